From an optimization exercise on the open Yosys and OpenROAD flow, aimed at small area, a short achievable clock period and few clock cycles; shortcuts taken in it are not production practice.
The RTL was checked by simulation tests, not by an equivalence proof against the original design.
The runs stand in the order in which they began. Some may have run side by side, so a run need not build on the results above it, and the first need not be the original design.
Some runs may be left out. An edit can pass the tests and still lose a function that they never use.

File: flow/design.v
module rs_codec (
    input  wire       clk,
    input  wire       rst,
    output wire       ready,
    input  wire       start,
    input  wire       mode,
    input  wire [4:0] k,
    input  wire [7:0] len,
    input  wire       in_valid,
    input  wire [7:0] in_data,
    output wire       in_ready,
    output reg        out_valid,
    output reg  [7:0] out_pos,
    output reg  [7:0] out_val,
    output reg        done,
    output reg        ok,
    output reg  [3:0] nerr
);
    function [3:0] m4;
        input [3:0] a;
        input [3:0] b;
        integer i;
        reg [3:0] p, aa;
        begin
            p  = 4'h0;
            aa = a;
            for (i = 0; i < 4; i = i + 1) begin
                if (b[i]) p = p ^ aa;
                aa = {aa[2:0], 1'b0} ^ (aa[3] ? 4'h3 : 4'h0);
            end
            m4 = p;
        end
    endfunction
    function [7:0] gf_mul;
        input [7:0] a;
        input [7:0] b;
        reg [3:0] hh, ll, mm;
        begin
            hh = m4(a[7:4], b[7:4]);
            ll = m4(a[3:0], b[3:0]);
            mm = m4(a[7:4] ^ a[3:0], b[7:4] ^ b[3:0]);
            gf_mul = {mm ^ ll, ll ^ m4(hh, 4'h9)};
        end
    endfunction
    function [7:0] gf_inv;
        input [7:0] a;
        reg [3:0] d, di;
        begin
            d = m4(m4(a[7:4], a[7:4]), 4'h9) ^ m4(a[7:4], a[3:0]) ^ m4(a[3:0], a[3:0]);
            case (d)
                4'h0: di = 4'h0;
                4'h1: di = 4'h1;
                4'h2: di = 4'h9;
                4'h3: di = 4'he;
                4'h4: di = 4'hd;
                4'h5: di = 4'hb;
                4'h6: di = 4'h7;
                4'h7: di = 4'h6;
                4'h8: di = 4'hf;
                4'h9: di = 4'h2;
                4'ha: di = 4'hc;
                4'hb: di = 4'h5;
                4'hc: di = 4'ha;
                4'hd: di = 4'h4;
                4'he: di = 4'h3;
                4'hf: di = 4'h8;
                default: di = 4'h0;
            endcase
            gf_inv = {m4(di, a[7:4]), m4(di, a[7:4] ^ a[3:0])};
        end
    endfunction
    function [7:0] phi;
        input [7:0] a;
        begin
            phi[0] = a[0] ^ a[1] ^ a[3];
            phi[1] = a[1] ^ a[5];
            phi[2] = a[1] ^ a[3] ^ a[4] ^ a[7];
            phi[3] = a[1] ^ a[2] ^ a[5];
            phi[4] = a[4] ^ a[7];
            phi[5] = a[1] ^ a[3] ^ a[4];
            phi[6] = a[2] ^ a[5] ^ a[6];
            phi[7] = a[5];
        end
    endfunction
    function [7:0] phi_inv;
        input [7:0] a;
        begin
            phi_inv[0] = a[0] ^ a[2] ^ a[4];
            phi_inv[1] = a[1] ^ a[7];
            phi_inv[2] = a[1] ^ a[3];
            phi_inv[3] = a[1] ^ a[2] ^ a[4] ^ a[7];
            phi_inv[4] = a[2] ^ a[4] ^ a[5];
            phi_inv[5] = a[7];
            phi_inv[6] = a[1] ^ a[3] ^ a[6] ^ a[7];
            phi_inv[7] = a[2] ^ a[5];
        end
    endfunction
    function [127:0] gen_tab;
        input [4:0] kk;
        begin
            case (kk)
                5'd1: gen_tab = 128'h01000000000000000000000000000000;
                5'd2: gen_tab = 128'h2e2f0000000000000000000000000000;
                5'd3: gen_tab = 128'h66422500000000000000000000000000;
                5'd4: gen_tab = 128'h43999b40000000000000000000000000;
                5'd5: gen_tab = 128'h7733bd0ef60000000000000000000000;
                5'd6: gen_tab = 128'hbd016acab0ad00000000000000000000;
                5'd7: gen_tab = 128'hfdb42a960b08f7000000000000000000;
                5'd8: gen_tab = 128'he90b7599ddb271110000000000000000;
                5'd9: gen_tab = 128'hb11762e39596bb1d8300000000000000;
                5'd10: gen_tab = 128'h457b63c9323637bf4c55000000000000;
                5'd11: gen_tab = 128'hb33bf0d1b56bf18f20f6de0000000000;
                5'd12: gen_tab = 128'h08d86ed90d77663c19fd298b00000000;
                5'd13: gen_tab = 128'h3064b035eb35b66c88c15a5c9b000000;
                5'd14: gen_tab = 128'h429991279c46c1627afdb94f94f00000;
                5'd15: gen_tab = 128'h581cc9f0be4a0aaeae1f5c46ca733e00;
                5'd16: gen_tab = 128'hf56caf8608617625f041eed7a5d182f5;
                default: gen_tab = 128'h0;
            endcase
        end
    endfunction
    function [7:0] aneg_k;
        input [4:0] kk;
        begin
            case (kk)
                5'd1:  aneg_k = 8'h56; 5'd2:  aneg_k = 8'h26; 5'd3:  aneg_k = 8'hb2; 5'd4:  aneg_k = 8'h45;
                5'd5:  aneg_k = 8'he7; 5'd6:  aneg_k = 8'h99; 5'd7:  aneg_k = 8'h3f; 5'd8:  aneg_k = 8'h3a;
                5'd9:  aneg_k = 8'h17; 5'd10: aneg_k = 8'hba; 5'd11: aneg_k = 8'ha0; 5'd12: aneg_k = 8'hd2;
                5'd13: aneg_k = 8'hea; 5'd14: aneg_k = 8'h51; 5'd15: aneg_k = 8'ha7; 5'd16: aneg_k = 8'h53;
                default: aneg_k = 8'h00;
            endcase
        end
    endfunction
    function [7:0] aneg_2k;
        input [4:0] kk;
        begin
            case (kk)
                5'd1:  aneg_2k = 8'h26; 5'd2:  aneg_2k = 8'h45; 5'd3:  aneg_2k = 8'h99; 5'd4:  aneg_2k = 8'h3a;
                5'd5:  aneg_2k = 8'hba; 5'd6:  aneg_2k = 8'hd2; 5'd7:  aneg_2k = 8'h51; 5'd8:  aneg_2k = 8'h53;
                5'd9:  aneg_2k = 8'h1f; 5'd10: aneg_2k = 8'h95; 5'd11: aneg_2k = 8'h84; 5'd12: aneg_2k = 8'he3;
                5'd13: aneg_2k = 8'hb4; 5'd14: aneg_2k = 8'h20; 5'd15: aneg_2k = 8'h82; 5'd16: aneg_2k = 8'h24;
                default: aneg_2k = 8'h00;
            endcase
        end
    endfunction
    localparam [127:0] ALPHA_POS  = 128'had1a7238bbf6f4581440ca3425482f01;
    localparam [135:0] ALPHA_NEG  = 136'h53a751ead2a0ba173a3f99e745b2265601;
    localparam [135:0] ALPHA_NEG2 = 136'h248220b4e384951f5351d2ba3a99452601;
    reg       st_idle;     
    reg       st_in;       
    reg       st_bma;      
    reg       st_bmb;      
    reg       st_uph;      
    reg       st_chn;      
    reg       st_out;      
    reg       inr_r;
    reg       mode_r;
    reg [4:0] k_r;
    reg [7:0] len_r;
    reg [7:0] rem;         
    reg       rem1;        
    reg       rem2;        
    reg       init_r;      
    reg [7:0] d_r;         
    reg       v_r;         
    reg       last_r;      
    reg [7:0] cnt;         
    reg       lastit;      
    reg       pos0;        
    reg [4:0] oc;          
    reg       oc1;         
    reg [4:0] L;
    reg       lc_r;        
    reg       dlnz;        
    reg [3:0] fcnt;        
    reg       pend;        
    reg [7:0] dl;          
    reg [7:0] dinv;        
    reg [7:0] zz;          
    reg       fp_v;        
    reg [7:0] fp_pos, fp_uz, fp_inv;
    reg       syn_r, enc_r, rot_r, inj_r, wr_r, fsel_r;
    reg [7:0] fp_slot;     
    reg [7:0] R   [0:15];
    reg [7:0] lam [1:8];   
    reg [7:0] bt  [0:7];   
    wire [3:0] t = k_r[4:1];
    assign ready    = st_idle;
    assign in_ready = inr_r;
    wire take = in_valid & inr_r;
    wire is_last = v_r ? rem2 : rem1;
    wire [127:0] gen = gen_tab(init_r ? k_r : 5'd0);    
    wire [7:0]   fb  = d_r ^ R[15];
    wire         st_fb = !(st_bma | st_bmb | st_chn);
    reg  [7:0] ym   [1:8];    
    reg  [7:0] mp   [1:8];    
    reg  [7:0] xn   [0:7];    
    reg  [7:0] yn   [0:7];    
    reg  [7:0] np   [0:7];    
    reg  [7:0] bus;
    reg  [7:0] dot;           
    reg  [7:0] csum;          
    reg  [7:0] codd;          
    reg  [7:0] uval;          
    reg  [7:0] inv_in, inv_out;
    reg  [7:0] codd_sel;      
    reg  [7:0] fe;            
    integer i;
    always @* begin
        csum = 8'h01;
        codd = 8'h00;
        for (i = 1; i < 9; i = i + 1) begin
            csum = csum ^ lam[i];
            if (i % 2 == 1) codd = codd ^ lam[i];
        end
        uval = 8'h00;
        for (i = 0; i < 8; i = i + 1)
            uval = uval ^ bt[i];
        bus = ({8{st_bma}} & dinv) | ({8{st_bmb}} & dl) | ({8{st_chn}} & zz) | ({8{st_fb}} & fb);
        for (i = 1; i < 9; i = i + 1)
            ym[i] = mode_r ? R[7+i] : fb;
        for (i = 0; i < 8; i = i + 1) begin
            xn[i] = bt[i];
            yn[i] = bus;
        end
        codd_sel = codd;
        inv_in  = st_chn ? codd_sel : dl;
        inv_out = gf_inv(inv_in);
        if (st_chn) begin
            xn[0] = uval;           
            xn[1] = aneg_k(k_r);    
        end
        if (fsel_r) begin
            xn[2] = fp_uz;      
            yn[2] = fp_inv;
        end
        for (i = 1; i < 9; i = i + 1)
            mp[i] = gf_mul(lam[i], ym[i]);
        for (i = 0; i < 8; i = i + 1)
            np[i] = gf_mul(xn[i], yn[i]);
        fe = np[2];
        dot = R[7];
        for (i = 1; i < 9; i = i + 1)
            dot = dot ^ mp[i];
    end
    wire root = (csum == 8'h00);
    wire step = st_chn;
    wire [2:0] slot_ix = L[2:0] - 3'd1 - fcnt[2:0];
    wire [7:0] slot_oh = 8'h01 << slot_ix;
    wire len0     = (len_r == 8'd0);
    wire in2out   = st_in & ((init_r & len0) | (last_r & !mode_r));
    wire in2bma   = st_in & last_r & mode_r;
    wire uph_fin  = st_uph & ((L > {1'b0, t}) | (L == 5'd0));
    wire uph2chn  = st_uph & !uph_fin & (cnt[3:0] == L[3:0] - 4'd1);
    wire chn2out  = st_chn & root & (fcnt + 4'd1 == L[3:0]);
    wire chn_fail = st_chn & !chn2out & pos0;
    wire out_fin  = st_out & oc1;
    wire n_idle   = (st_idle & !start) | uph_fin | chn_fail | out_fin;
    wire n_in     = (st_idle & start) | (st_in & !in2out & !in2bma);
    wire n_bma    = in2bma | (st_bmb & !lastit);
    wire n_bmb    = st_bma;
    wire n_uph    = (st_bmb & lastit) | (st_uph & !uph_fin & !uph2chn);
    wire n_chn    = uph2chn | (st_chn & !chn2out & !chn_fail);
    wire n_out    = in2out | chn2out | (st_out & !out_fin);
    always @(posedge clk) begin
        out_valid <= 1'b0;
        done      <= 1'b0;
        v_r       <= take & !rst;
        last_r    <= take & is_last & !rst;
        d_r       <= phi(in_data);
        init_r    <= 1'b0;
        fp_v      <= 1'b0;
        syn_r     <= take & mode_r & !rst;
        enc_r     <= take & !mode_r & !rst;
        rot_r     <= !rst & (n_bmb | n_uph | n_out);
        inj_r     <= !rst & ((st_bma & lastit) | n_uph);
        fsel_r    <= !rst & (n_chn | n_out);
        wr_r      <= !rst & st_chn & root & !chn2out;
        if (rst) begin
            st_idle <= 1'b1;
            st_in   <= 1'b0;
            st_bma  <= 1'b0;
            st_bmb  <= 1'b0;
            st_uph  <= 1'b0;
            st_chn  <= 1'b0;
            st_out  <= 1'b0;
            inr_r   <= 1'b0;
            ok      <= 1'b0;
            nerr    <= 4'd0;
        end else begin
            if (v_r) begin
                rem  <= rem - 8'd1;
                rem1 <= (rem == 8'd2);
                rem2 <= (rem == 8'd3);
            end
            if (take && is_last) inr_r <= 1'b0;
            if (st_idle && start) begin
                mode_r  <= mode;
                k_r     <= k;
                len_r   <= len;
                rem     <= len;
                rem1    <= (len == 8'd1);
                rem2    <= (len == 8'd2);
                inr_r   <= (len != 8'd0);
                init_r  <= 1'b1;
            end
            if (st_in) begin
                if ((init_r && len_r == 8'd0) || (last_r && !mode_r)) begin
                    cnt    <= len_r;
                    oc     <= k_r;
                    oc1    <= (k_r == 5'd1);
                end else if (last_r) begin
                    cnt    <= 8'd0;
                    lastit <= (k_r == 5'd1);
                    L      <= 5'd0;
                    pend   <= 1'b0;
                end
            end
            if (st_bma) begin
                dl     <= dot;
                dlnz   <= (dot != 8'h00);
                lc_r   <= ({L, 1'b0} <= {1'b0, cnt[4:0]});
                pend   <= 1'b0;
            end
            if (st_bmb) begin
                if (dlnz && lc_r) begin
                    L    <= cnt[4:0] + 5'd1 - L;
                    dinv <= inv_out;
                    pend <= 1'b1;
                end
                if (lastit) begin
                    cnt    <= 8'd0;
                end else begin
                    cnt    <= cnt + 8'd1;
                    lastit <= (cnt[4:0] + 5'd2 == k_r);
                end
            end
            if (st_uph) begin
                zz <= 8'h01;
                if (L > {1'b0, t} || L == 5'd0) begin
                    done    <= 1'b1;
                    ok      <= (L == 5'd0);
                    nerr    <= 4'd0;
                end else if (cnt[3:0] == L[3:0] - 4'd1) begin
                    cnt     <= len_r - 8'd1;
                    pos0    <= (len_r == 8'd1);
                    fcnt    <= 4'd0;
                end else begin
                    cnt <= cnt + 8'd1;
                end
            end
            if (st_chn) begin
                zz <= np[1];
                if (root) begin
                    fp_v    <= 1'b1;
                    fp_pos  <= cnt;
                    fp_uz   <= np[0];
                    fp_inv  <= inv_out;
                    fp_slot <= slot_oh;
                    fcnt    <= fcnt + 4'd1;
                end
                if (root && fcnt + 4'd1 == L[3:0]) begin
                    oc     <= L;
                    oc1    <= (L == 5'd1);
                end else if (pos0) begin
                    done    <= 1'b1;
                    ok      <= 1'b0;
                    nerr    <= 4'd0;
                end else begin
                    cnt  <= cnt - 8'd1;
                    pos0 <= (cnt == 8'd1);
                end
            end
            if (st_out) begin
                out_valid <= 1'b1;
                oc        <= oc - 5'd1;
                oc1       <= (oc == 5'd2);
                cnt       <= cnt + 8'd1;
                if (!mode_r) begin
                    out_pos <= cnt;
                    out_val <= phi_inv(R[15]);
                end else if (fp_v) begin
                    out_pos <= fp_pos;
                    out_val <= phi_inv(fe);
                end else begin
                    out_pos <= R[7];
                    out_val <= phi_inv(R[15]);
                end
                if (oc1) begin
                    done    <= 1'b1;
                    ok      <= 1'b1;
                    nerr    <= mode_r ? L[3:0] : 4'd0;
                end
            end
            st_idle <= n_idle;
            st_in   <= n_in;
            st_bma  <= n_bma;
            st_bmb  <= n_bmb;
            st_uph  <= n_uph;
            st_chn  <= n_chn;
            st_out  <= n_out;
        end
    end
    wire r_syn  = syn_r;
    wire r_enc  = enc_r;
    wire r_rot  = rot_r;
    wire inject = inj_r;
    wire r_wr   = wr_r;
    always @(posedge clk) begin
        if (init_r) begin
            for (i = 0; i < 16; i = i + 1)
                R[i] <= 8'h00;
        end else if (r_syn) begin
            for (i = 0; i < 8; i = i + 1)
                R[i] <= gf_mul(R[i], ALPHA_POS[8*(7-i) +: 8]) ^ d_r;
            for (i = 8; i < 16; i = i + 1)
                R[i] <= gf_mul(R[i], ALPHA_POS[8*(23-i) +: 8]) ^ d_r;
        end else if (r_enc) begin
            R[0] <= np[0];
            for (i = 1; i < 8; i = i + 1)
                R[i] <= R[i-1] ^ np[i];
            for (i = 8; i < 16; i = i + 1)
                R[i] <= R[i-1] ^ mp[i-7];
        end else if (r_rot) begin
            R[0] <= R[15];
            for (i = 1; i < 16; i = i + 1)
                R[i] <= R[i-1];
            if (inject) R[7] <= 8'h00;
        end else if (r_wr) begin
            for (i = 0; i < 8; i = i + 1)
                if (fp_slot[i]) begin
                    R[7-i]  <= fp_pos;
                    R[15-i] <= fe;
                end
        end
        if (init_r) begin
            for (i = 1; i < 9; i = i + 1)
                lam[i] <= mode_r ? 8'h00 : gen[8*(i+7) +: 8];
        end else if (st_bmb) begin
            for (i = 1; i < 9; i = i + 1)
                lam[i] <= lam[i] ^ np[i-1];
        end else if (step) begin
            for (i = 1; i < 9; i = i + 1)
                lam[i] <= gf_mul(lam[i], ALPHA_NEG[8*i +: 8]);
        end
        if (init_r) begin
            for (i = 0; i < 8; i = i + 1)
                bt[i] <= mode_r ? ((i == 0) ? 8'h01 : 8'h00) : gen[8*i +: 8];
        end else if (st_bma) begin
            if (pend)
                for (i = 0; i < 8; i = i + 1)
                    bt[i] <= np[i];
        end else if (st_bmb) begin
            if (dlnz && lc_r) begin
                bt[0] <= 8'h01;
                for (i = 1; i < 8; i = i + 1)
                    bt[i] <= lam[i];
            end else begin
                bt[0] <= 8'h00;
                for (i = 1; i < 8; i = i + 1)
                    bt[i] <= bt[i-1];
            end
        end else if (st_uph) begin
            for (i = 0; i < 8; i = i + 1)
                if (cnt[2:0] == i[2:0])
                    bt[i] <= dot;
                else if (cnt[2:0] == 3'd0)
                    bt[i] <= 8'h00;
        end else if (step) begin
            for (i = 0; i < 8; i = i + 1)
                bt[i] <= gf_mul(bt[i], ALPHA_NEG[8*i +: 8]);
        end
    end
endmodule
File: flow/run.sh
#!/bin/bash
# synth_recipe.tcl (not shown) runs the flow's synth.tcl, then flattens the netlist and writes it again
# the make line also repeats each setting of config.mk as NAME=value (left out here)
make -C /OpenROAD-flow-scripts/flow DESIGN_CONFIG=/design/flow/config.mk WORK_HOME=/design/flow/orfs CLKGATE_MAP_FILE= SYNTH_SCRIPT=/design/flow/synth_recipe.tcl finish
File: flow/config.mk
export PLATFORM = sky130hd
export DESIGN_NAME = rs_codec
export DESIGN_NICKNAME = rs_codec
export VERILOG_FILES = /design/flow/design.v
export SDC_FILE = /design/flow/constraint.sdc
export NUM_CORES = 4
export LEC_CHECK = 0
export CAP_MARGIN = 20
export CORE_MARGIN = 2
export CORE_UTILIZATION = 40
export SETUP_SLACK_MARGIN = 5
export SLEW_MARGIN = 20
File: flow/constraint.sdc
create_clock -name core_clock -period 10.0 [get_ports {clk}]
set_input_delay 2.0000 -clock core_clock [delete_from_list [all_inputs] [get_ports {clk}]]
set_output_delay 2.0000 -clock core_clock [all_outputs]
set_load 0.01 [all_outputs]
==> qor.yml, run 1 <==
worstReg2RegStart: "d_r[0]"
design.die.area_mm2: 0.127
hold_class: "flip-flop to flip-flop"
rows: 129
synth.yosys.seq_area_share: 0.220
hold_depth: 2
post_synth_instance_area_mm2: 0.0497
gpl.final_weighted_congestion: 1.04
post_drt_wl_per_cell_um: 30.2
async_flop_share: 0
cts.path.max_buffers: 3
ys.warnings.count: 9
via_count: 49400
syn-instance-count: 6316
reg2regPathDepth: 14
worst_slew_margin_rel: 0.159
via_count_of_the_first_global_routing_pass: 44900
commonest_cells_after_routing_fill_and_taps_aside: "sky130_fd_sc_hd__xnor2_1, sky130_fd_sc_hd__nand2_1, sky130_fd_sc_hd__nor2_1, sky130_fd_sc_hd__xor2_1, sky130_fd_sc_hd__a21oi_1"
drt_iter0_drc: 7610
finalSetupTns_ps: 0
master_cell_of_the_clock_root_buffer: "sky130_fd_sc_hd__clkbuf_16"
firstDrtPassIters: 8
arrival_time_of_data_at_the_critical_path_endpoint_ps: 5680
critical-path-top-cell-by-count: "sky130_fd_sc_hd__buf_4"
synth.avg_cell_area_um2: 7.87
status: "timing/DRC/antenna clean"
timing.reg2reg.setup_slack_ps: 4900
initial_core_utilization: 0.403
critPathCaptureType: "flip-flop"
width_of_the_chip_um: 357
dp_hpwl_mm: 174
final_cell_area_mm2: 0.0548
mostFrequentLayoutCell: "sky130_fd_sc_hd__xnor2_1"
grt_max_degree: 117
synth_edf_count: 252
critPathLaunch: "d_r[0]"
crit-reg2reg-capture: "R[13][7]"
layout_overhead_on_the_synthesized_area_pct: 10.1
synthDominantAreaCellType: "sky130_fd_sc_hd__xnor2_1"
clock_tree.htree_level_count: 2
max_freq_ghz: 0.196
final-instance-count-excl-fill: 7840
detail-route-antenna-nets: 0
grt.overflow.total: 0
clkTransAtPathRegs_ps: 70
grt_antenna_before_repair: 8
critPathTopFamily: "XOR/XNOR gates"
cp_cell_sequence: "buf_4 -> xnor2_1 -> o2111ai_4 -> buf_4 -> a32oi_1 -> xor2_1 -> xnor2_1 -> xnor3_1 -> xnor2_2 -> buf_4 -> nand2_1 -> a221oi_1 -> a211oi_1 -> nor3_1"
synth_cell_types: 99
hold_slack_ps: 504
timing_hold_violations_final: 0
tritoncts: "done"
portBuffers: 50
report.final.setup_viol: 0
drt_wl_total_mm: 236
grt_pass1_wl_mm: 332
cp.buffers_inverters: 3
max_slew.worst_pin.slew_ps: 1250
worstSetupStartpointType: "flip-flop"
timing.critical_path.slowest_stage_cell: "sky130_fd_sc_hd__dfxtp_2"
placed_area_mm2: 0.0515
synth.top_cell.area_share: 0.202
clock-sinks: 421
nNetsFinal: 6243
timing.critical_path.fanout_max: 28
period_minus_slack_ps: 5100
worst_skew_ps: 34.8
ys_ff_latch: 421
yosys-top-cells-area: "sky130_fd_sc_hd__xnor2_1, sky130_fd_sc_hd__edfxtp_1, sky130_fd_sc_hd__xor2_1"
synth_fp_nets: 6407
drive_above_1_share: 0.0892
timing_max_transition_violations_final: 0
dominant_register_cell_in_the_synthesized_netlist: "sky130_fd_sc_hd__edfxtp_1"
grt_use_total: 0.357
worst_hold_startpoint: "R[1][3]"
timing.hold.worst_endpoint: "R[1][3]"
cts_made_buffers: 53
critical_path_cell_count: 14
critPathRequiredTime_ps: 10580
core-area_mm2: 0.123
top_level_ports: 51
rsz0062_at_grt: "false"
placed_cells: 7659
category_of_the_most_critical_setup_path: "flip-flop to flip-flop"
post-route-period-util: 0.510
clk_latency_ps: 680
cap_viol_max_count: 0
drc: 0
critical_path.max_stage_delay_ps: 700
die-height_um: 357
avgViaCountPerCell: 6.31
area by class of cell:
| cell class | count | area, µm² |
|---|---|---|
| multi-input cells | 5272 | 36900 |
| flip-flops and latches | 421 | 11000 |
| fillers | 12300 | 68700 |
| clock inverters | 30 | 369 |
| diodes | 6 | 15.0 |
| repair buffers | 288 | 2420 |
| clock buffers | 70 | 1520 |
| inverters | 116 | 455 |
| well taps | 1637 | 2050 |
flip-flops by register name, summed over array words and instances (netlist names), 5 cells and up, named ones only:
| name | cells |
|---|---|
| R | 128 |
| bt | 64 |
| lam | 64 |
| cnt | 8 |
| d_r | 8 |
| dinv | 8 |
| dl | 8 |
| fp_inv | 8 |
| fp_pos | 8 |
| fp_slot | 8 |
| fp_uz | 8 |
| len_r | 8 |
| out_pos | 8 |
| out_val | 8 |
| rem | 8 |
| zz | 8 |
| L | 5 |
| k_r | 5 |
| oc | 5 |
how the worst max path moves through the flow:
stage / to / slack [ps]
floorplan: dinv[3] / 5030
global placement: dinv[2] / 3100
detailed placement: dinv[2] / 3080
CTS: dlnz / 5000
global route: dinv[3] / 4980
finish: R[13][7] / 4900
metrics by stage:
step	util	setup slack, ps
2_1_floorplan	-	5030
3_3_place_gp	0.417	3100
3_5_place_dp	0.417	3080
4_1_cts	0.437	5000
5_1_grt	0.443	4980
6_report	0.443	4900
per-layer routing:
layer | track usage | part of all wire | vias up
li1 | - | - | 21400
met1 | 0.463 | 0.39 | 23800
met2 | 0.529 | 0.42 | 3422
met3 | 0.0804 | 0.12 | 754
met4 | 0.239 | 0.082 | 4
met5 | 0 | 0.000097 | -
Yosys cell counts (all sizes together), types with 50 or more instances:
master  count
xnor3      62
o211ai     85
buf       149
a21oi     385
inv       109
clkbuf    359
nor2      524
o21ai     361
xnor2    1169
xor2      468
a22oi      66
nand3      59
a211oi     75
nor3       87
mux2i     150
edfxtp    252
dfxtp     169
o22ai     113
nand2     910
nor2b      50
ha         63
nand2b     72
tightest hold or removal path: cells and delay by family, from the launching register on:
kind / cells / cell delay [ps]
and+or+nand+nor: 1 / 70
AOI/OAI and AO/OA: 1 / 50
DFF: 1 / 340
cell families (layout without fill, tap and decap cells):
group / after synthesis / count (layout) / share of synthesized area
xor+xnor: 1699 / 1699 / 0.320
other cells: 0 / 6 / 0
flops: 421 / 421 / 0.220
simple gates: 1830 / 1830 / 0.156
fa+ha+maj: 65 / 65 / 0.0167
compound gates: 1480 / 1481 / 0.192
mux: 197 / 197 / 0.0421
buf+inv: 624 / 504 / 0.0526
timing repair:
action                     in CTS  in global routing
gates cloned                    1                  2
setup buffers                  25                 47
gates resized for setup        50                 62
hold buffers                    0                  0
setup endpoints to repair     128                114
pin swaps                      12                 26
Testbench counts, summed over its fixed seeds: cycles 70,442.
Power of run 1 is not shown: default switching activity piles up to over one toggle a cycle in this logic, so the estimate is an artifact.
==> run 2: changes to the inputs <==
--- a/flow/design.v
+++ b/flow/design.v
@@ -11,6 +11,6 @@
     output wire       in_ready,
     output reg        out_valid,
-    output reg  [7:0] out_pos,
-    output reg  [7:0] out_val,
+    output wire [7:0] out_pos,
+    output wire [7:0] out_val,
     output reg        done,
     output reg        ok,
@@ -73,11 +73,11 @@
         input [7:0] a;
         begin
-            phi[0] = a[0] ^ a[1] ^ a[3];
-            phi[1] = a[1] ^ a[5];
-            phi[2] = a[1] ^ a[3] ^ a[4] ^ a[7];
-            phi[3] = a[1] ^ a[2] ^ a[5];
-            phi[4] = a[4] ^ a[7];
-            phi[5] = a[1] ^ a[3] ^ a[4];
-            phi[6] = a[2] ^ a[5] ^ a[6];
+            phi[0] = a[0];
+            phi[1] = a[5] ^ a[7];
+            phi[2] = a[2] ^ a[5];
+            phi[3] = a[1] ^ a[4] ^ a[6] ^ a[7];
+            phi[4] = a[2] ^ a[4] ^ a[5] ^ a[6] ^ a[7];
+            phi[5] = a[2] ^ a[5] ^ a[6];
+            phi[6] = a[1] ^ a[3] ^ a[4] ^ a[5];
             phi[7] = a[5];
         end
@@ -86,12 +86,12 @@
         input [7:0] a;
         begin
-            phi_inv[0] = a[0] ^ a[2] ^ a[4];
-            phi_inv[1] = a[1] ^ a[7];
-            phi_inv[2] = a[1] ^ a[3];
-            phi_inv[3] = a[1] ^ a[2] ^ a[4] ^ a[7];
-            phi_inv[4] = a[2] ^ a[4] ^ a[5];
+            phi_inv[0] = a[0];
+            phi_inv[1] = a[2] ^ a[3] ^ a[4];
+            phi_inv[2] = a[2] ^ a[7];
+            phi_inv[3] = a[1] ^ a[2] ^ a[3] ^ a[5] ^ a[6];
+            phi_inv[4] = a[1] ^ a[4] ^ a[5] ^ a[7];
             phi_inv[5] = a[7];
-            phi_inv[6] = a[1] ^ a[3] ^ a[6] ^ a[7];
-            phi_inv[7] = a[2] ^ a[5];
+            phi_inv[6] = a[2] ^ a[5];
+            phi_inv[7] = a[1] ^ a[7];
         end
     endfunction
@@ -101,19 +101,19 @@
             case (kk)
                 5'd1: gen_tab = 128'h01000000000000000000000000000000;
-                5'd2: gen_tab = 128'h2e2f0000000000000000000000000000;
-                5'd3: gen_tab = 128'h66422500000000000000000000000000;
-                5'd4: gen_tab = 128'h43999b40000000000000000000000000;
-                5'd5: gen_tab = 128'h7733bd0ef60000000000000000000000;
-                5'd6: gen_tab = 128'hbd016acab0ad00000000000000000000;
-                5'd7: gen_tab = 128'hfdb42a960b08f7000000000000000000;
-                5'd8: gen_tab = 128'he90b7599ddb271110000000000000000;
-                5'd9: gen_tab = 128'hb11762e39596bb1d8300000000000000;
-                5'd10: gen_tab = 128'h457b63c9323637bf4c55000000000000;
-                5'd11: gen_tab = 128'hb33bf0d1b56bf18f20f6de0000000000;
-                5'd12: gen_tab = 128'h08d86ed90d77663c19fd298b00000000;
-                5'd13: gen_tab = 128'h3064b035eb35b66c88c15a5c9b000000;
-                5'd14: gen_tab = 128'h429991279c46c1627afdb94f94f00000;
-                5'd15: gen_tab = 128'h581cc9f0be4a0aaeae1f5c46ca733e00;
-                5'd16: gen_tab = 128'hf56caf8608617625f041eed7a5d182f5;
+                5'd2: gen_tab = 128'h49480000000000000000000000000000;
+                5'd3: gen_tab = 128'h7d3c4000000000000000000000000000;
+                5'd4: gen_tab = 128'h3dd2d638000000000000000000000000;
+                5'd5: gen_tab = 128'h655e930ba20000000000000000000000;
+                5'd6: gen_tab = 128'h930172f69d8a00000000000000000000;
+                5'd7: gen_tab = 128'hab9e4ad8090ca3000000000000000000;
+                5'd8: gen_tab = 128'hb10961d2e99962180000000000000000;
+                5'd9: gen_tab = 128'h9c1f7eb9ddd89417c300000000000000;
+                5'd10: gen_tab = 128'h3a6a7ff35f5c5d973723000000000000;
+                5'd11: gen_tab = 128'h9852a5e69f73a4cc42a2ec0000000000;
+                5'd12: gen_tab = 128'h0ceb71ea0e657d5414ab4fcf00000000;
+                5'd13: gen_tab = 128'h5b799d59b5599a75caff292ed6000000;
+                5'd14: gen_tab = 128'h3cd2de44d03fff7e6bab9032dca50000;
+                5'd15: gen_tab = 128'h2d16f3a59630088f8f132e3ff6665000;
+                5'd16: gen_tab = 128'ha7758ec10c7b6440a539b7e186e6c2a7;
                 default: gen_tab = 128'h0;
             endcase
@@ -124,8 +124,8 @@
         begin
             case (kk)
-                5'd1:  aneg_k = 8'h56; 5'd2:  aneg_k = 8'h26; 5'd3:  aneg_k = 8'hb2; 5'd4:  aneg_k = 8'h45;
-                5'd5:  aneg_k = 8'he7; 5'd6:  aneg_k = 8'h99; 5'd7:  aneg_k = 8'h3f; 5'd8:  aneg_k = 8'h3a;
-                5'd9:  aneg_k = 8'h17; 5'd10: aneg_k = 8'hba; 5'd11: aneg_k = 8'ha0; 5'd12: aneg_k = 8'hd2;
-                5'd13: aneg_k = 8'hea; 5'd14: aneg_k = 8'h51; 5'd15: aneg_k = 8'ha7; 5'd16: aneg_k = 8'h53;
+                5'd1:  aneg_k = 8'h26; 5'd2:  aneg_k = 8'h45; 5'd3:  aneg_k = 8'h99; 5'd4:  aneg_k = 8'h3a;
+                5'd5:  aneg_k = 8'hba; 5'd6:  aneg_k = 8'hd2; 5'd7:  aneg_k = 8'h51; 5'd8:  aneg_k = 8'h53;
+                5'd9:  aneg_k = 8'h1f; 5'd10: aneg_k = 8'h95; 5'd11: aneg_k = 8'h84; 5'd12: aneg_k = 8'he3;
+                5'd13: aneg_k = 8'hb4; 5'd14: aneg_k = 8'h20; 5'd15: aneg_k = 8'h82; 5'd16: aneg_k = 8'h24;
                 default: aneg_k = 8'h00;
             endcase
@@ -136,15 +136,15 @@
         begin
             case (kk)
-                5'd1:  aneg_2k = 8'h26; 5'd2:  aneg_2k = 8'h45; 5'd3:  aneg_2k = 8'h99; 5'd4:  aneg_2k = 8'h3a;
-                5'd5:  aneg_2k = 8'hba; 5'd6:  aneg_2k = 8'hd2; 5'd7:  aneg_2k = 8'h51; 5'd8:  aneg_2k = 8'h53;
-                5'd9:  aneg_2k = 8'h1f; 5'd10: aneg_2k = 8'h95; 5'd11: aneg_2k = 8'h84; 5'd12: aneg_2k = 8'he3;
-                5'd13: aneg_2k = 8'hb4; 5'd14: aneg_2k = 8'h20; 5'd15: aneg_2k = 8'h82; 5'd16: aneg_2k = 8'h24;
+                5'd1:  aneg_2k = 8'h45; 5'd2:  aneg_2k = 8'h3a; 5'd3:  aneg_2k = 8'hd2; 5'd4:  aneg_2k = 8'h53;
+                5'd5:  aneg_2k = 8'h95; 5'd6:  aneg_2k = 8'he3; 5'd7:  aneg_2k = 8'h20; 5'd8:  aneg_2k = 8'h24;
+                5'd9:  aneg_2k = 8'h13; 5'd10: aneg_2k = 8'hdd; 5'd11: aneg_2k = 8'hc5; 5'd12: aneg_2k = 8'hb9;
+                5'd13: aneg_2k = 8'h9e; 5'd14: aneg_2k = 8'h42; 5'd15: aneg_2k = 8'hc2; 5'd16: aneg_2k = 8'h41;
                 default: aneg_2k = 8'h00;
             endcase
         end
     endfunction
-    localparam [127:0] ALPHA_POS  = 128'had1a7238bbf6f4581440ca3425482f01;
-    localparam [135:0] ALPHA_NEG  = 136'h53a751ead2a0ba173a3f99e745b2265601;
-    localparam [135:0] ALPHA_NEG2 = 136'h248220b4e384951f5351d2ba3a99452601;
+    localparam [127:0] ALPHA_POS  = 128'h8a11675794a2a62d1a38f65840344801;
+    localparam [135:0] ALPHA_NEG  = 136'h248220b4e384951f5351d2ba3a99452601;
+    localparam [135:0] ALPHA_NEG2 = 136'h41c2429eb9c5dd132420e39553d23a4501;
     reg       st_idle;     
     reg       st_in;       
@@ -153,4 +153,5 @@
     reg       st_uph;      
     reg       st_chn;      
+    reg       st_fw;       
     reg       st_out;      
     reg       inr_r;
@@ -158,5 +159,4 @@
     reg [4:0] k_r;
     reg [7:0] len_r;
-    reg [7:0] rem;         
     reg       rem1;        
     reg       rem2;        
@@ -169,16 +169,15 @@
     reg       pos0;        
     reg [4:0] oc;          
-    reg       oc1;         
+    reg       oc2;         
     reg [4:0] L;
     reg       lc_r;        
     reg       dlnz;        
-    reg [3:0] fcnt;        
     reg       pend;        
     reg [7:0] dl;          
-    reg [7:0] dinv;        
-    reg [7:0] zz;          
+    reg [7:0] iv;          
     reg       fp_v;        
-    reg [7:0] fp_pos, fp_uz, fp_inv;
+    reg [7:0] fp_pos, fp_uz;
     reg       syn_r, enc_r, rot_r, inj_r, wr_r, fsel_r;
+    reg       s0_r;        
     reg [7:0] fp_slot;     
     reg [7:0] R   [0:15];
@@ -188,4 +187,6 @@
     assign ready    = st_idle;
     assign in_ready = inr_r;
+    assign out_pos  = mode_r ? R[7] : cnt;
+    assign out_val  = phi_inv(R[15]);
     wire take = in_valid & inr_r;
     wire is_last = v_r ? rem2 : rem1;
@@ -217,5 +218,5 @@
         for (i = 0; i < 8; i = i + 1)
             uval = uval ^ bt[i];
-        bus = ({8{st_bma}} & dinv) | ({8{st_bmb}} & dl) | ({8{st_chn}} & zz) | ({8{st_fb}} & fb);
+        bus = ({8{st_bma}} & iv) | ({8{st_bmb | st_chn}} & dl) | ({8{st_fb}} & fb);
         for (i = 1; i < 9; i = i + 1)
             ym[i] = mode_r ? R[7+i] : fb;
@@ -233,5 +234,5 @@
         if (fsel_r) begin
             xn[2] = fp_uz;      
-            yn[2] = fp_inv;
+            yn[2] = iv;
         end
         for (i = 1; i < 9; i = i + 1)
@@ -246,21 +247,24 @@
     wire root = (csum == 8'h00);
     wire step = st_chn;
-    wire [2:0] slot_ix = L[2:0] - 3'd1 - fcnt[2:0];
+    wire [2:0] slot_ix = L[2:0] - 3'd1 - oc[2:0];
     wire [7:0] slot_oh = 8'h01 << slot_ix;
     wire len0     = (len_r == 8'd0);
     wire in2out   = st_in & ((init_r & len0) | (last_r & !mode_r));
-    wire in2bma   = st_in & last_r & mode_r;
+    wire in2bma   = st_in & last_r & mode_r;        
     wire uph_fin  = st_uph & ((L > {1'b0, t}) | (L == 5'd0));
     wire uph2chn  = st_uph & !uph_fin & (cnt[3:0] == L[3:0] - 4'd1);
-    wire chn2out  = st_chn & root & (fcnt + 4'd1 == L[3:0]);
-    wire chn_fail = st_chn & !chn2out & pos0;
-    wire out_fin  = st_out & oc1;
-    wire n_idle   = (st_idle & !start) | uph_fin | chn_fail | out_fin;
+    wire chn2fw   = st_chn & root & (oc + 5'd1 == L);
+    wire chn_fail = st_chn & !chn2fw & pos0;
+    wire show1    = in2out | st_fw;
+    wire one      = st_fw ? (L == 5'd1) : (k_r == 5'd1);
+    wire last_sh  = (show1 & one) | (st_out & oc2);
+    wire n_idle   = (st_idle & !start) | uph_fin | chn_fail | last_sh;
     wire n_in     = (st_idle & start) | (st_in & !in2out & !in2bma);
-    wire n_bma    = in2bma | (st_bmb & !lastit);
-    wire n_bmb    = st_bma;
+    wire n_bma    = st_bmb & !lastit;
+    wire n_bmb    = st_bma | in2bma;
     wire n_uph    = (st_bmb & lastit) | (st_uph & !uph_fin & !uph2chn);
-    wire n_chn    = uph2chn | (st_chn & !chn2out & !chn_fail);
-    wire n_out    = in2out | chn2out | (st_out & !out_fin);
+    wire n_chn    = uph2chn | (st_chn & !chn2fw & !chn_fail);
+    wire n_fw     = chn2fw;
+    wire n_out    = (show1 & !one) | (st_out & !oc2);
     always @(posedge clk) begin
         out_valid <= 1'b0;
@@ -274,7 +278,7 @@
         enc_r     <= take & !mode_r & !rst;
         rot_r     <= !rst & (n_bmb | n_uph | n_out);
-        inj_r     <= !rst & ((st_bma & lastit) | n_uph);
-        fsel_r    <= !rst & (n_chn | n_out);
-        wr_r      <= !rst & st_chn & root & !chn2out;
+        inj_r     <= !rst & ((st_bma & lastit) | (in2bma & (k_r == 5'd1)) | n_uph);
+        fsel_r    <= !rst & (n_chn | n_fw);
+        wr_r      <= !rst & st_chn & root;
         if (rst) begin
             st_idle <= 1'b1;
@@ -284,4 +288,5 @@
             st_uph  <= 1'b0;
             st_chn  <= 1'b0;
+            st_fw   <= 1'b0;
             st_out  <= 1'b0;
             inr_r   <= 1'b0;
@@ -290,7 +295,7 @@
         end else begin
             if (v_r) begin
-                rem  <= rem - 8'd1;
-                rem1 <= (rem == 8'd2);
-                rem2 <= (rem == 8'd3);
+                cnt  <= cnt - 8'd1;
+                rem1 <= (cnt == 8'd2);
+                rem2 <= (cnt == 8'd3);
             end
             if (take && is_last) inr_r <= 1'b0;
@@ -299,5 +304,5 @@
                 k_r     <= k;
                 len_r   <= len;
-                rem     <= len;
+                cnt     <= len;
                 rem1    <= (len == 8'd1);
                 rem2    <= (len == 8'd2);
@@ -308,6 +313,4 @@
                 if ((init_r && len_r == 8'd0) || (last_r && !mode_r)) begin
                     cnt    <= len_r;
-                    oc     <= k_r;
-                    oc1    <= (k_r == 5'd1);
                 end else if (last_r) begin
                     cnt    <= 8'd0;
@@ -315,4 +318,7 @@
                     L      <= 5'd0;
                     pend   <= 1'b0;
+                    dl     <= R[7] ^ d_r;
+                    dlnz   <= (R[7] != d_r);
+                    lc_r   <= 1'b1;
                 end
             end
@@ -326,5 +332,5 @@
                 if (dlnz && lc_r) begin
                     L    <= cnt[4:0] + 5'd1 - L;
-                    dinv <= inv_out;
+                    iv   <= inv_out;
                     pend <= 1'b1;
                 end
@@ -337,5 +343,5 @@
             end
             if (st_uph) begin
-                zz <= 8'h01;
+                dl <= 8'h01;
                 if (L > {1'b0, t} || L == 5'd0) begin
                     done    <= 1'b1;
@@ -345,5 +351,5 @@
                     cnt     <= len_r - 8'd1;
                     pos0    <= (len_r == 8'd1);
-                    fcnt    <= 4'd0;
+                    oc      <= 5'd0;
                 end else begin
                     cnt <= cnt + 8'd1;
@@ -351,16 +357,14 @@
             end
             if (st_chn) begin
-                zz <= np[1];
+                dl <= np[1];
                 if (root) begin
                     fp_v    <= 1'b1;
                     fp_pos  <= cnt;
                     fp_uz   <= np[0];
-                    fp_inv  <= inv_out;
+                    iv      <= inv_out;
                     fp_slot <= slot_oh;
-                    fcnt    <= fcnt + 4'd1;
+                    oc      <= oc + 5'd1;
                 end
-                if (root && fcnt + 4'd1 == L[3:0]) begin
-                    oc     <= L;
-                    oc1    <= (L == 5'd1);
+                if (chn2fw) begin
                 end else if (pos0) begin
                     done    <= 1'b1;
@@ -372,24 +376,19 @@
                 end
             end
+            if (show1) begin
+                out_valid <= 1'b1;
+                oc        <= st_fw ? L : k_r;
+                oc2       <= st_fw ? (L == 5'd2) : (k_r == 5'd2);
+            end
             if (st_out) begin
                 out_valid <= 1'b1;
                 oc        <= oc - 5'd1;
-                oc1       <= (oc == 5'd2);
+                oc2       <= (oc == 5'd3);
                 cnt       <= cnt + 8'd1;
-                if (!mode_r) begin
-                    out_pos <= cnt;
-                    out_val <= phi_inv(R[15]);
-                end else if (fp_v) begin
-                    out_pos <= fp_pos;
-                    out_val <= phi_inv(fe);
-                end else begin
-                    out_pos <= R[7];
-                    out_val <= phi_inv(R[15]);
-                end
-                if (oc1) begin
-                    done    <= 1'b1;
-                    ok      <= 1'b1;
-                    nerr    <= mode_r ? L[3:0] : 4'd0;
-                end
+            end
+            if (last_sh) begin
+                done    <= 1'b1;
+                ok      <= 1'b1;
+                nerr    <= mode_r ? L[3:0] : 4'd0;
             end
             st_idle <= n_idle;
@@ -399,4 +398,5 @@
             st_uph  <= n_uph;
             st_chn  <= n_chn;
+            st_fw   <= n_fw;
             st_out  <= n_out;
         end
--- a/flow/config.mk
+++ b/flow/config.mk
@@ -8,5 +8,5 @@
 export CAP_MARGIN = 20
 export CORE_MARGIN = 2
-export CORE_UTILIZATION = 40
+export CORE_UTILIZATION = 60
 export SETUP_SLACK_MARGIN = 5
 export SLEW_MARGIN = 20
==> run 2 against run 1 <==
Wire length fell by 9.7%. Largest cell class unchanged. First-iteration DRC count rose by 2.2%. Final area fell by 5.4%. Clock skew rose by 12 ps. Still clean on timing, DRC and antenna. Synthesized cell count fell by 0.24%. Fmax fell by 0.54%. Via count fell by 0.44%. Non-clock buffer count fell by 30. Sequential share of layout area fell by 1.4 points.
==> qor.yml, run 2 <==
avgViaCountPerCell: 6.85
via_count: 49200
dominant_register_cell_in_the_synthesized_netlist: "sky130_fd_sc_hd__edfxtp_1"
tritoncts: "done"
crit-reg2reg-capture: "bt[6][6]"
timing.reg2reg.setup_slack_ps: 4980
finalSetupTns_ps: 0
timing_max_transition_violations_final: 0
max_freq_ghz: 0.195
max_slew.worst_pin.slew_ps: 1290
reg2regPathDepth: 15
ys_ff_latch: 377
hold_class: "flip-flop to flip-flop"
gpl.final_weighted_congestion: 1.10
cap_viol_max_count: 0
cp.buffers_inverters: 2
synth_fp_nets: 6384
yosys-top-cells-area: "sky130_fd_sc_hd__xnor2_1, sky130_fd_sc_hd__edfxtp_1, sky130_fd_sc_hd__xor2_1"
design.die.area_mm2: 0.0817
rsz0062_at_grt: "false"
biggestRegsByFlops: "R: 128 flops, bt: 64 flops, lam: 64 flops"
syn-instance-count: 6301
width_of_the_chip_um: 286
timing.critical_path.slowest_stage_cell: "sky130_fd_sc_hd__o21ai_0"
cp-endpoint: "out_pos[2]"
master_cell_of_the_clock_root_buffer: "sky130_fd_sc_hd__clkbuf_16"
synth_cell_types: 91
post_drt_wl_per_cell_um: 29.7
nNetsFinal: 6174
critPathRequiredTime_ps: 8000
timing_hold_violations_final: 0
category_of_the_most_critical_setup_path: "flip-flop to primary output"
drc: 0
commonest_cells_after_routing_fill_and_taps_aside: "sky130_fd_sc_hd__xnor2_1, sky130_fd_sc_hd__nand2_1, sky130_fd_sc_hd__nor2_1, sky130_fd_sc_hd__xor2_1, sky130_fd_sc_hd__a21oi_1"
drt_wl_total_mm: 213
postCtsHoldBufs: 0
period_minus_slack_ps: 5130
rows: 103
synth.yosys.seq_area_share: 0.202
post_synth_instance_area_mm2: 0.0477
initial_core_utilization: 0.604
drive_above_1_share: 0.0841
core-area_mm2: 0.0789
cts.path.max_buffers: 3
die-height_um: 286
grt_use_total: 0.502
ranking_of_synthesized_cells_by_instance_count: "sky130_fd_sc_hd__xnor2_1, sky130_fd_sc_hd__nand2_1, sky130_fd_sc_hd__nor2_1, sky130_fd_sc_hd__xor2_1, sky130_fd_sc_hd__a21oi_1"
status: "timing/DRC/antenna clean"
ys.warnings.count: 9
largest_register_ff_count: 128
mostFrequentLayoutCell: "sky130_fd_sc_hd__xnor2_1"
synthDominantAreaCellType: "sky130_fd_sc_hd__xnor2_1"
grt_max_degree: 140
portBuffers: 50
async_flop_share: 0
grt_antenna_before_repair: 8
cts_made_buffers: 49
critPathTopFamily: "buffers and inverters"
grt_pass1_wl_mm: 306
critical_path.max_stage_delay_ps: 910
grt.overflow.total: 0
top_level_ports: 51
post-synth-top-count-cell: "sky130_fd_sc_hd__xnor2_1"
dp_hpwl_mm: 154
worstReg2RegStart: "d_r[1]"
firstDrtPassIters: 12
clk_latency_ps: 670
synth.avg_cell_area_um2: 7.57
layout_overhead_on_the_synthesized_area_pct: 8.60
arrival_time_of_data_at_the_critical_path_endpoint_ps: 3130
drt_iter0_drc: 7776
critPathCaptureType: "primary output"
critPathLaunch: "cnt[2]"
clock_tree.htree_level_count: 2
clkTransAtPathRegs_ps: 60
via_count_of_the_first_global_routing_pass: 44600
worst_slew_margin_rel: 0.133
worst_skew_ps: 46.9
worstSetupStartpointType: "flip-flop"
registers.top_by_ff_count: "R"
clock-sinks: 377
detail-route-antenna-nets: 0
cp_cell_sequence: "clkinv_1 -> o21ai_0 -> clkdlybuf4s50_1"
synth_edf_count: 208
synth.top_cell.area_share: 0.211
report.final.setup_viol: 0
post-route-period-util: 0.513
timing.critical_path.fanout_max: 11
diodes: 0
critical_path_cell_count: 3
## run 2: tightest hold or removal path, delay by kind of cell (launching register included)
family	cells	cell delay, ps
flops	1	320
compound gates	2	130
## run 2: area by class of cell
| type | count | area, µm² |
|---|---|---|
| flip-flops and latches | 377 | 9660 |
| repair buffers | 258 | 2220 |
| multi-input cells | 5281 | 36300 |
| well taps | 1050 | 1310 |
| fillers | 7047 | 27100 |
| clock inverters | 34 | 433 |
| inverters | 124 | 480 |
| clock buffers | 58 | 1330 |
## run 2: kinds of logic after synthesis
logic type      synth area share
flops                      0.202
mux                       0.0440
compound gates             0.204
simple gates               0.160
xor+xnor                   0.321
buf+inv                   0.0537
fa+ha+maj                 0.0153
## run 2: worst min path at each step
stage / from / endpoint / depth (start not counted)
2_1_floorplan: cnt[4] / fp_pos[4] / 0
3_3_place_gp: R[4][3] / R[4][3] / 2
3_5_place_dp: R[4][3] / R[4][3] / 2
4_1_cts: R[4][2] / R[4][2] / 2
5_1_grt: R[4][2] / R[4][2] / 2
6_report: inr_r / inr_r / 2
## run 2: per-stage QoR
stage           util  worst slack [ps]  instances  instance area, µm²  hold WS (ps)
2_1_floorplan      -              5400       6301               47700           424
3_3_place_gp   0.616              4120       7023               48600           486
3_5_place_dp   0.616              4010       7023               48600           494
4_1_cts        0.647              5000       7153               51000           502
5_1_grt        0.656              4940       7182               51800           530
6_report       0.656              4870       7182               51800           502
## run 2: layer usage
metal / vias to the layer above / track usage / routed length [µm]
li1: 21200 / - / -
met1: 23000 / 0.639 / 76500
met2: 3954 / 0.713 / 84600
met3: 1039 / 0.162 / 32500
met4: 8 / 0.357 / 19700
met5: - / 0.00756 / 132
## run 2: timing repair
item	4_1_cts	5_1_grt
resized for setup	50	90
pin swaps	13	18
hold endpoints to repair	0	0
cloned	0	2
setup buffers	38	26
endpoints found under the setup margin	90	108
Testbench counts for the RTL of run 2, summed over its fixed seeds: cycles 69,930.
Power of run 2 is left out for the same reason.
==> run 3: changes to the inputs <==
--- a/flow/design.v
+++ b/flow/design.v
@@ -403,4 +403,15 @@
     end
     wire r_syn  = syn_r;
+    wire r_sh   = enc_r | rot_r;        
+    reg  [7:0] ra [0:15];
+    reg  [7:0] rb [0:15];
+    always @* begin
+        for (i = 0; i < 16; i = i + 1) begin
+            ra[i] = ({8{syn_r}} & gf_mul(R[i], ALPHA_POS[8*((i < 8) ? (7-i) : (23-i)) +: 8]))
+                  | ({8{r_sh}} & ((i == 0) ? ({8{rot_r}} & R[15]) : R[(i+15)%16]));
+            rb[i] = ({8{syn_r}} & d_r) | ({8{enc_r}} & ((i < 8) ? np[i] : mp[i-7]));
+        end
+        if (inj_r) ra[7] = 8'h00;
+    end
     wire r_enc  = enc_r;
     wire r_rot  = rot_r;
@@ -408,23 +419,7 @@
     wire r_wr   = wr_r;
     always @(posedge clk) begin
-        if (init_r) begin
+        if (init_r | r_syn | r_enc | r_rot) begin
             for (i = 0; i < 16; i = i + 1)
-                R[i] <= 8'h00;
-        end else if (r_syn) begin
-            for (i = 0; i < 8; i = i + 1)
-                R[i] <= gf_mul(R[i], ALPHA_POS[8*(7-i) +: 8]) ^ d_r;
-            for (i = 8; i < 16; i = i + 1)
-                R[i] <= gf_mul(R[i], ALPHA_POS[8*(23-i) +: 8]) ^ d_r;
-        end else if (r_enc) begin
-            R[0] <= np[0];
-            for (i = 1; i < 8; i = i + 1)
-                R[i] <= R[i-1] ^ np[i];
-            for (i = 8; i < 16; i = i + 1)
-                R[i] <= R[i-1] ^ mp[i-7];
-        end else if (r_rot) begin
-            R[0] <= R[15];
-            for (i = 1; i < 16; i = i + 1)
-                R[i] <= R[i-1];
-            if (inject) R[7] <= 8'h00;
+                R[i] <= ra[i] ^ rb[i];
         end else if (r_wr) begin
             for (i = 0; i < 8; i = i + 1)
==> run 3 against run 2 <==
Still clean on timing, DRC and antenna. Final cell count shrank 8.7%. Hold slack lost 4.9 ps. Count of clock-buffer cells in the layout shrank 2. Non-clock buffer count shrank 12. Global-route usage shrank 0.067 points. Register-to-register slack lost 70 ps. Wire length shrank 4.8%. Fmax grew 0.75%. Clock skew grew 5.8 ps. Flip-flop and latch count is the same. Critical path depth grew 9. Critical path type is now flip-flop to flip-flop.
==> qor.yml, run 3 <==
status: "timing/DRC/antenna clean"
layout_overhead_on_the_synthesized_area_pct: 8.68
postCtsHoldBufs: 0
timing_hold_violations_final: 0
initial_core_utilization: 0.604
biggestRegsByFlops: "R: 128 flops, bt: 64 flops, lam: 64 flops"
ys.warnings.count: 11
timing_max_transition_violations_final: 0
post_drt_wl_per_cell_um: 31.0
worstSetupStartpointType: "flip-flop"
timing.reg2reg.setup_slack_ps: 4910
timing.critical_path.fanout_max: 44
mostFrequentLayoutCell: "sky130_fd_sc_hd__xnor2_1"
critPathLaunch: "st_bmb"
arrival_time_of_data_at_the_critical_path_endpoint_ps: 5480
finalSetupTns_ps: 0
via_count_of_the_first_global_routing_pass: 40900
grt_pass1_wl_mm: 288
detail-route-antenna-nets: 0
master_cell_of_the_clock_root_buffer: "sky130_fd_sc_hd__clkbuf_16"
grt_antenna_before_repair: 15
rsz0062_at_grt: "true"
worst_slew_margin_rel: 0.216
synth_cell_types: 97
drt_wl_total_mm: 203
design.die.area_mm2: 0.0785
timing.critical_path.slowest_stage_cell: "sky130_fd_sc_hd__xnor2_1"
reg2regPathDepth: 12
portBuffers: 50
cap_viol_max_count: 0
timing.hold.worst_endpoint: "nerr[1]"
firstDrtPassIters: 10
max_slew.worst_pin.slew_ps: 1170
critPathCaptureType: "flip-flop"
critPathRequiredTime_ps: 10390
cts_made_buffers: 49
synth.top_cell.area_share: 0.221
synth.avg_cell_area_um2: 8.12
utilization: 0.657
worstReg2RegStart: "st_bmb"
dp_hpwl_mm: 150
async_flop_share: 0
crit-reg2reg-capture: "R[6][3]"
top_level_ports: 51
die-height_um: 280
cp_cell_sequence: "or2_1 -> a22o_1 -> a21o_1 -> buf_4 -> nand2_1 -> o21ai_0 -> a22oi_1 -> xnor2_1 -> xnor2_1 -> o21bai_2 -> xor2_1 -> a21o_1"
largest_register_ff_count: 128
category_of_the_most_critical_setup_path: "flip-flop to flip-flop"
hold_class: "flip-flop to flip-flop"
dominant_register_cell_in_the_synthesized_netlist: "sky130_fd_sc_hd__edfxtp_1"
rows: 101
clk_latency_ps: 660
cts.path.max_buffers: 3
post_synth_instance_area_mm2: 0.0457
syn-instance-count: 5634
post-synth-top-count-cell: "sky130_fd_sc_hd__xnor2_1"
critical_path.max_stage_delay_ps: 890
report.final.setup_viol: 0
core-area_mm2: 0.0757
drt_iter0_drc: 7652
synth.yosys.seq_area_share: 0.239
worst_skew_ps: 52.7
gpl.final_weighted_congestion: 1.14
clkTransAtPathRegs_ps: 60
ranking_of_synthesized_cells_by_instance_count: "sky130_fd_sc_hd__xnor2_1, sky130_fd_sc_hd__nand2_1, sky130_fd_sc_hd__xor2_1, sky130_fd_sc_hd__nor2_1, sky130_fd_sc_hd__a21oi_1"
width_of_the_chip_um: 280
drive_above_1_share: 0.0843
grt.overflow.total: 0
registers.top_by_ff_count: "R"
yosys-top-cells-area: "sky130_fd_sc_hd__edfxtp_1, sky130_fd_sc_hd__xnor2_1, sky130_fd_sc_hd__xor2_1"
nNetsFinal: 5605
hold_depth: 2
ys_ff_latch: 377
commonest_cells_after_routing_fill_and_taps_aside: "sky130_fd_sc_hd__xnor2_1, sky130_fd_sc_hd__nand2_1, sky130_fd_sc_hd__xor2_1, sky130_fd_sc_hd__nor2_1, sky130_fd_sc_hd__a21oi_1"
max_freq_ghz: 0.197
clock-sinks: 377
avgViaCountPerCell: 6.91
worst_hold_startpoint: "nerr[1]"
grt_use_total: 0.501
clock_tree.htree_level_count: 2
post-route-period-util: 0.509
via_count: 45300
synthDominantAreaCellType: "sky130_fd_sc_hd__edfxtp_1"
synth_fp_nets: 5717
drc: 0
synth_edf_count: 336
period_minus_slack_ps: 5090
grt_max_degree: 82
tritoncts: "done"
run 3: kinds of logic (layout without fill, tap and decap cells):
family | Yosys count | in the layout | synth area share
AOI/OAI and AO/OA | 1292 | 1293 | 0.178
xor gates and xnor gates | 1646 | 1646 | 0.334
adders and majority gates | 57 | 57 | 0.0159
buffers and inverters | 499 | 425 | 0.0446
DFF | 377 | 377 | 0.239
muxes | 191 | 191 | 0.0452
other | 0 | 17 | 0
and+or+nand+nor | 1572 | 1572 | 0.143
run 3: area by class of cell:
type | count | area, µm²
Clock inverter | 34 | 372
Clock buffer | 56 | 1260
Timing Repair inverter | 1 | 5.00
Fill cell | 6517 | 26000
Timing Repair Buffer | 246 | 2100
Tap cell | 978 | 1220
Multi-Input combinational cell | 4759 | 33400
Antenna cell | 17 | 42.5
Inverter | 88 | 350
Sequential cell | 377 | 10900
run 3: critical path, delay by kind of cell (launching register included):
kind | cells | cell delay (ps)
XOR/XNOR | 3 | 1390
AO/OA/AOI/OAI | 6 | 1380
AND/OR/NAND/NOR | 2 | 910
flip-flops | 1 | 740
buffers and inverters | 1 | 320
run 3: how the worst max path moves through the flow:
stage,end,slack [ps],cells past startpoint
5_1_grt,bt[7][2],4920,14
4_1_cts,bt[5][3],4970,15
3_3_place_gp,iv[2],4090,17
3_5_place_dp,iv[2],4020,17
2_1_floorplan,iv[2],5200,18
6_report,R[6][3],4910,12
run 3: per-layer routing:
metal / wire (µm) / GRT usage / up-vias
li1: - / - / 19200
met1: 71400 / 0.628 / 21100
met2: 80400 / 0.699 / 3964
met3: 30500 / 0.171 / 1018
met4: 20900 / 0.400 / 6
met5: 32 / 0 / -
run 3: what timing repair did:
| action | 4_1_cts | 5_1_grt |
|---|---|---|
| pin swaps | 9 | 15 |
| setup endpoints to repair | 100 | 97 |
| gates cloned | 2 | 0 |
| resized for setup | 39 | 61 |
| setup buffers | 38 | 22 |
run 3: per-stage QoR:
step | hold slack, ps | instance area, µm² | setup slack [ps] | cells
final | 497 | 49700 | 4910 | 6556
after global routing | 532 | 49700 | 4920 | 6541
after detailed placement | 494 | 46900 | 4020 | 6387
after floorplan | 424 | 45700 | 5200 | 5634
after global placement | 492 | 46900 | 4090 | 6387
after CTS | 507 | 49100 | 4970 | 6517
Testbench counts for the RTL of run 3, summed over its fixed seeds: cycles 69,930.
Power of run 3 is left out for the same reason.
==> run 4: changes to the inputs <==
--- a/flow/design.v
+++ b/flow/design.v
@@ -177,8 +177,7 @@
     reg [7:0] iv;          
     reg       fp_v;        
-    reg [7:0] fp_pos, fp_uz;
+    reg [7:0] fp_uz;
     reg       syn_r, enc_r, rot_r, inj_r, wr_r, fsel_r;
     reg       s0_r;        
-    reg [7:0] fp_slot;     
     reg [7:0] R   [0:15];
     reg [7:0] lam [1:8];   
@@ -209,10 +208,6 @@
     integer i;
     always @* begin
-        csum = 8'h01;
-        codd = 8'h00;
-        for (i = 1; i < 9; i = i + 1) begin
-            csum = csum ^ lam[i];
-            if (i % 2 == 1) codd = codd ^ lam[i];
-        end
+        codd = lam[1] ^ lam[3] ^ lam[5] ^ lam[7];
+        csum = codd ^ lam[2] ^ lam[4] ^ lam[6] ^ lam[8] ^ 8'h01;
         uval = 8'h00;
         for (i = 0; i < 8; i = i + 1)
@@ -247,6 +242,7 @@
     wire root = (csum == 8'h00);
     wire step = st_chn;
-    wire [2:0] slot_ix = L[2:0] - 3'd1 - oc[2:0];
+    wire [2:0] slot_ix = L[2:0] - oc[2:0];
     wire [7:0] slot_oh = 8'h01 << slot_ix;
+    wire [7:0] wr_pos  = st_fw ? cnt : cnt + 8'd1;
     wire len0     = (len_r == 8'd0);
     wire in2out   = st_in & ((init_r & len0) | (last_r & !mode_r));
@@ -360,8 +356,6 @@
                 if (root) begin
                     fp_v    <= 1'b1;
-                    fp_pos  <= cnt;
                     fp_uz   <= np[0];
                     iv      <= inv_out;
-                    fp_slot <= slot_oh;
                     oc      <= oc + 5'd1;
                 end
@@ -403,4 +397,28 @@
     end
     wire r_syn  = syn_r;
+    wire       b_cp  = st_bmb & dlnz & lc_r;      
+    wire       b_sh  = st_bmb & !(dlnz & lc_r);   
+    wire       b_sc  = st_bma & pend;             
+    reg  [7:0] lam_nx [1:8];
+    reg  [7:0] bt_nx  [0:7];
+    reg  [7:0] bt_en;
+    always @* begin
+        for (i = 1; i < 9; i = i + 1)
+            lam_nx[i] = ({8{init_r & !mode_r}} & gen[8*(i+7) +: 8])
+                      | ({8{st_bmb}} & (lam[i] ^ np[i-1]))
+                      | ({8{step}} & gf_mul(lam[i], ALPHA_NEG[8*i +: 8]));
+        for (i = 0; i < 8; i = i + 1) begin
+            bt_nx[i] = ({8{init_r & !mode_r}} & gen[8*i +: 8])
+                     | ({8{b_sc}} & np[i])
+                     | ({8{st_uph & (cnt[2:0] == i[2:0])}} & dot)
+                     | ({8{step}} & gf_mul(bt[i], ALPHA_NEG[8*i +: 8]));
+            if (i == 0)
+                bt_nx[i] = bt_nx[i] | {7'd0, (init_r & mode_r) | b_cp};
+            else
+                bt_nx[i] = bt_nx[i] | ({8{b_cp}} & lam[i]) | ({8{b_sh}} & bt[i-1]);
+            bt_en[i] = init_r | b_sc | st_bmb | step
+                     | (st_uph & ((cnt[2:0] == i[2:0]) | (cnt[2:0] == 3'd0)));
+        end
+    end
     wire r_sh   = enc_r | rot_r;        
     reg  [7:0] ra [0:15];
@@ -424,46 +442,15 @@
         end else if (r_wr) begin
             for (i = 0; i < 8; i = i + 1)
-                if (fp_slot[i]) begin
-                    R[7-i]  <= fp_pos;
+                if (slot_oh[i]) begin
+                    R[7-i]  <= wr_pos;
                     R[15-i] <= fe;
                 end
         end
-        if (init_r) begin
-            for (i = 1; i < 9; i = i + 1)
-                lam[i] <= mode_r ? 8'h00 : gen[8*(i+7) +: 8];
-        end else if (st_bmb) begin
-            for (i = 1; i < 9; i = i + 1)
-                lam[i] <= lam[i] ^ np[i-1];
-        end else if (step) begin
+        if (init_r | st_bmb | step)
             for (i = 1; i < 9; i = i + 1)
-                lam[i] <= gf_mul(lam[i], ALPHA_NEG[8*i +: 8]);
-        end
-        if (init_r) begin
-            for (i = 0; i < 8; i = i + 1)
-                bt[i] <= mode_r ? ((i == 0) ? 8'h01 : 8'h00) : gen[8*i +: 8];
-        end else if (st_bma) begin
-            if (pend)
-                for (i = 0; i < 8; i = i + 1)
-                    bt[i] <= np[i];
-        end else if (st_bmb) begin
-            if (dlnz && lc_r) begin
-                bt[0] <= 8'h01;
-                for (i = 1; i < 8; i = i + 1)
-                    bt[i] <= lam[i];
-            end else begin
-                bt[0] <= 8'h00;
-                for (i = 1; i < 8; i = i + 1)
-                    bt[i] <= bt[i-1];
-            end
-        end else if (st_uph) begin
-            for (i = 0; i < 8; i = i + 1)
-                if (cnt[2:0] == i[2:0])
-                    bt[i] <= dot;
-                else if (cnt[2:0] == 3'd0)
-                    bt[i] <= 8'h00;
-        end else if (step) begin
-            for (i = 0; i < 8; i = i + 1)
-                bt[i] <= gf_mul(bt[i], ALPHA_NEG[8*i +: 8]);
-        end
+                lam[i] <= lam_nx[i];
+        for (i = 0; i < 8; i = i + 1)
+            if (bt_en[i])
+                bt[i] <= bt_nx[i];
     end
 endmodule
==> run 4 against run 3 <==
Still clean on timing, DRC and antenna. Final cell count fell by 3.2%. Flip-flop and latch count fell by 16. Synthesized area fell by 3.9%. Sequential share of layout area fell by 0.25 points. Non-clock buffer count rose by 4. Final area fell by 3.3%. Setup slack improved by 12 ps. Register-to-register slack barely moved. Critical path type unchanged.
==> qor.yml, run 4 <==
critical_path.max_stage_delay_ps: 760
clock_tree.htree_level_count: 2
timing.critical_path.slowest_stage_cell: "sky130_fd_sc_hd__edfxtp_1"
max_slew.worst_pin.slew_ps: 1190
cts_made_buffers: 46
registers.top_by_ff_count: "R"
firstDrtPassIters: 12
ranking_of_synthesized_cells_by_instance_count: "sky130_fd_sc_hd__xnor2_1, sky130_fd_sc_hd__nand2_1, sky130_fd_sc_hd__xor2_1, sky130_fd_sc_hd__nor2_1, sky130_fd_sc_hd__clkbuf_1"
avgViaCountPerCell: 6.74
cp.buffers_inverters: 2
dominant_register_cell_in_the_synthesized_netlist: "sky130_fd_sc_hd__edfxtp_1"
critPathTopFamily: "XOR/XNOR gates"
grt.met2_usage: 0.670
synth.avg_cell_area_um2: 8.08
drive_above_1_share: 0.0849
layout_overhead_on_the_synthesized_area_pct: 9.35
ys.warnings.count: 13
worst_skew_ps: 45.5
arrival_time_of_data_at_the_critical_path_endpoint_ps: 5460
synth_fp_nets: 5520
report.final.setup_viol: 0
period_minus_slack_ps: 5080
post_drt_wl_per_cell_um: 29.6
post-route-period-util: 0.508
drt_iter0_drc: 6914
master_cell_of_the_clock_root_buffer: "sky130_fd_sc_hd__clkbuf_16"
status: "timing/DRC/antenna clean"
finalSetupTns_ps: 0
die-height_um: 275
max_freq_ghz: 0.197
synthDominantAreaCellType: "sky130_fd_sc_hd__xnor2_1"
via_count_of_the_first_global_routing_pass: 38200
timing.critical_path.fanout_max: 10
core-area_mm2: 0.0727
dp_hpwl_mm: 140
timing.hold.worst_endpoint: "st_in"
clock-sinks: 361
syn-instance-count: 5437
cap_viol_max_count: 0
top_level_ports: 51
post_synth_instance_area_mm2: 0.0439
crit-reg2reg-capture: "dl[6]"
initial_core_utilization: 0.604
largest_register_ff_count: 128
gpl.final_weighted_congestion: 1.10
yosys-top-cells-area: "sky130_fd_sc_hd__xnor2_1, sky130_fd_sc_hd__edfxtp_1, sky130_fd_sc_hd__xor2_1"
synth.yosys.seq_area_share: 0.237
nFillCells: 6279
rsz0062_at_grt: "true"
grt_use_total: 0.481
hold_depth: 2
post-synth-top-count-cell: "sky130_fd_sc_hd__xnor2_1"
worst_hold_startpoint: "st_in"
worst_slew_margin_rel: 0.208
met1_grt_util: 0.604
tritoncts: "done"
mostFrequentLayoutCell: "sky130_fd_sc_hd__xnor2_1"
hold_class: "flip-flop to flip-flop"
grt.overflow.total: 0
biggestRegsByFlops: "R: 128 flops, bt: 64 flops, lam: 64 flops"
critical-path-top-cell-by-count: "sky130_fd_sc_hd__xnor2_1"
worstReg2RegStart: "R[15][4]"
detail-route-antenna-nets: 0
drt_wl_total_mm: 188
commonest_cells_after_routing_fill_and_taps_aside: "sky130_fd_sc_hd__xnor2_1, sky130_fd_sc_hd__nand2_1, sky130_fd_sc_hd__xor2_1, sky130_fd_sc_hd__nor2_1, sky130_fd_sc_hd__edfxtp_1"
ys_ff_latch: 361
postCtsHoldBufs: 0
nNetsFinal: 5420
reg2regPathDepth: 14
critPathCaptureType: "flip-flop"
final-seq-area_mm2: 0.0104
timing_max_transition_violations_final: 0
clk_latency_ps: 640
design.die.area_mm2: 0.0754
async_flop_share: 0
worstSetupStartpointType: "flip-flop"
globalRoute.busiestLayer: "met2"
timing_hold_violations_final: 0
synth_cell_types: 89
grt_antenna_before_repair: 20
cts.path.max_buffers: 3
area_of_the_multi_input_gates_mm2: 0.0323
category_of_the_most_critical_setup_path: "flip-flop to flip-flop"
via_count: 42800
timing.reg2reg.setup_slack_ps: 4920
met3_usage: 0.187
width_of_the_chip_um: 275
critPathRequiredTime_ps: 10390
grt_pass1_wl_mm: 266
portBuffers: 50
synth.top_cell.area_share: 0.230
synth_edf_count: 320
rows: 99
cp_cell_sequence: "xor2_2 -> buf_4 -> mux2i_2 -> xnor2_1 -> or3_1 -> a32oi_1 -> xnor2_1 -> xnor2_1 -> xnor2_1 -> xnor2_1 -> xnor2_1 -> buf_4 -> a21oi_1 -> a22o_1"
grt_max_degree: 86
drc: 0
clkTransAtPathRegs_ps: 60
run 4: changes by cell type after synthesis, moves of 24 or more:
cell	change
sky130_fd_sc_hd__inv_1	+33
sky130_fd_sc_hd__clkbuf_1	+24
sky130_fd_sc_hd__nor2_1	-102
sky130_fd_sc_hd__xnor2_1	+59
sky130_fd_sc_hd__a21oi_1	-47
sky130_fd_sc_hd__o22ai_1	-83
sky130_fd_sc_hd__a222oi_1	+39
run 4: repair_timing:
action	CTS	global route
hold endpoints to repair	0	0
setup endpoints to repair	74	106
setup buffers	25	35
gates resized for setup	38	81
pin swaps	7	37
run 4: metal layers:
layer / part of all wire / vias to the layer above
li1: - / 18500
met1: 0.37 / 20000
met2: 0.40 / 3425
met3: 0.15 / 847
met4: 0.089 / 14
met5: 0.00056 / -
run 4: area by class of cell:
type / instances / share of cell area
Multi-Input combinational cell: 4558 / 0.673
Sequential cell: 361 / 0.217
Timing Repair Buffer: 250 / 0.0424
Clock buffer: 54 / 0.0252
Tap cell: 959 / 0.0250
Inverter: 120 / 0.00953
Clock inverter: 30 / 0.00687
Antenna cell: 16 / 0.000833
run 4: tightest hold or removal path, delay by kind of cell (launching register included):
family,cells,cell delay (ps)
flip-flops,1,330
AND/OR/NAND/NOR,1,60
AO/OA/AOI/OAI,1,50
run 4: through the flow:
step                setup slack (ps)  instance area [µm²]   util  hold WS, ps  cells
floorplan                       5030                43900      -          457   5437
global placement                3850                45300  0.623          473   6186
detailed placement              3760                45300  0.623          481   6187
CTS                             4820                47300  0.651          490   6296
global route                    4890                48000  0.660          533   6333
finish                          4920                48100  0.661          485   6348
run 4: worst max-delay path by stage:
| stage | from | end | slack (ps) | depth (start not counted) |
|---|---|---|---|---|
| final | R[15][4] | dl[6] | 4920 | 14 |
| after global routing | lam[5][0] | iv[6] | 4890 | 22 |
| after CTS | lam[7][3] | iv[6] | 4820 | 22 |
| after detailed placement | lam[7][3] | iv[6] | 3760 | 22 |
| after global placement | lam[7][3] | iv[6] | 3850 | 21 |
| after floorplan | lam[5][3] | iv[6] | 5030 | 22 |
run 4: kinds of logic (layout without fill, tap and decap cells):
logic type	after synthesis	count (layout)	synth area share
other	0	16	0
buffers and inverters	518	454	0.0454
XOR/XNOR	1684	1684	0.346
multiplexers	154	154	0.0370
AND/OR/NAND/NOR	1466	1466	0.139
flip-flops	361	361	0.237
adder cells (fa/ha/maj)	57	57	0.0166
AO/OA/AOI/OAI	1197	1197	0.178
Testbench counts for the RTL of run 4, summed over its fixed seeds: cycles 69,930.
Power of run 4 is left out for the same reason.
==> run 5: changes to the inputs <==
--- a/flow/config.mk
+++ b/flow/config.mk
@@ -6,7 +6,7 @@
 export NUM_CORES = 4
 export LEC_CHECK = 0
-export CAP_MARGIN = 20
+export CAP_MARGIN = 35
 export CORE_MARGIN = 2
 export CORE_UTILIZATION = 60
 export SETUP_SLACK_MARGIN = 5
-export SLEW_MARGIN = 20
+export SLEW_MARGIN = 35
==> run 5 against run 4 <==
Still clean. Sequential share of layout area about the same. Die area unchanged. Clock skew increased by 3.6 ps. Core utilization increased by 0.058 points. Count of clock-buffer cells in the layout increased by 6.
==> qor.yml, run 5 <==
status: "timing/DRC/antenna clean"
timing_hold_violations_final: 0
critical_path_cell_count: 21
synthDominantAreaCellType: "sky130_fd_sc_hd__xnor2_1"
portBuffers: 50
ys.warnings.count: 13
arrival_time_of_data_at_the_critical_path_endpoint_ps: 5380
timing_max_transition_violations_final: 0
drt_iter0_drc: 7012
clkTransAtPathRegs_ps: 60
critPathLaunch: "lam[7][0]"
max_slew.worst_pin.slew_ps: 1060
layout_overhead_on_the_synthesized_area_pct: 9.44
master_cell_of_the_clock_root_buffer: "sky130_fd_sc_hd__clkbuf_16"
critPathRequiredTime_ps: 10400
crit-reg2reg-capture: "iv[2]"
hold_class: "flip-flop to flip-flop"
grt_pass1_wl_mm: 265
via_count_of_the_first_global_routing_pass: 38200
post-synth-top-count-cell: "sky130_fd_sc_hd__xnor2_1"
clock-sinks: 361
design.die.area_mm2: 0.0754
gpl.final_weighted_congestion: 1.10
width_of_the_chip_um: 275
ranking_of_synthesized_cells_by_instance_count: "sky130_fd_sc_hd__xnor2_1, sky130_fd_sc_hd__nand2_1, sky130_fd_sc_hd__xor2_1, sky130_fd_sc_hd__nor2_1, sky130_fd_sc_hd__clkbuf_1"
synth.avg_cell_area_um2: 8.08
drive_above_1_share: 0.0847
top_level_ports: 51
rsz0062_at_grt: "true"
grt_antenna_before_repair: 22
critPathCaptureType: "flip-flop"
finalSetupTns_ps: 0
synth_xor_area_frac: 0.346
via_count: 42800
yosys-top-cells-area: "sky130_fd_sc_hd__xnor2_1, sky130_fd_sc_hd__edfxtp_1, sky130_fd_sc_hd__xor2_1"
rows: 99
synth_comb_area_leader: "XOR/XNOR gates"
ys_ff_latch: 361
firstDrtPassIters: 10
timing.reg2reg.setup_slack_ps: 5010
post_synth_instance_area_mm2: 0.0439
grt.overflow.total: 0
worstReg2RegStart: "lam[7][0]"
post-route-period-util: 0.499
grt_max_degree: 86
post_drt_wl_per_cell_um: 29.7
nNetsFinal: 5419
die-height_um: 275
period_minus_slack_ps: 4990
category_of_the_most_critical_setup_path: "flip-flop to flip-flop"
timing.critical_path.slowest_stage_cell: "sky130_fd_sc_hd__edfxtp_1"
reg2regPathDepth: 21
synth_edf_count: 320
basic_gate_share_of_the_synthesized_area_counting_and_or_nand_and_nor_cells: 0.139
syn-instance-count: 5437
mostFrequentLayoutCell: "sky130_fd_sc_hd__xnor2_1"
final-instance-count-excl-fill: 6343
grt_use_total: 0.481
registers.top_by_ff_count: "R"
synth_cell_types: 89
synth.top_cell.area_share: 0.230
area_of_the_multi_input_gates_mm2: 0.0324
clock_tree.htree_level_count: 2
nFillCells: 6280
cp.buffers_inverters: 4
worst_slew_margin_rel: 0.291
placed_cells: 6188
cts_made_buffers: 45
synth_fp_nets: 5520
worst_skew_ps: 49.1
worstSetupStartpointType: "flip-flop"
cp-endpoint: "iv[2]"
drt_wl_total_mm: 188
cts.path.max_buffers: 3
commonest_cells_after_routing_fill_and_taps_aside: "sky130_fd_sc_hd__xnor2_1, sky130_fd_sc_hd__nand2_1, sky130_fd_sc_hd__xor2_1, sky130_fd_sc_hd__nor2_1, sky130_fd_sc_hd__edfxtp_1"
worst_hold_startpoint: "st_in"
timing.critical_path.fanout_max: 5
dp_hpwl_mm: 140
tritoncts: "done"
synthMuxAreaShare: 0.0370
critical_path.max_stage_delay_ps: 490
dominant_register_cell_in_the_synthesized_netlist: "sky130_fd_sc_hd__edfxtp_1"
core-area_mm2: 0.0727
avgViaCountPerCell: 6.75
synth_compound_gate_area_share: 0.178
yosys.area_share.adder: 0.0166
initial_core_utilization: 0.604
synth.yosys.seq_area_share: 0.237
critPathTopFamily: "compound AO/OA/AOI/OAI gates"
clk_latency_ps: 650
cp_cell_sequence: "xnor2_4 -> xnor2_2 -> a21o_1 -> inv_4 -> ha_4 -> inv_2 -> a211o_1 -> and2_4 -> xnor2_4 -> or3_4 -> a21oi_4 -> nor2_4 -> buf_6 -> ha_4 -> nand2_4 -> a32oi_4 -> buf_6 -> a21oi_2 -> a21oi_2 -> xor3_1 -> mux2_4"
drc: 0
report.final.setup_viol: 0
cap_viol_max_count: 0
largest_register_ff_count: 128
async_flop_share: 0
biggestRegsByFlops: "R: 128 flops, bt: 64 flops, lam: 64 flops"
detail-route-antenna-nets: 0
max_freq_ghz: 0.201
final-seq-area_mm2: 0.0104
run 5: metrics by stage:
stage | hold slack, ps | setup slack [ps] | util | cell area (µm²)
2_1_floorplan | 457 | 5030 | - | 43900
3_3_place_gp | 473 | 3850 | 0.623 | 45300
3_5_place_dp | 485 | 3800 | 0.625 | 45400
4_1_cts | 499 | 4920 | 0.651 | 47300
5_1_grt | 555 | 4920 | 0.661 | 48100
6_report | 504 | 5010 | 0.662 | 48100
run 5: kinds of logic (layout without fill, tap and decap cells):
kind of cell,Yosys count,in the layout
adder cells (fa/ha/maj),57,57
multiplexers,154,154
AND/OR/NAND/NOR,1466,1466
flip-flops,361,361
XOR/XNOR,1684,1684
other,0,13
buffers and inverters,518,452
AO/OA/AOI/OAI,1197,1197
run 5: timing repair:
action / 4_1_cts / 5_1_grt
pin swaps: 8 / 26
setup buffers: 24 / 36
setup endpoints to repair: 17 / 105
hold buffers: 0 / 0
cloned: 0 / 0
gates resized for setup: 31 / 82
run 5: how the worst min path moves through the flow:
stage,end,slack [ps],depth (start not counted)
after global routing,nerr[0],550,2
after global placement,st_in,470,2
final,st_in,500,2
after detailed placement,st_in,490,2
after floorplan,st_in,460,2
after CTS,st_in,500,2
run 5: area by class of cell:
class                      count  area share
antenna                       13    0.000676
clock buffer                  60      0.0258
clock inverter                22     0.00551
inverter                     120     0.00957
multi-input combinational   4558       0.674
sequential                   361       0.217
tap                          959      0.0249
timing repair buffer         250      0.0427
run 5: routing by layer:
| metal | vias up | track usage | part of all wire |
|---|---|---|---|
| li1 | 18500 | - | - |
| met1 | 20000 | 0.608 | 0.36 |
| met2 | 3438 | 0.676 | 0.40 |
| met3 | 852 | 0.172 | 0.15 |
| met4 | 14 | 0.347 | 0.089 |
| met5 | - | 0 | 0.00057 |
run 5: tightest hold or removal path: stages, from the launching register on:
cell and delay (ps):
sky130_fd_sc_hd__dfxtp_1 330, sky130_fd_sc_hd__nand2_1 60, sky130_fd_sc_hd__a21oi_1 60
Power of run 5 is left out for the same reason.
==> run 6: changes to the inputs <==
--- a/flow/config.mk
+++ b/flow/config.mk
@@ -8,5 +8,5 @@
 export CAP_MARGIN = 35
 export CORE_MARGIN = 2
-export CORE_UTILIZATION = 60
+export CORE_UTILIZATION = 50
 export SETUP_SLACK_MARGIN = 5
 export SLEW_MARGIN = 35
==> run 6 against run 5 <==
Highest routed layer unchanged. Critical path type unchanged. Critical path depth down 5. Clock skew down 9.1 ps. Synthesized area unchanged. Final cell count up 3.3%. Register-to-register slack worse by 160 ps. Global-route usage down 4.1 points. Largest cell class unchanged. Still clean on timing, DRC and antenna. Fmax down 3.1%.
==> qor.yml, run 6 <==
status: "timing/DRC/antenna clean"
timing.reg2reg.setup_slack_ps: 4850
dominant_register_cell_in_the_synthesized_netlist: "sky130_fd_sc_hd__edfxtp_1"
final-instance-count-excl-fill: 6554
dp_hpwl_mm: 150
cts_made_buffers: 48
synth_fp_nets: 5520
drc: 0
mostFrequentLayoutCell: "sky130_fd_sc_hd__xnor2_1"
post-route-period-util: 0.515
timing_hold_violations_final: 0
hold_depth: 2
commonest_cells_after_routing_fill_and_taps_aside: "sky130_fd_sc_hd__xnor2_1, sky130_fd_sc_hd__nand2_1, sky130_fd_sc_hd__xor2_1, sky130_fd_sc_hd__nor2_1, sky130_fd_sc_hd__edfxtp_1"
design.die.area_mm2: 0.0903
drt_wl_total_mm: 205
cts.path.max_buffers: 3
max_slew.worst_pin.slew_ps: 1060
clock-sinks: 361
synth_comb_area_leader: "XOR/XNOR gates"
synth.top_cell.area_share: 0.230
cap_viol_max_count: 0
detail-route-antenna-nets: 0
utilization: 0.564
die-height_um: 300
synth.yosys.seq_area_share: 0.237
drive_above_1_share: 0.0980
critPathRequiredTime_ps: 10330
biggestRegsByFlops: "R: 128 flops, bt: 64 flops, lam: 64 flops"
reg2regPathDepth: 16
grt_pass1_wl_mm: 288
nNetsFinal: 5440
master_cell_of_the_clock_root_buffer: "sky130_fd_sc_hd__clkbuf_16"
critPathCaptureType: "flip-flop"
grt_antenna_before_repair: 7
nFillCells: 8025
via_count: 42900
core-area_mm2: 0.0869
critical-path-top-cell-by-count: "sky130_fd_sc_hd__xnor2_1"
finalSetupTns_ps: 0
crit-reg2reg-capture: "dlnz"
report.final.setup_viol: 0
grt_max_degree: 91
post_synth_instance_area_mm2: 0.0439
yosys-top-cells-area: "sky130_fd_sc_hd__xnor2_1, sky130_fd_sc_hd__edfxtp_1, sky130_fd_sc_hd__xor2_1"
timing_max_transition_violations_final: 0
yosys.area_share.adder: 0.0166
worstSetupStartpointType: "flip-flop"
synth.avg_cell_area_um2: 8.08
ys.warnings.count: 13
clk_latency_ps: 660
portBuffers: 50
layout_overhead_on_the_synthesized_area_pct: 11.5
clkTransAtPathRegs_ps: 60
avgViaCountPerCell: 6.55
drt_iter0_drc: 7076
width_of_the_chip_um: 300
tritoncts: "done"
gpl.final_weighted_congestion: 1.06
critical_path.max_stage_delay_ps: 600
hold_class: "flip-flop to flip-flop"
placed_cells: 6388
timing.critical_path.fanout_max: 10
synthDominantAreaCellType: "sky130_fd_sc_hd__xnor2_1"
top_level_ports: 51
timing.hold.worst_endpoint: "st_in"
synth_compound_gate_area_share: 0.178
period_minus_slack_ps: 5150
max_freq_ghz: 0.194
synth_cell_types: 89
via_count_of_the_first_global_routing_pass: 38900
basic_gate_share_of_the_synthesized_area_counting_and_or_nand_and_nor_cells: 0.139
largest_register_ff_count: 128
syn-instance-count: 5437
registers.top_by_ff_count: "R"
initial_core_utilization: 0.506
ys_ff_latch: 361
async_flop_share: 0
grt.overflow.total: 0
arrival_time_of_data_at_the_critical_path_endpoint_ps: 5480
worst_hold_startpoint: "st_in"
grt_use_total: 0.440
synthMuxAreaShare: 0.0370
rsz0062_at_grt: "true"
firstDrtPassIters: 12
worst_skew_ps: 40.0
ranking_of_synthesized_cells_by_instance_count: "sky130_fd_sc_hd__xnor2_1, sky130_fd_sc_hd__nand2_1, sky130_fd_sc_hd__xor2_1, sky130_fd_sc_hd__nor2_1, sky130_fd_sc_hd__clkbuf_1"
cp_cell_sequence: "buf_4 -> xor2_2 -> buf_4 -> mux2i_1 -> xnor2_1 -> nor2b_1 -> xnor2_1 -> xnor2_1 -> xnor2_1 -> xnor2_1 -> xnor2_1 -> xnor2_1 -> buf_4 -> nand4_1 -> nor2_1 -> a31oi_1"
post-synth-top-count-cell: "sky130_fd_sc_hd__xnor2_1"
category_of_the_most_critical_setup_path: "flip-flop to flip-flop"
synth_edf_count: 320
rows: 108
worst_slew_margin_rel: 0.287
clock_tree.htree_level_count: 2
postCtsHoldBufs: 0
worstReg2RegStart: "d_r[3]"
timing.critical_path.slowest_stage_cell: "sky130_fd_sc_hd__xnor2_1"
synth_xor_area_frac: 0.346
post_drt_wl_per_cell_um: 31.2
-- run 6: cell counts after synthesis --
Identical to the previous run, type by type.
-- run 6: how the worst max path moves through the flow --
| stage | startpoint | end | slack (ps) | cells after the start |
|---|---|---|---|---|
| global route | lam[5][7] | iv[6] | 4820 | 20 |
| detailed placement | lam[7][3] | iv[6] | 3610 | 22 |
| global placement | lam[7][3] | iv[6] | 3630 | 22 |
| finish | d_r[3] | dlnz | 4850 | 16 |
| CTS | mode_r | dlnz | 4960 | 16 |
| floorplan | lam[5][3] | iv[6] | 5030 | 22 |
-- run 6: area by class of cell --
cell class | count | area [µm²] | area share
multi-input combinational | 4558 | 32700 | 0.667
sequential | 361 | 10400 | 0.213
timing repair buffer | 268 | 2260 | 0.0462
tap | 1155 | 1450 | 0.0295
clock buffer | 67 | 1420 | 0.0289
inverter | 120 | 458 | 0.00935
clock inverter | 23 | 259 | 0.00529
antenna | 2 | 5.00 | 0.000102
-- run 6: worst max-delay path: cells and delay by family (launching register included) --
kind / cells / cell delay [ps]
buf+inv: 3 / 960
mux: 1 / 300
compound gates: 1 / 170
simple gates: 3 / 360
flops: 1 / 300
xor+xnor: 8 / 2710
-- run 6: kinds of logic after synthesis --
| kind of cell | count (synthesis) |
|---|---|
| adders and majority gates | 57 |
| DFF | 361 |
| AOI/OAI and AO/OA | 1197 |
| buffers and inverters | 518 |
| xor gates and xnor gates | 1684 |
| muxes | 154 |
| and+or+nand+nor | 1466 |
-- run 6: stage by stage --
step	hold slack [ps]	setup slack, ps	instance area, µm²
5_1_grt	516	4820	49000
4_1_cts	483	4960	48000
2_1_floorplan	457	5030	43900
3_5_place_dp	474	3610	45700
3_3_place_gp	479	3630	45600
6_report	484	4850	49000
-- run 6: layer usage --
| metal | vias to the layer above | global-route usage | share of wire |
|---|---|---|---|
| met5 | - | 0 | 0.00011 |
| met4 | 4 | 0.284 | 0.080 |
| met3 | 704 | 0.124 | 0.14 |
| met2 | 3178 | 0.616 | 0.40 |
| met1 | 20500 | 0.589 | 0.38 |
| li1 | 18500 | - | - |
-- run 6: what timing repair did --
item,in CTS,in global routing
gates resized for setup,58,94
setup buffers,34,37
pin swaps,15,22
endpoints found under the setup margin,68,96
cloned,0,1
Power of run 6 is left out for the same reason.

[separate check: timing with driven ports]
No port has a modelled driver above. Below, the same layouts with a new extraction and two added sets of constraints.
Step 1: set_driving_cell puts a clkbuf_16 on clk and a buf_2 on each other input, an assumption about the parent block.
Step 2 times the ports against the registers' clock, not the clock port: input delays grow and output delays shrink by t, the midpoint of the rising clock arrivals with the driver on.
Slacks: no drivers / after step 1 / after step 2; pairs: no drivers / after step 1.
run	t, ns	slack for setup (ns)	cell pins on the clock port's net
run 1	0.748	4.901 / 4.901 / 4.596	1
run 2	0.726	4.873 / 4.797 / 4.879	1
run 3	0.711	4.911 / 4.911 / 4.911	1
run 4	0.688	4.923 / 4.923 / 4.923	1
run 5	0.691	5.015 / 5.015 / 4.955	1
run 6	0.714	4.854 / 4.854 / 4.854	1
After both steps every run listed still meets setup and hold. For run 1, which loses most, drivers alone change the setup slack by 0.000 ns; drivers and shift together by -0.305 ns.
